This design comes from an exercise in tuning for small area on the open sky130 flow, not from production work.
Where RTL was checked, it was by simulation tests only, not by an equivalence proof against the original.
Order is by start time. A run may have started before the one above it ended, and the first run may already hold edits.
The series may have gaps, and a smaller design here may also do less where the tests do not look.
Function not checked in runs 1 and 3 to 5: the RTL went through the layout flow alone.
Power is estimated from default activity; no workload was simulated.

===== flow/config.mk =====
export PLATFORM = sky130hd
export DESIGN_NAME = dxl2_tx
export DESIGN_NICKNAME = dxl2_tx
export VERILOG_FILES = /design/flow/design.v
export SDC_FILE = /design/flow/constraint.sdc
export NUM_CORES = 4
export LEC_CHECK = 0
export CAP_MARGIN = 20
export CORE_MARGIN = 2
export CORE_UTILIZATION = 40
export SLEW_MARGIN = 20

===== flow/constraint.sdc =====
create_clock -name core_clock -period 10.0 [get_ports {clk}]
set_input_delay 2.0000 -clock core_clock [delete_from_list [all_inputs] [get_ports {clk}]]
set_output_delay 2.0000 -clock core_clock [all_outputs]
set_load 0.01 [all_outputs]

===== flow/design.v =====
module dxl2_crc_table (
  input  wire [7:0]  idx,
  output reg  [15:0] val
);
  always @(*) begin
    case (idx)
      8'h00: val = 16'h0000;
      8'h01: val = 16'h8005;
      8'h02: val = 16'h800F;
      8'h03: val = 16'h000A;
      8'h04: val = 16'h801B;
      8'h05: val = 16'h001E;
      8'h06: val = 16'h0014;
      8'h07: val = 16'h8011;
      8'h08: val = 16'h8033;
      8'h09: val = 16'h0036;
      8'h0A: val = 16'h003C;
      8'h0B: val = 16'h8039;
      8'h0C: val = 16'h0028;
      8'h0D: val = 16'h802D;
      8'h0E: val = 16'h8027;
      8'h0F: val = 16'h0022;
      8'h10: val = 16'h8063;
      8'h11: val = 16'h0066;
      8'h12: val = 16'h006C;
      8'h13: val = 16'h8069;
      8'h14: val = 16'h0078;
      8'h15: val = 16'h807D;
      8'h16: val = 16'h8077;
      8'h17: val = 16'h0072;
      8'h18: val = 16'h0050;
      8'h19: val = 16'h8055;
      8'h1A: val = 16'h805F;
      8'h1B: val = 16'h005A;
      8'h1C: val = 16'h804B;
      8'h1D: val = 16'h004E;
      8'h1E: val = 16'h0044;
      8'h1F: val = 16'h8041;
      8'h20: val = 16'h80C3;
      8'h21: val = 16'h00C6;
      8'h22: val = 16'h00CC;
      8'h23: val = 16'h80C9;
      8'h24: val = 16'h00D8;
      8'h25: val = 16'h80DD;
      8'h26: val = 16'h80D7;
      8'h27: val = 16'h00D2;
      8'h28: val = 16'h00F0;
      8'h29: val = 16'h80F5;
      8'h2A: val = 16'h80FF;
      8'h2B: val = 16'h00FA;
      8'h2C: val = 16'h80EB;
      8'h2D: val = 16'h00EE;
      8'h2E: val = 16'h00E4;
      8'h2F: val = 16'h80E1;
      8'h30: val = 16'h00A0;
      8'h31: val = 16'h80A5;
      8'h32: val = 16'h80AF;
      8'h33: val = 16'h00AA;
      8'h34: val = 16'h80BB;
      8'h35: val = 16'h00BE;
      8'h36: val = 16'h00B4;
      8'h37: val = 16'h80B1;
      8'h38: val = 16'h8093;
      8'h39: val = 16'h0096;
      8'h3A: val = 16'h009C;
      8'h3B: val = 16'h8099;
      8'h3C: val = 16'h0088;
      8'h3D: val = 16'h808D;
      8'h3E: val = 16'h8087;
      8'h3F: val = 16'h0082;
      8'h40: val = 16'h8183;
      8'h41: val = 16'h0186;
      8'h42: val = 16'h018C;
      8'h43: val = 16'h8189;
      8'h44: val = 16'h0198;
      8'h45: val = 16'h819D;
      8'h46: val = 16'h8197;
      8'h47: val = 16'h0192;
      8'h48: val = 16'h01B0;
      8'h49: val = 16'h81B5;
      8'h4A: val = 16'h81BF;
      8'h4B: val = 16'h01BA;
      8'h4C: val = 16'h81AB;
      8'h4D: val = 16'h01AE;
      8'h4E: val = 16'h01A4;
      8'h4F: val = 16'h81A1;
      8'h50: val = 16'h01E0;
      8'h51: val = 16'h81E5;
      8'h52: val = 16'h81EF;
      8'h53: val = 16'h01EA;
      8'h54: val = 16'h81FB;
      8'h55: val = 16'h01FE;
      8'h56: val = 16'h01F4;
      8'h57: val = 16'h81F1;
      8'h58: val = 16'h81D3;
      8'h59: val = 16'h01D6;
      8'h5A: val = 16'h01DC;
      8'h5B: val = 16'h81D9;
      8'h5C: val = 16'h01C8;
      8'h5D: val = 16'h81CD;
      8'h5E: val = 16'h81C7;
      8'h5F: val = 16'h01C2;
      8'h60: val = 16'h0140;
      8'h61: val = 16'h8145;
      8'h62: val = 16'h814F;
      8'h63: val = 16'h014A;
      8'h64: val = 16'h815B;
      8'h65: val = 16'h015E;
      8'h66: val = 16'h0154;
      8'h67: val = 16'h8151;
      8'h68: val = 16'h8173;
      8'h69: val = 16'h0176;
      8'h6A: val = 16'h017C;
      8'h6B: val = 16'h8179;
      8'h6C: val = 16'h0168;
      8'h6D: val = 16'h816D;
      8'h6E: val = 16'h8167;
      8'h6F: val = 16'h0162;
      8'h70: val = 16'h8123;
      8'h71: val = 16'h0126;
      8'h72: val = 16'h012C;
      8'h73: val = 16'h8129;
      8'h74: val = 16'h0138;
      8'h75: val = 16'h813D;
      8'h76: val = 16'h8137;
      8'h77: val = 16'h0132;
      8'h78: val = 16'h0110;
      8'h79: val = 16'h8115;
      8'h7A: val = 16'h811F;
      8'h7B: val = 16'h011A;
      8'h7C: val = 16'h810B;
      8'h7D: val = 16'h010E;
      8'h7E: val = 16'h0104;
      8'h7F: val = 16'h8101;
      8'h80: val = 16'h8303;
      8'h81: val = 16'h0306;
      8'h82: val = 16'h030C;
      8'h83: val = 16'h8309;
      8'h84: val = 16'h0318;
      8'h85: val = 16'h831D;
      8'h86: val = 16'h8317;
      8'h87: val = 16'h0312;
      8'h88: val = 16'h0330;
      8'h89: val = 16'h8335;
      8'h8A: val = 16'h833F;
      8'h8B: val = 16'h033A;
      8'h8C: val = 16'h832B;
      8'h8D: val = 16'h032E;
      8'h8E: val = 16'h0324;
      8'h8F: val = 16'h8321;
      8'h90: val = 16'h0360;
      8'h91: val = 16'h8365;
      8'h92: val = 16'h836F;
      8'h93: val = 16'h036A;
      8'h94: val = 16'h837B;
      8'h95: val = 16'h037E;
      8'h96: val = 16'h0374;
      8'h97: val = 16'h8371;
      8'h98: val = 16'h8353;
      8'h99: val = 16'h0356;
      8'h9A: val = 16'h035C;
      8'h9B: val = 16'h8359;
      8'h9C: val = 16'h0348;
      8'h9D: val = 16'h834D;
      8'h9E: val = 16'h8347;
      8'h9F: val = 16'h0342;
      8'hA0: val = 16'h03C0;
      8'hA1: val = 16'h83C5;
      8'hA2: val = 16'h83CF;
      8'hA3: val = 16'h03CA;
      8'hA4: val = 16'h83DB;
      8'hA5: val = 16'h03DE;
      8'hA6: val = 16'h03D4;
      8'hA7: val = 16'h83D1;
      8'hA8: val = 16'h83F3;
      8'hA9: val = 16'h03F6;
      8'hAA: val = 16'h03FC;
      8'hAB: val = 16'h83F9;
      8'hAC: val = 16'h03E8;
      8'hAD: val = 16'h83ED;
      8'hAE: val = 16'h83E7;
      8'hAF: val = 16'h03E2;
      8'hB0: val = 16'h83A3;
      8'hB1: val = 16'h03A6;
      8'hB2: val = 16'h03AC;
      8'hB3: val = 16'h83A9;
      8'hB4: val = 16'h03B8;
      8'hB5: val = 16'h83BD;
      8'hB6: val = 16'h83B7;
      8'hB7: val = 16'h03B2;
      8'hB8: val = 16'h0390;
      8'hB9: val = 16'h8395;
      8'hBA: val = 16'h839F;
      8'hBB: val = 16'h039A;
      8'hBC: val = 16'h838B;
      8'hBD: val = 16'h038E;
      8'hBE: val = 16'h0384;
      8'hBF: val = 16'h8381;
      8'hC0: val = 16'h0280;
      8'hC1: val = 16'h8285;
      8'hC2: val = 16'h828F;
      8'hC3: val = 16'h028A;
      8'hC4: val = 16'h829B;
      8'hC5: val = 16'h029E;
      8'hC6: val = 16'h0294;
      8'hC7: val = 16'h8291;
      8'hC8: val = 16'h82B3;
      8'hC9: val = 16'h02B6;
      8'hCA: val = 16'h02BC;
      8'hCB: val = 16'h82B9;
      8'hCC: val = 16'h02A8;
      8'hCD: val = 16'h82AD;
      8'hCE: val = 16'h82A7;
      8'hCF: val = 16'h02A2;
      8'hD0: val = 16'h82E3;
      8'hD1: val = 16'h02E6;
      8'hD2: val = 16'h02EC;
      8'hD3: val = 16'h82E9;
      8'hD4: val = 16'h02F8;
      8'hD5: val = 16'h82FD;
      8'hD6: val = 16'h82F7;
      8'hD7: val = 16'h02F2;
      8'hD8: val = 16'h02D0;
      8'hD9: val = 16'h82D5;
      8'hDA: val = 16'h82DF;
      8'hDB: val = 16'h02DA;
      8'hDC: val = 16'h82CB;
      8'hDD: val = 16'h02CE;
      8'hDE: val = 16'h02C4;
      8'hDF: val = 16'h82C1;
      8'hE0: val = 16'h8243;
      8'hE1: val = 16'h0246;
      8'hE2: val = 16'h024C;
      8'hE3: val = 16'h8249;
      8'hE4: val = 16'h0258;
      8'hE5: val = 16'h825D;
      8'hE6: val = 16'h8257;
      8'hE7: val = 16'h0252;
      8'hE8: val = 16'h0270;
      8'hE9: val = 16'h8275;
      8'hEA: val = 16'h827F;
      8'hEB: val = 16'h027A;
      8'hEC: val = 16'h826B;
      8'hED: val = 16'h026E;
      8'hEE: val = 16'h0264;
      8'hEF: val = 16'h8261;
      8'hF0: val = 16'h0220;
      8'hF1: val = 16'h8225;
      8'hF2: val = 16'h822F;
      8'hF3: val = 16'h022A;
      8'hF4: val = 16'h823B;
      8'hF5: val = 16'h023E;
      8'hF6: val = 16'h0234;
      8'hF7: val = 16'h8231;
      8'hF8: val = 16'h8213;
      8'hF9: val = 16'h0216;
      8'hFA: val = 16'h021C;
      8'hFB: val = 16'h8219;
      8'hFC: val = 16'h0208;
      8'hFD: val = 16'h820D;
      8'hFE: val = 16'h8207;
      8'hFF: val = 16'h0202;
      default: val = 16'h0000;
    endcase
  end
endmodule
module dxl2_tx (
  input  wire        clk,
  input  wire        rst,         
  input  wire        s_valid,
  output wire        s_ready,
  input  wire [7:0]  s_data,
  input  wire        s_last,
  output wire        m_valid,
  input  wire        m_ready,
  output reg  [7:0]  m_data,
  output wire        m_last,
  output wire        rej_valid,
  output wire [1:0]  rej_code     
);
  localparam integer MAXP = 64;
  localparam integer BUF  = 1 + MAXP + (1 + MAXP) / 3;
  localparam [2:0] S_ID    = 3'd0;
  localparam [2:0] S_INST  = 3'd1;
  localparam [2:0] S_PARAM = 3'd2;
  localparam [2:0] S_FD    = 3'd3;    
  localparam [2:0] S_REJ   = 3'd4;
  localparam [2:0] S_OUT   = 3'd5;
  reg  [2:0]  state;
  reg  [7:0]  buffer [0:BUF-1];
  reg  [6:0]  wr;           
  reg  [6:0]  nparam;       
  reg  [7:0]  id_r;
  reg         id_bad;
  reg         too_long;
  reg         last_seen;
  reg  [1:0]  win;
  reg  [1:0]  code;
  reg  [7:0]  pos;          
  reg  [15:0] crc;
  wire s_hs = s_valid && s_ready;
  wire m_hs = m_valid && m_ready;
  assign s_ready   = (state == S_ID) || (state == S_INST) || (state == S_PARAM);
  assign rej_valid = (state == S_REJ);
  assign rej_code  = code;
  assign m_valid   = (state == S_OUT);
  reg [1:0] win_next;
  reg       win_match;
  always @(*) begin
    win_match = 1'b0;
    case (win)
      2'd0:    win_next = (s_data == 8'hFF) ? 2'd1 : 2'd0;
      2'd1:    win_next = (s_data == 8'hFF) ? 2'd2 : 2'd0;
      default: begin
        if (s_data == 8'hFD) begin
          win_next  = 2'd0;
          win_match = 1'b1;
        end else if (s_data == 8'hFF) begin
          win_next = 2'd2;
        end else begin
          win_next = 2'd0;
        end
      end
    endcase
  end
  wire [15:0] len     = {9'd0, wr} + 16'd2;       
  wire [7:0]  body_end = 8'd7 + {1'b0, wr};       
  always @(*) begin
    case (pos)
      8'd0: m_data = 8'hFF;
      8'd1: m_data = 8'hFF;
      8'd2: m_data = 8'hFD;
      8'd3: m_data = 8'h00;
      8'd4: m_data = id_r;
      8'd5: m_data = len[7:0];
      8'd6: m_data = len[15:8];
      default: begin
        if (pos < body_end)
          m_data = buffer[pos - 8'd7];
        else if (pos == body_end)
          m_data = crc[7:0];
        else
          m_data = crc[15:8];
      end
    endcase
  end
  assign m_last = (pos == body_end + 8'd1);
  wire [15:0] tab_val;
  dxl2_crc_table u_table (
    .idx (crc[15:8] ^ m_data),
    .val (tab_val)
  );
  wire [15:0] crc_next = {crc[7:0], 8'h00} ^ tab_val;
  task finish_input;
    begin
      if (id_bad) begin
        code  <= 2'd1;
        state <= S_REJ;
      end else if (too_long) begin
        code  <= 2'd2;
        state <= S_REJ;
      end else begin
        pos   <= 8'd0;
        crc   <= 16'h0000;
        state <= S_OUT;
      end
    end
  endtask
  always @(posedge clk) begin
    if (rst) begin
      state <= S_ID;
    end else begin
      case (state)
        S_ID: begin
          if (s_hs) begin
            id_r     <= s_data;
            id_bad   <= (s_data == 8'hFD) || (s_data == 8'hFF);
            too_long <= 1'b0;
            if (s_last) begin
              code  <= ((s_data == 8'hFD) || (s_data == 8'hFF)) ? 2'd1 : 2'd3;
              state <= S_REJ;
            end else begin
              state <= S_INST;
            end
          end
        end
        S_INST: begin
          if (s_hs) begin
            buffer[0] <= s_data;
            wr        <= 7'd1;
            nparam    <= 7'd0;
            win       <= (s_data == 8'hFF) ? 2'd1 : 2'd0;
            if (s_last)
              finish_input();
            else
              state <= S_PARAM;
          end
        end
        S_PARAM: begin
          if (s_hs) begin
            if (nparam == MAXP) begin
              too_long <= 1'b1;
              if (s_last) begin
                code  <= id_bad ? 2'd1 : 2'd2;
                state <= S_REJ;
              end
            end else begin
              nparam      <= nparam + 7'd1;
              buffer[wr]  <= s_data;
              wr          <= wr + 7'd1;
              win         <= win_next;
              last_seen   <= s_last;
              if (win_match)
                state <= S_FD;
              else if (s_last)
                finish_input();
            end
          end
        end
        S_FD: begin
          buffer[wr] <= 8'hFD;
          wr         <= wr + 7'd1;
          win        <= 2'd0;
          if (last_seen)
            finish_input();
          else
            state <= S_PARAM;
        end
        S_REJ: begin
          state <= S_ID;
        end
        default: begin  
          if (m_hs) begin
            if (pos < body_end)
              crc <= crc_next;
            pos <= pos + 8'd1;
            if (m_last)
              state <= S_ID;
          end
        end
      endcase
    end
  end
endmodule

===== flow/run.sh =====
#!/bin/bash
# synth_recipe.tcl (not shown) runs the flow's synth.tcl, then flattens the netlist and writes it again
# the make line also repeats each setting of config.mk as NAME=value (left out here)
make -C /OpenROAD-flow-scripts/flow DESIGN_CONFIG=/design/flow/config.mk WORK_HOME=/design/flow/orfs CLKGATE_MAP_FILE= SYNTH_SCRIPT=/design/flow/synth_recipe.tcl finish

==> impl_metrics.toml, run 1 <==
[outcome]
outcome = "finished clean"

[power]
p_int_mw = 5.096
p_sw_share_pct = 20.85
pwr-share-seq_pct = 53.6
p_per_area_nw_per_um2 = 183.1
p_leak_nw = 11.04
clkPwrFrac_pct = 44.0
ir_worst_vdd_mv = 0.1216
pwr-share-comb_pct = 2.5
p_sw_mw = 1.342

[clock_network]
clockRootBuffer = "clkbuf_16"
path_clk_slew_ps = 60
post_cts_resized = 0
cts_made_buffers = 79
cts_tree = "done"
clockBufferDepth = 3
cts.sinks = 744
cts-hold-fix-buffers = 0
clock_latency_ps = 630
cts.htree.levels = 3
cts_setup_buffers = 0

[synth]
syn-cell-area_um2 = 31300
synth_cell_type_count = 71
ys_async_sr_fraction_pct = 0
yosysTopAreaCell = "edfxtp_1"
yosysTopAreaCellShare_pct = 71.10
yosysSeqAreaShare_pct = 71.29
ys_warn_count = 2
ys_ff_latch = 744
synthesis.nets = 1790
ys.flop_type = "edfxtp_1"
synth_edf_count = 741
netlist_instances = 1757
synth_area_leaders = "edfxtp_1 (71%), mux4_2 (13%), nor2_1 (2.2%)"
syn-mean-instance-area_um2 = 17.81

[critical_path]
critPathLaunchType = "flip-flop"
slowest_stage = "a2111oi_1"
worstPathCellList = "inv_1, ha_1, a21boi_0, nor2_1, xnor2_1, ha_1, a21o_1, a21o_1, a21oi_1, nand2_1, a2111oi_1, o21a_1, o21a_1, clkdlybuf4s50_1"
critPathRequiredTime_ps = 8000
crit_buf_inv = 2
path_max_fanout = 15
cp-end-kind = "output port"
crit_family = "compound AO/OA/AOI/OAI gates"
cp_slowest_stage_delay_ps = 730
r2r_slack_ps = 3740
arrival_ps = 5960
critical_path_class = "reg -> out"

[timing]
fin_skew_ps = 21.58
drv_slew = 0
fmax_ghz = 0.1256
tns_ps = 0
final-setup-viol-count = 0
holdWs_ps = 569.8
hold_viol_final = 0
period_share_pct = 79.63
worst_slew_pin_slew_ps = 1088
slew_headroom_pct = 27.26
rsz0062_at_grt = "no"
fin_crit_ps = 7963

[place]
io_buffers = 26
dpl.cell_count = 2763
placed_cell_area_um2 = 32690
dp_hpwl_um = 45690
place_congestion = 0.8836

[die]
floorplan.die_area_um2 = 80490
core_area_um2 = 77470
die-width_um = 283.7
initial_core_util_pct = 40.40
io_pins = 27
die_y_um = 283.7
rows = 102

[grt]
antenna_found_initial = 0
grt_pass1_wl_um = 112400
track_usage_pct = 18.69
grt_pass1_vias = 16630
grt-ovfl-total = 0
grt_max_degree = 100

[cells_and_area]
antennaDiodeCount = 0
mostFrequentLayoutCell = "edfxtp_1"
fin_nets = 1837
drive_gt1_share_pct = 19.59
syn_to_final_growth_pct = 12.38
final_cell_mix = "edfxtp_1 (741), nor2_1 (187), mux4_2 (180)"
stdcell_count = 2908
final_area_um2 = 35170

[detailed_routing]
routed_via_density = 5.685
vias = 16530
drt_iter0_markers = 1772
ant_nets = 0
totalWireLength_um = 75150
wl_per_cell_um = 25.84
drt-pass1-iter-count = 6
drc = 0

[worst_hold_path]
min_path_type = "reg -> reg"

[run]
drv_cap = 0
## power by group through the flow
stage               logic [mW]  registers (mW)  clock network [mW]
floorplan               0.0977            3.51                   0
global placement         0.155            3.51                   0
detailed placement       0.160            3.51                   0
CTS                      0.160            3.45                2.88
global route             0.172            3.45                3.00
finish                   0.159            3.45                2.83
## registers in the layout, summed over array words and instances (netlist names)
| signal | flops |
|---|---|
| too_long | 1 |
| pos | 8 |
| state | 3 |
| last_seen | 1 |
| wr | 7 |
| nparam | 7 |
| id_r | 8 |
| crc | 16 |
| code | 2 |
| buffer | 688 |
| id_bad | 1 |
| win | 2 |
## worst paths after layout
kind              startpoint         to  cells past startpoint
hold reg to reg       crc[5]    crc[13]                      1
hold / removal        crc[5]    crc[13]                      1
setup reg to reg       wr[2]    crc[15]                     17
setup / recovery       wr[2]  m_data[6]                     14
## cell usage after synthesis (all sizes together) (6+ instances only)
library cell,number
nor2b,10
nand4,12
nand2b,7
clkbuf,40
inv,15
o211ai,8
nand2,107
a21o,7
or3,6
buf,54
nor3b,6
or2,12
nand3,49
a21oi,37
nor2,189
and3,8
edfxtp,741
a2111oi,6
xor2,29
mux4,180
ha,20
a31oi,13
nor3,19
xnor2,31
and2,13
nor4,6
o21ai,24
a211oi,6
mux2i,35
## metal layers
metal	routed length [um]	up-vias	GRT usage [%]	share of wire, %
met5	0	-	0	0
met4	1859	0	5.529	2.5
met3	5396	116	3.199	7.2
met2	35860	626	29.55	48
met1	32040	8687	26.68	43
li1	-	7103	-	-
## cell type report
| cell class | instances | area [um2] |
|---|---|---|
| fillers | 6600 | 42300 |
| flip-flops and latches | 744 | 22310 |
| multi-input cells | 904 | 8484 |
| clock buffers | 96 | 2062 |
| well taps | 1040 | 1301 |
| repair buffers | 60 | 540.5 |
| clock inverters | 49 | 414.1 |
| inverters | 15 | 56.30 |
## kinds of logic (layout without fill, tap and decap cells)
family	after synthesis	count (layout)	share of synthesized area, %
multiplexers	219	219	14.22
buffers and inverters	109	220	1.811
flip-flops	744	744	71.29
AO/OA/AOI/OAI	150	150	3.326
adder cells (fa/ha/maj)	20	20	0.7996
AND/OR/NAND/NOR	452	452	6.537
XOR/XNOR	63	63	2.019
## per-stage QoR
step	power, mW	setup slack, ps	util [%]
after detailed placement	3.675	2899	42.20
after CTS	6.485	2182	45.40
after global routing	6.618	1684	45.40
final	6.438	2037	45.40
after global placement	3.669	2927	42.20
after floorplan	3.605	3889	-
==> inputs of run 2 (changes only) <==
==> flow/design.v (replaced) <==
module dxl2_crc_table (
  input  wire [15:0] crc,
  input  wire [7:0]  data,
  output reg  [15:0] next
);
  integer k;
  always @(*) begin
    next = crc ^ {data, 8'h00};
    for (k = 0; k < 8; k = k + 1)
      next = next[15] ? ((next << 1) ^ 16'h8005) : (next << 1);
  end
endmodule
module dxl2_tx (
  input  wire        clk,
  input  wire        rst,         
  input  wire        s_valid,
  output wire        s_ready,
  input  wire [7:0]  s_data,
  input  wire        s_last,
  output wire        m_valid,
  input  wire        m_ready,
  output reg  [7:0]  m_data,
  output reg         m_last,
  output wire        rej_valid,
  output wire [1:0]  rej_code     
);
  localparam integer MAXP  = 64;
  localparam integer NSLOT = 2 + MAXP;      
  localparam [1:0] S_IN  = 2'd0;
  localparam [1:0] S_OUT = 2'd1;
  localparam [1:0] S_REJ = 2'd2;
  localparam [3:0] O_FF0  = 4'd0;
  localparam [3:0] O_FF1  = 4'd1;
  localparam [3:0] O_FD   = 4'd2;
  localparam [3:0] O_00   = 4'd3;
  localparam [3:0] O_ID   = 4'd4;
  localparam [3:0] O_LLO  = 4'd5;
  localparam [3:0] O_LHI  = 4'd6;
  localparam [3:0] O_BODY = 4'd7;
  localparam [3:0] O_STUF = 4'd8;
  localparam [3:0] O_CLO  = 4'd9;
  localparam [3:0] O_CHI  = 4'd10;
  reg  [7:0]  ring [0:NSLOT-1];
  reg  [6:0]  p;           
  reg  [1:0]  state;
  reg  [6:0]  cnt;         
  reg  [6:0]  sl;          
  reg  [1:0]  win;
  reg         id_bad;
  reg  [3:0]  op;
  reg         ov;
  reg  [15:0] crc;
  wire [7:0] tap = ring[NSLOT-1];
  wire in_st  = (state == S_IN);
  wire out_st = (state == S_OUT);
  wire rej_st = (state == S_REJ);
  wire p_wrap = p[6] & p[0];
  always @(posedge clk) begin
    if (rst || p_wrap) p <= 7'd0;
    else               p <= p + 7'd1;
  end
  wire full      = cnt[6] & cnt[1];             
  wire slot_here = (p == (in_st ? cnt : sl));
  wire [7:0] wbyte = in_st ? s_data : tap;
  wire hi6   = &wbyte[7:2];
  wire is_ff = hi6 & wbyte[1] & wbyte[0];
  wire is_fd = hi6 & ~wbyte[1] & wbyte[0];
  wire match = win[1] & is_fd;
  wire [1:0] win_next = match ? 2'd0 : (is_ff ? {win[0] | win[1], ~(win[0] | win[1])} : 2'd0);
  assign s_ready = in_st & (id_bad | full | slot_here);
  wire s_hs  = s_valid & s_ready;
  wire first = (cnt == 7'd0);
  always @(posedge clk) begin
    ring[0] <= (in_st & s_valid & slot_here) ? s_data : tap;
  end
  genvar gi;
  generate
    for (gi = 1; gi < NSLOT; gi = gi + 1) begin : g_ring
      always @(posedge clk) ring[gi] <= ring[gi-1];
    end
  endgenerate
  assign rej_valid = rej_st & ~ov;
  assign rej_code  = {~id_bad, id_bad | (cnt == 7'd1)};
  wire at_id  = (op == O_ID);
  wire at_bdy = (op == O_BODY);
  wire body_end = at_bdy & (sl == cnt);
  wire avail  = at_id ? (p == 7'd0) : at_bdy ? (slot_here & ~body_end) : 1'b1;
  wire ld     = out_st & (~ov | m_ready) & avail;
  wire [15:0] crc_next;
  reg  [7:0]  obyte;
  always @(*) begin
    case (op)
      O_FF0, O_FF1:  obyte = 8'hFF;
      O_FD, O_STUF:  obyte = 8'hFD;
      O_ID, O_BODY:  obyte = tap;
      O_LLO:         obyte = {1'b0, sl};
      O_CLO:         obyte = crc[7:0];
      O_CHI:         obyte = crc[15:8];
      default:       obyte = 8'h00;
    endcase
  end
  dxl2_crc_table u_crc (.crc(crc), .data(obyte), .next(crc_next));
  assign m_valid = ov;
  always @(posedge clk) begin
    if (ld) begin
      m_data <= obyte;
      m_last <= (op == O_CHI);
    end
  end
  always @(posedge clk) begin
    if (rst) begin
      state  <= S_IN;
      cnt    <= 7'd0;
      ov     <= 1'b0;
      id_bad <= 1'b0;
    end else begin
      if (ld)
        ov <= 1'b1;
      else if (m_ready)
        ov <= 1'b0;
      case (state)
        S_IN: begin
          if (s_hs) begin
            if (!full) cnt <= cnt + 7'd1;
            if (first) begin
              id_bad <= is_ff | is_fd;
              sl     <= 7'd2;
              win    <= 2'd0;
            end else begin
              sl  <= sl + 7'd1 + {6'd0, match};
              win <= win_next;
            end
            if (s_last) begin
              if (first || id_bad || full) begin
                if (first) cnt <= 7'd1;
                state <= S_REJ;
              end else begin
                state <= S_OUT;
                op    <= O_FF0;
                crc   <= 16'h0000;
              end
            end
          end
        end
        S_OUT: begin
          if (body_end)
            op <= O_CLO;
          if (ld) begin
            if (op != O_CLO && op != O_CHI)
              crc <= crc_next;
            case (op)
              O_LLO: begin
                op  <= O_LHI;
                sl  <= 7'd1;
                win <= 2'd0;
              end
              O_BODY: begin
                sl  <= sl + 7'd1;
                win <= win_next;
                op  <= match ? O_STUF : O_BODY;
              end
              O_STUF:  op <= O_BODY;
              O_CHI: begin
                state  <= S_IN;
                cnt    <= 7'd0;
                id_bad <= 1'b0;
              end
              default: op <= op + 4'd1;
            endcase
          end
        end
        default: begin  
          if (!ov) begin
            state  <= S_IN;
            cnt    <= 7'd0;
            id_bad <= 1'b0;
          end
        end
      endcase
    end
  end
endmodule
==> run 2 against run 1 <==
  * Still clean on timing, DRC and antenna
  * Worst setup slack better by 2400 ps
  * Via count down 60%
  * Hold slack worse by 260 ps
  * Area after synthesis down 54%
  * Non-clock buffer count down 30
  * Maximum frequency up 44%
  * Critical path type unchanged
  * Critical endpoint is now s_ready
==> impl_metrics.toml, run 2 <==
[synth]
synth_common_cells = "dfxtp_1 (546), edfxtp_1 (38), nand2_1 (37), nor2_1 (37)"
synth_edf_count = 38
yosysTopAreaCell = "dfxtp_1"
synth_cell_type_count = 60
ys_async_sr_fraction_pct = 0
ys_ff_latch = 584
yosysMostFrequentCell = "dfxtp_1"
ys_warn_count = 3
synth_area_leaders = "dfxtp_1 (76%), edfxtp_1 (7.9%), xor2_1 (1.5%)"
yosysTopAreaCellShare_pct = 75.87
netlist_instances = 940
ys.flop_type = "dfxtp_1"
syn-mean-instance-area_um2 = 15.33
yosysSeqAreaShare_pct = 83.79
synthesis.nets = 965
syn-cell-area_um2 = 14410

[detailed_routing]
drt-pass1-iter-count = 5
wl_per_cell_um = 13.57
drc = 0
routed_via_density = 4.373
vias = 6577
ant_nets = 0
drt_iter0_markers = 376
totalWireLength_um = 20410

[timing]
holdWs_ps = 310.8
hold_viol_final = 0
worst_slew_pin_slew_ps = 895.7
rsz0062_at_grt = "no"
fmax_ghz = 0.1807
fin_crit_ps = 5535
drv_slew = 0
tns_ps = 0
final-setup-viol-count = 0
fin_skew_ps = 26.45
slew_headroom_pct = 40.06
layout_setup_ws_ps = 4465
period_share_pct = 55.35

[clock_network]
cts_made_buffers = 52
path_clk_slew_ps = 60
post_cts_resized = 0
cts.htree.levels = 2
clock_latency_ps = 570
cts_setup_buffers = 0
clockRootBuffer = "clkbuf_16"
cts.sinks = 584
cts-hold-fix-buffers = 0
clockBufferDepth = 3
cts_tree = "done"

[grt]
grt_most_used_layer = "met2"
grt-ovfl-total = 0
grt_util_met1_pct = 15.68
met2_usage_pct = 16.06
gr-usage-met3_pct = 2.887
antenna_found_initial = 0
grt_pass1_vias = 6526
grt_max_degree = 27
grt_pass1_wl_um = 34090
track_usage_pct = 11.14

[die]
floorplan.die_area_um2 = 37550
die-width_um = 193.8
io_pins = 27
initial_core_util_pct = 40.60
core_area_um2 = 35480
rows = 69
die_y_um = 193.8

[place]
placed_cell_area_um2 = 15170
place_congestion = 0.8291
post-place-ws_ps = 5085
io_buffers = 26
dp_hpwl_um = 11990
dpl.cell_count = 1408

[worst_hold_path]
min_path_type = "reg -> reg"

[run]
drv_cap = 0

[cells_and_area]
syn_to_final_growth_pct = 18.26
nFillCells = 2986
drive_gt1_share_pct = 9.971
reg_top3 = "ring x528, crc x16, m_data x8"
largest_reg_flops = 528
top_register = "ring"
final_cell_mix = "dfxtp_1 (546), clkbuf_16 (55), edfxtp_1 (38)"
final_area_um2 = 17040
mostFrequentLayoutCell = "dfxtp_1"
antennaDiodeCount = 0
stdcell_count = 1504
postLayoutCoreUtil_pct = 48.01
fin_nets = 1026

[critical_path]
cp-end-kind = "output port"
critical_path_class = "reg -> out"
critPathLaunchType = "flip-flop"
path_max_fanout = 26
r2r_slack_ps = 5860
critPathRequiredTime_ps = 8000
arrival_ps = 3540

[power]
ir_worst_vdd_mv = 0.1637
power_mw = 4.987
p_leak_nw = 6.791
p_per_area_nw_per_um2 = 292.7

[outcome]
outcome = "finished clean"
-- run 2: cells by family (layout without fill, tap and decap cells) --
logic type,count (synthesis),in the layout,share of synthesized area (%)
DFF,584,584,83.79
AOI/OAI and AO/OA,88,88,4.412
adders and majority gates,12,12,1.042
and+or+nand+nor,163,163,5.723
muxes,12,12,0.9033
buffers and inverters,37,140,1.103
xor gates and xnor gates,44,44,3.022
-- run 2: worst paths after layout --
path | from | end | depth (start not counted)
worst max register to register | state[0] | crc[9] | 9
worst min-delay path | ring[1][6] | ring[2][6] | 0
worst min register to register | ring[1][6] | ring[2][6] | 0
worst max-delay path | state[0] | s_ready | 6
-- run 2: area by class of cell --
class                   count  area (um2)  area share (%)
clock buffers              80        1590           9.335
clock inverters            16       274.0           1.608
inverters                  14       52.55          0.3085
multi-input cells         319        2181           12.80
flip-flops and latches    584       12070           70.86
well taps                 461       576.8           3.386
repair buffers             30       290.3           1.704
-- run 2: metal layers --
layer / share of wire (%) / up-vias / wire, um
met4: 3.3 / 0 / 675
met5: 0 / - / 0
met3: 6.0 / 51 / 1226
met1: 49 / 3104 / 10010
met2: 42 / 164 / 8505
li1: - / 3258 / -
-- run 2: report_power, final --
group	switching (mW)	internal (mW)	leakage, nW	total, mW
Clock	0.821	1.24	0.911	2.06
Combinational	0.113	0.0902	1.07	0.203
Sequential	0.0853	2.64	4.81	2.73
-- run 2: critical path, cell delays in order (launching register included) --
cell and delay, ps:
dfxtp_1 550, nor2_1 800, mux2i_1 300, xor2_1 160
and4_1 420, o21a_1 210, clkdlybuf4s50_1 540
==> inputs of run 3 (changes only) <==
--- a/flow/design.v
+++ b/flow/design.v
@@ -63,3 +63,4 @@
   wire slot_here = (p == (in_st ? cnt : sl));
-  wire [7:0] wbyte = in_st ? s_data : tap;
+  reg  [7:0] obyte;
+  wire [7:0] wbyte = obyte;
   wire hi6   = &wbyte[7:2];
@@ -89,5 +90,6 @@
   wire [15:0] crc_next;
-  reg  [7:0]  obyte;
   always @(*) begin
-    case (op)
+    if (in_st)
+      obyte = s_data;
+    else case (op)
       O_FF0, O_FF1:  obyte = 8'hFF;
@@ -134,3 +136,2 @@
               if (first || id_bad || full) begin
-                if (first) cnt <= 7'd1;
                 state <= S_REJ;
==> flow/flow/run.sh (new file) <==
#!/bin/bash
# Standard layout, with CTS using clkbuf_8 leaf buffers on small sink
# clusters and no dummy loads, and plain buf_1 cells as the port buffers.
set -euo pipefail
export CTS_ARGS="-sink_clustering_enable -repair_clock_nets -dont_use_dummy_load -buf_list {sky130_fd_sc_hd__clkbuf_8} -sink_clustering_size 16 -sink_clustering_max_diameter 60"
export BUFFER_PORTS_ARGS="-buffer_cell sky130_fd_sc_hd__buf_1"
bash standard.sh > standard.log 2>&1
==> flow/standard.sh (new file) <==
#!/bin/bash
# synth_recipe.tcl (not shown) runs the flow's synth.tcl, then flattens the netlist and writes it again
# the make line also repeats each setting of config.mk as NAME=value (left out here)
make -C /OpenROAD-flow-scripts/flow DESIGN_CONFIG=/design/flow/config.mk WORK_HOME=/design/flow/orfs CLKGATE_MAP_FILE= SYNTH_SCRIPT=/design/flow/synth_recipe.tcl "${@:-finish}"
--- a/flow/config.mk
+++ b/flow/config.mk
@@ -7,2 +7,3 @@
 export LEC_CHECK = 0
+export ABC_AREA = 1
 export CAP_MARGIN = 20
removed: flow/run.sh
==> run 3 against run 2 <==
  * Clock power is 49% lower
  * Wire length is 7.0% higher
  * Via count is 9.7% higher
  * Sequential power is 2% higher
  * Combinational power is 120% higher
  * Final cell count is 10% higher
  * Flip-flop and latch count stayed put
  * Die area is 2.6% higher
  * Core utilization is 4.2 points lower
  * Worst setup slack better by 870 ps
  * Area after synthesis is 2.7% higher
  * Power is 14% lower
  * Largest cell class unchanged
==> impl_metrics.toml, run 3 <==
[cells_and_area]
final_cell_mix = "dfxtp_1 (546), nand2_1 (162), inv_1 (83)"
syn_to_final_growth_pct = 8.241
fin_nets = 1219
reg_top3 = "ring x528, crc x16, m_data x8"
top_register = "ring"
mostFrequentLayoutCell = "dfxtp_1"
final_area_um2 = 16010
postLayoutCoreUtil_pct = 43.83
multiInputGateArea_um2 = 2293
nFillCells = 3265
largest_reg_flops = 528
antennaDiodeCount = 0
drive_gt1_share_pct = 6.795
regArea_um2 = 12070

[synth]
synth_area_leaders = "dfxtp_1 (74%), edfxtp_1 (7.7%), nand2_1 (4.1%)"
yosysTopAreaCellShare_pct = 73.91
synth_common_cells = "dfxtp_1 (546), nand2_1 (162), inv_1 (83), nor2_1 (66), nand3_1 (44)"
syn-mean-instance-area_um2 = 13.03
ys_async_sr_fraction_pct = 0
netlist_instances = 1135
yosysTopAreaCell = "dfxtp_1"
syn-cell-area_um2 = 14790
synth_edf_count = 38
yosysSeqAreaShare_pct = 81.62
yosysMostFrequentCell = "dfxtp_1"
ys_warn_count = 3
ys.flop_type = "dfxtp_1"
ys_ff_latch = 584
synthesis.nets = 1160
synth_cell_type_count = 40

[clock_network]
cts-hold-fix-buffers = 0
post_cts_resized = 0
clock_latency_ps = 580
cts.htree.levels = 2
cts_made_buffers = 44
cts_tree = "done"
clockBufferDepth = 3
cts_setup_buffers = 0
clockRootBuffer = "clkbuf_8"
path_clk_slew_ps = 90
cts.sinks = 584

[detailed_routing]
routed_via_density = 4.348
drt-pass1-iter-count = 5
vias = 7218
totalWireLength_um = 21830
drt_iter0_markers = 494
wl_per_cell_um = 13.15
ant_nets = 0
drc = 0

[power]
pwr-share-seq_pct = 65.1
p_leak_nw = 6.522
p_sw_share_pct = 25.12
p_sw_mw = 1.078
clkPwrFrac_pct = 24.4
p_int_mw = 3.214
p_per_area_nw_per_um2 = 268.1
ir_worst_vdd_mv = 0.1100
power_mw = 4.292
pwr-share-comb_pct = 10.4

[timing]
hold_viol_final = 0
final-setup-viol-count = 0
fmax_ghz = 0.2142
slew_headroom_pct = 38.42
tns_ps = 0
drv_slew = 0
period_share_pct = 46.69
rsz0062_at_grt = "no"
fin_skew_ps = 54.05
worst_slew_pin_slew_ps = 919.4
fin_crit_ps = 4669

[die]
floorplan.die_area_um2 = 38530
io_pins = 27
rows = 70
die-width_um = 196.3
core_area_um2 = 36520
initial_core_util_pct = 40.49
die_y_um = 196.3

[critical_path]
cp-end-kind = "output port"
critical_path_class = "reg -> out"
path_max_fanout = 28
arrival_ps = 2670
critPathRequiredTime_ps = 8000
critPathLaunchType = "flip-flop"

[run]
drv_cap = 0

[place]
place_congestion = 0.8513
placed_cell_area_um2 = 15400
io_buffers = 26
dp_hpwl_um = 13360

[grt]
grt_max_degree = 29
grt-ovfl-total = 0
grt_pass1_vias = 7112
track_usage_pct = 11.67
grt_pass1_wl_um = 36030
antenna_found_initial = 0

[outcome]
outcome = "finished clean"

[worst_hold_path]
min_path_type = "reg -> reg"
==> run 3: path summary, 6_finish.rpt <==
| path | start | to | slack [ps] | depth (start not counted) |
|---|---|---|---|---|
| min | ring[29][6] | ring[30][6] | 290 | 0 |
| max | state[1] | s_ready | 5330 | 9 |
| max reg2reg | state[1] | sl[6] | 6230 | 15 |
| min reg2reg | ring[29][6] | ring[30][6] | 290 | 0 |
==> run 3: cell families (layout without fill, tap and decap cells) <==
family | Yosys count | count (layout) | synth area share, %
flops | 584 | 584 | 81.62
fa+ha+maj | 12 | 12 | 1.015
xor+xnor | 23 | 23 | 1.362
buf+inv | 104 | 161 | 2.902
compound gates | 75 | 75 | 2.809
simple gates | 336 | 336 | 10.21
mux | 1 | 1 | 0.07614
==> run 3: power by group through the flow <==
stage | Sequential [mW] | Combinational [mW] | Clock, mW
after floorplan | 2.80 | 0.341 | 0
after global placement | 2.85 | 0.438 | 0
after detailed placement | 2.84 | 0.445 | 0
after CTS | 2.80 | 0.447 | 1.10
after global routing | 2.83 | 0.505 | 1.18
final | 2.79 | 0.448 | 1.05
==> run 3: final cells by class <==
type                    count  area share [%]
flip-flops and latches    584           75.41
multi-input cells         447           14.33
clock buffers              44           3.783
well taps                 468           3.658
inverters                  89           2.118
repair buffers             28          0.7035
==> run 3: per-stage QoR <==
step                      worst slack, ps  instances  hold slack (ps)
after global placement               5559       1616            309.6
after floorplan                      5930       1135            309.6
final                                5331       1660            288.1
after detailed placement             5497       1616            312.1
after CTS                            5310       1660            286.7
after global routing                 5109       1660            274.6
==> run 3: critical path: stages (launching register included) <==
cell,delay (ps)
dfxtp_1,360
nor2_4,620
nand2_1,130
o21ai_1,140
xor2_1,150
nand2_1,60
nor3_1,150
nand2_1,140
a21oi_2,190
buf_1,170
==> run 3: per-layer routing <==
layer  up-vias  track usage [%]  part of all wire, %
li1       3689                -                    -
met1      3295            16.90                   51
met2       174            16.51                   39
met3        60            2.682                  5.8
met4         0            5.387                  3.7
met5         -                0                    0
==> inputs of run 4 (changes only) <==
==> flow/flow/run.sh (replaced) <==
#!/bin/bash
# Standard layout, with CTS using clkbuf_16 leaf buffers on large sink
# clusters and no dummy loads, and plain buf_1 cells as the port buffers.
set -euo pipefail
export CTS_ARGS="-sink_clustering_enable -repair_clock_nets -dont_use_dummy_load -buf_list {sky130_fd_sc_hd__clkbuf_16} -sink_clustering_size 30 -sink_clustering_max_diameter 60"
export BUFFER_PORTS_ARGS="-buffer_cell sky130_fd_sc_hd__buf_1"
bash standard.sh > standard.log 2>&1
==> run 4 against run 3 <==
  * Still clean on timing, DRC and antenna
  * Synthesized cell count unchanged
  * Worst setup slack better by 29 ps
  * Combinational power about the same
  * Wire length fell by 2.0%
  * Flip-flop and latch count is the same
  * Core utilization is 0.33 points higher
  * Critical path depth unchanged
  * Critical endpoint unchanged
  * Largest power group unchanged
==> impl_metrics.toml, run 4 <==
[place]
place_congestion = 0.8513
io_buffers = 26
post-place-ws_ps = 5497
dp_hpwl_um = 13360
placed_cell_area_um2 = 15400

[synth]
synth_cell_type_count = 40
yosysSeqAreaShare_pct = 81.62
yosysMostFrequentCell = "dfxtp_1"
synth_edf_count = 38
synth_common_cells = "dfxtp_1 (546), nand2_1 (162), inv_1 (83), nor2_1 (66), nand3_1 (44)"
syn-mean-instance-area_um2 = 13.03
ys_warn_count = 3
yosysTopAreaCellShare_pct = 73.91
syn-cell-area_um2 = 14790
ys_ff_latch = 584
ys.flop_type = "dfxtp_1"
synthesis.nets = 1160
synth_area_leaders = "dfxtp_1 (74%), edfxtp_1 (7.7%), nand2_1 (4.1%)"
ys_async_sr_fraction_pct = 0
netlist_instances = 1135
yosysTopAreaCell = "dfxtp_1"

[critical_path]
critPathRequiredTime_ps = 8000
cp-startpoint = "state[1]"
r2r-start = "state[1]"
cp-end-kind = "output port"
critical_path_class = "reg -> out"
arrival_ps = 2640
path_max_fanout = 28
critPathLaunchType = "flip-flop"

[die]
die_y_um = 196.3
initial_core_util_pct = 40.49
floorplan.die_area_um2 = 38530
core_area_um2 = 36520
die-width_um = 196.3
io_pins = 27
rows = 70

[grt]
grt_pass1_wl_um = 35440
grt_max_degree = 31
grt-ovfl-total = 0
track_usage_pct = 11.34
grt_pass1_vias = 6964
antenna_found_initial = 0

[worst_hold_path]
min_from = "ring[39][7]"
min_path_type = "reg -> reg"

[outcome]
outcome = "finished clean"

[cells_and_area]
top_register = "ring"
syn_to_final_growth_pct = 9.053
antennaDiodeCount = 0
fin_nets = 1204
drive_gt1_share_pct = 5.607
largest_reg_flops = 528
final_cell_mix = "dfxtp_1 (546), nand2_1 (162), inv_1 (83)"
reg_top3 = "ring x528, crc x16, m_data x8"
mostFrequentLayoutCell = "dfxtp_1"
nFillCells = 3258
final_area_um2 = 16130

[clock_network]
path_clk_slew_ps = 100
cts.sinks = 584
cts-hold-fix-buffers = 0
cts_setup_buffers = 0
clock_latency_ps = 580
clockRootBuffer = "clkbuf_16"
clockBufferDepth = 3
cts.htree.levels = 1
cts_tree = "done"
cts_made_buffers = 29
post_cts_resized = 0

[detailed_routing]
routed_via_density = 4.334
drc = 0
drt-pass1-iter-count = 5
vias = 7129
ant_nets = 0
totalWireLength_um = 21390
wl_per_cell_um = 13.00
drt_iter0_markers = 510

[timing]
hold_viol_final = 0
rsz0062_at_grt = "no"
fin_skew_ps = 49.25
fin_crit_ps = 4640
layout_setup_ws_ps = 5360
worst_slew_pin_slew_ps = 924.3
period_share_pct = 46.40
slew_headroom_pct = 38.09
fmax_ghz = 0.2155
drv_slew = 0
tns_ps = 0
final-setup-viol-count = 0

[power]
p_per_area_nw_per_um2 = 273.0
p_leak_nw = 6.563
ir_worst_vdd_mv = 0.1201

[run]
drv_cap = 0
-- run 4: final timing paths --
check	end	cells after the start	slack (ps)
worst min-delay path	ring[40][7]	0	270
worst max register to register	sl[6]	15	6180
worst min register to register	ring[40][7]	0	270
worst max-delay path	s_ready	9	5360
-- run 4: cells by family after synthesis --
logic type / after synthesis / share of synthesized area (%)
simple gates: 336 / 10.21
fa+ha+maj: 12 / 1.015
compound gates: 75 / 2.809
xor+xnor: 23 / 1.362
flops: 584 / 81.62
mux: 1 / 0.07614
buf+inv: 104 / 2.902
-- run 4: critical path, cell delays in order (launching register included) --
cell,delay (ps)
dfxtp_1,350
nor2_4,610
nand2_1,130
o21ai_1,140
xor2_1,150
nand2_1,60
nor3_1,150
nand2_1,140
a21oi_2,190
buf_1,170
-- run 4: final cells by class --
class / count / area, um2 / share of cell area [%]
Inverter: 89 / 339.1 / 2.102
Clock buffer: 29 / 725.7 / 4.500
Tap cell: 468 / 585.6 / 3.631
Multi-Input combinational cell: 447 / 2293 / 14.22
Timing Repair Buffer: 28 / 112.6 / 0.6982
Sequential cell: 584 / 12070 / 74.85
-- run 4: where the power goes --
part | leakage (nW) | internal, mW | switching (mW)
Combinational | 1.44 | 0.133 | 0.315
Clock | 0.357 | 0.515 | 0.645
Sequential | 4.76 | 2.69 | 0.108
-- run 4: layer usage --
metal	global-route usage (%)	wire length, um	up-vias	part of all wire [%]
met3	2.424	1091	45	5.1
met1	16.77	11310	3277	53
met4	3.704	568	0	2.7
met2	16.48	8425	136	39
met5	0	0	-	0
li1	-	-	3671	-
-- run 4: through the flow --
stage	hold slack (ps)	utilization (%)	power, mW	std cells
CTS	266.0	44.16	4.449	1645
global placement	309.6	42.17	3.285	1616
floorplan	309.6	-	3.141	1135
global route	259.3	44.16	4.627	1645
detailed placement	312.1	42.17	3.289	1616
finish	268.3	44.16	4.403	1645
==> inputs of run 5 (changes only) <==
--- a/flow/design.v
+++ b/flow/design.v
@@ -22,3 +22,3 @@
   output reg  [7:0]  m_data,
-  output reg         m_last,
+  output wire        m_last,
   output wire        rej_valid,
@@ -70,3 +70,3 @@
   wire [1:0] win_next = match ? 2'd0 : (is_ff ? {win[0] | win[1], ~(win[0] | win[1])} : 2'd0);
-  assign s_ready = in_st & (id_bad | full | slot_here);
+  assign s_ready = in_st & ~ov & (id_bad | full | slot_here);
   wire s_hs  = s_valid & s_ready;
@@ -82,3 +82,3 @@
   endgenerate
-  assign rej_valid = rej_st & ~ov;
+  assign rej_valid = rej_st;
   assign rej_code  = {~id_bad, id_bad | (cnt == 7'd1)};
@@ -105,7 +105,6 @@
   assign m_valid = ov;
+  assign m_last  = ~out_st;
   always @(posedge clk) begin
-    if (ld) begin
+    if (ld)
       m_data <= obyte;
-      m_last <= (op == O_CHI);
-    end
   end
@@ -173,7 +172,5 @@
         default: begin  
-          if (!ov) begin
-            state  <= S_IN;
-            cnt    <= 7'd0;
-            id_bad <= 1'b0;
-          end
+          state  <= S_IN;
+          cnt    <= 7'd0;
+          id_bad <= 1'b0;
         end
==> flow/flow/run.sh (replaced) <==
#!/bin/bash
# Standard layout, with CTS using clkbuf_8 leaf buffers on small sink
# clusters and no dummy loads, and plain buf_1 cells as the port buffers.
set -euo pipefail
export CTS_ARGS="-sink_clustering_enable -repair_clock_nets -dont_use_dummy_load -buf_list {sky130_fd_sc_hd__clkbuf_8} -sink_clustering_size 22 -sink_clustering_max_diameter 50"
export BUFFER_PORTS_ARGS="-buffer_cell sky130_fd_sc_hd__buf_1"
bash standard.sh > standard.log 2>&1
--- a/flow/config.mk
+++ b/flow/config.mk
@@ -7,3 +7,2 @@
 export LEC_CHECK = 0
-export ABC_AREA = 1
 export CAP_MARGIN = 20
==> run 5 against run 4 <==
  * Via count down 7.1%
  * Final cell count is 10% lower
  * First-iteration DRC count fell by 32%
  * Sequential power is 4% higher
  * Sequential share of layout area is 1.7 points higher
  * Cell area is 2.5% lower
  * Flip-flop and latch count shrank 1
  * Worst setup slack worse by 350 ps
  * Non-clock buffer count fell by 1
  * Critical endpoint unchanged
  * Largest cell class unchanged
  * Highest routed layer unchanged
==> impl_metrics.toml, run 5 <==
[outcome]
outcome = "finished clean"

[synth]
synthesis.nets = 989
yosysTopAreaCell = "dfxtp_1"
ys_async_sr_fraction_pct = 0
synth_edf_count = 37
syn-mean-instance-area_um2 = 15.13
synth_area_leaders = "dfxtp_1 (75%), edfxtp_1 (7.6%), xnor2_1 (1.3%)"
yosysSeqAreaShare_pct = 82.54
ys_warn_count = 3
synth_cell_type_count = 72
syn-cell-area_um2 = 14590
synth_common_cells = "dfxtp_1 (546), nor2_1 (47), edfxtp_1 (37), nand2_1 (26), nand3_1 (23)"
yosysMostFrequentCell = "dfxtp_1"
ys_ff_latch = 583
yosysTopAreaCellShare_pct = 74.92
netlist_instances = 964
ys.flop_type = "dfxtp_1"

[cells_and_area]
nFillCells = 3245
final_cell_mix = "dfxtp_1 (546), nor2_1 (47), clkbuf_8 (40)"
regArea_um2 = 12040
fin_nets = 1038
stdcell_count = 1473
largest_reg_flops = 528
mostFrequentLayoutCell = "dfxtp_1"
drive_gt1_share_pct = 6.924
reg_top3 = "ring x528, crc x16, m_data x8"
multiInputGateArea_um2 = 2386
top_register = "ring"
syn_to_final_growth_pct = 7.822

[timing]
fin_crit_ps = 4988
rsz0062_at_grt = "no"
slew_headroom_pct = 31.29
hold_viol_final = 0
fmax_ghz = 0.2005
fin_skew_ps = 121.8
tns_ps = 0
final-setup-viol-count = 0
period_share_pct = 49.88
drv_slew = 0
worst_slew_pin_slew_ps = 1029

[grt]
grt_pass1_vias = 6421
grt_max_degree = 24
grt-ovfl-total = 0
grt_pass1_wl_um = 34180
antenna_found_initial = 1
track_usage_pct = 11.35

[place]
dp_hpwl_um = 13360
io_buffers = 26
place_congestion = 0.8647
dpl.cell_count = 1432

[detailed_routing]
top_layer = "met4"
totalWireLength_um = 21400
vias = 6624
ant_nets = 0
met2_length_um = 8735
routed-wl-met3_um = 1007
drt_iter0_markers = 347
drt-pass1-iter-count = 4
wl_per_cell_um = 14.53
routed_via_density = 4.497
drc = 0
met1_length_um = 11130

[clock_network]
cts.htree.levels = 2
cts-hold-fix-buffers = 0
cts_made_buffers = 40
cts.sinks = 583
cts_tree = "done"
cts_setup_buffers = 0
clock_latency_ps = 610
clockBufferDepth = 3
post_cts_resized = 0
path_clk_slew_ps = 110
clockRootBuffer = "clkbuf_8"

[die]
die-width_um = 195.0
die_y_um = 195.0
rows = 69
io_pins = 27
core_area_um2 = 35740
floorplan.die_area_um2 = 38020
initial_core_util_pct = 40.82

[critical_path]
critPathRequiredTime_ps = 8000
cp-end-kind = "output port"
critPathLaunchType = "flip-flop"
arrival_ps = 2990
path_max_fanout = 23
critical_path_class = "reg -> out"

[run]
drv_cap = 0

[power]
p_per_area_nw_per_um2 = 280.5
power_mw = 4.412
ir_worst_vdd_mv = 0.1153
p_leak_nw = 6.044

[worst_hold_path]
min_path_type = "reg -> reg"
run 5: changes by cell type after synthesis, sizes merged, moves of 6 or more:
cell / before / now
a211oi: 0 / 9
and2: 0 / 9
and3: 0 / 10
buf: 8 / 14
inv: 88 / 17
mux2: 1 / 8
nand2: 176 / 26
nand3: 48 / 23
nand4: 20 / 2
nor2: 69 / 47
nor2b: 0 / 6
o21ai: 33 / 17
xnor2: 5 / 23
run 5: worst paths after layout:
check / startpoint / end / slack, ps / cells past startpoint
setup / recovery: state[0] / s_ready / 5010 / 7
hold / removal: ring[32][2] / ring[33][2] / 250 / 0
setup reg to reg: state[0] / sl[0] / 5630 / 7
hold reg to reg: ring[32][2] / ring[33][2] / 250 / 0
run 5: where the power goes:
group / internal, mW / leakage (nW) / switching [mW]
Sequential: 2.78 / 4.78 / 0.136
Clock: 0.360 / 0.288 / 0.628
Combinational: 0.216 / 0.980 / 0.295
Total: 3.35 / 6.04 / 1.06
run 5: final cells by class:
cell class / instances / share of cell area, %
repair buffers: 27 / 0.6682
diodes: 1 / 0.01591
multi-input cells: 343 / 15.17
inverters: 18 / 0.4295
well taps: 461 / 3.667
clock buffers: 40 / 3.500
flip-flops and latches: 583 / 76.55
run 5: critical path, cell delays in order, from the launching register on:
cell	delay, ps
dfxtp_1	800
or2_2	490
mux2i_1	270
xnor2_1	130
and4_1	300
nor3b_2	100
nor3_1	200
buf_1	180
run 5: routing by layer:
metal / track usage (%) / vias to the layer above
li1: - / 3295
met1: 16.31 / 3154
met2: 16.43 / 134
met3: 2.642 / 41
met4: 4.806 / 0
met5: 0 / -
run 5: cells by family after synthesis:
| group | Yosys count | synth area share [%] |
|---|---|---|
| AO/OA/AOI/OAI | 105 | 5.360 |
| XOR/XNOR | 48 | 3.242 |
| adder cells (fa/ha/maj) | 12 | 1.029 |
| buffers and inverters | 38 | 1.141 |
| flip-flops | 583 | 82.54 |
| multiplexers | 11 | 0.8234 |
| AND/OR/NAND/NOR | 167 | 5.866 |
run 5: metrics by stage:
stage	utilization (%)	worst slack, ps	instance area, um2	hold slack [ps]
after floorplan	-	5657	14590	309.6
after global placement	42.46	5554	15180	310.5
after detailed placement	42.46	5507	15180	312.1
after CTS	44.00	4934	15730	248.7
after global routing	44.01	4750	15730	260.9
final	44.01	5012	15730	253.7
==> inputs of run 6 (changes only) <==
==> flow/design.v (replaced) <==
module dxl2_crc_table (
  input  wire [15:0] crc,
  input  wire [7:0]  data,
  output reg  [15:0] next
);
  integer k;
  always @(*) begin
    next = crc ^ {data, 8'h00};
    for (k = 0; k < 8; k = k + 1)
      next = next[15] ? ((next << 1) ^ 16'h8005) : (next << 1);
  end
endmodule
module dxl2_tx (
  input  wire        clk,
  input  wire        rst,         
  input  wire        s_valid,
  output wire        s_ready,
  input  wire [7:0]  s_data,
  input  wire        s_last,
  output wire        m_valid,
  input  wire        m_ready,
  output reg  [7:0]  m_data,
  output wire        m_last,
  output wire        rej_valid,
  output wire [1:0]  rej_code     
);
  localparam integer MAXP  = 64;
  localparam integer NSLOT = 2 + MAXP;      
  localparam [6:0] S0  = 7'b0000000;
  localparam [6:0] S1  = 7'b0000001;
  localparam [6:0] S65 = 7'b1100011;
  localparam [6:0] S66 = 7'b1000111;
  localparam [15:0] CRC_HDR = 16'h0E28;
  localparam [3:0] T_FF0  = 4'd0;
  localparam [3:0] T_FF1  = 4'd1;
  localparam [3:0] T_FD   = 4'd2;
  localparam [3:0] T_00   = 4'd3;
  localparam [3:0] T_ID   = 4'd4;
  localparam [3:0] T_LLO  = 4'd5;
  localparam [3:0] T_LHI  = 4'd6;
  localparam [3:0] T_BODY = 4'd7;
  localparam [3:0] T_STUF = 4'd8;
  localparam [3:0] T_CLO  = 4'd9;
  localparam [3:0] T_CHI  = 4'd10;
  localparam [3:0] T_IN   = 4'd12;
  localparam [3:0] T_REJ  = 4'd13;
  function [6:0] lfsr;
    input [6:0] q;
    lfsr = {q[5:0], ~(q[6] ^ q[5])};
  endfunction
  reg  [7:0]  ring [0:NSLOT-1];
  reg  [6:0]  p;           
  reg  [3:0]  st;
  reg  [6:0]  cnt;         
  reg  [6:0]  sl;          
  reg  [1:0]  win;
  reg         id_bad;
  reg         ov;
  reg  [15:0] crc;
  wire [7:0] tap = ring[NSLOT-1];
  wire in_st  = (st == T_IN);
  wire rej_st = (st == T_REJ);
  wire out_st = ~st[3] | ~st[2];
  always @(posedge clk) begin
    if (rst || p == S65) p <= S0;
    else                 p <= lfsr(p);
  end
  wire full      = (cnt == S66);
  wire first     = (cnt == S0);
  wire slot_here = (p == cnt);
  reg [7:0] obyte;
  always @(*) begin
    case (st)
      T_FF0, T_FF1:  obyte = 8'hFF;
      T_FD, T_STUF:  obyte = 8'hFD;
      T_ID, T_BODY:  obyte = tap;
      T_LLO:         obyte = {1'b0, sl};
      T_CLO:         obyte = crc[7:0];
      T_CHI:         obyte = crc[15:8];
      T_IN:          obyte = s_data;
      default:       obyte = 8'h00;
    endcase
  end
  wire hi6   = &obyte[7:2];
  wire is_ff = hi6 & obyte[1] & obyte[0];
  wire is_fd = hi6 & ~obyte[1] & obyte[0];
  wire match = win[1] & is_fd;
  wire [1:0] win_next = (is_ff & ~match) ? {win[0] | win[1], ~(win[0] | win[1])} : 2'd0;
  assign s_ready = in_st & ~ov & (id_bad | full | slot_here);
  wire s_hs = s_valid & s_ready;
  always @(posedge clk) begin
    ring[0] <= (in_st & s_valid & slot_here) ? s_data : tap;
  end
  genvar gi;
  generate
    for (gi = 1; gi < NSLOT; gi = gi + 1) begin : g_ring
      always @(posedge clk) ring[gi] <= ring[gi-1];
    end
  endgenerate
  assign rej_valid = rej_st;
  assign rej_code  = {~id_bad, id_bad | (cnt == S1)};
  wire at_slot  = (st == T_ID) | (st == T_BODY);
  wire body_end = (st == T_BODY) & (sl == 7'b1111101);    
  wire avail    = at_slot ? (slot_here & ~body_end) : 1'b1;
  wire ld       = out_st & (~ov | m_ready) & avail;
  wire [15:0] crc_next;
  dxl2_crc_table u_crc (.crc(crc), .data(obyte), .next(crc_next));
  assign m_valid = ov;
  assign m_last  = ~out_st;
  always @(posedge clk) begin
    if (ld)
      m_data <= obyte;
    if (ld && st != T_CLO && st != T_CHI)
      crc <= (st == T_00) ? CRC_HDR : crc_next;
  end
  always @(posedge clk) begin
    if (rst) begin
      st     <= T_IN;
      cnt    <= S0;
      ov     <= 1'b0;
      id_bad <= 1'b0;
    end else begin
      if (ld)
        ov <= 1'b1;
      else if (m_ready)
        ov <= 1'b0;
      if (in_st) begin
        if (s_hs) begin
          if (!full) cnt <= lfsr(cnt);
          if (first) begin
            id_bad <= is_ff | is_fd;
            sl     <= 7'd2;
            win    <= 2'd0;
          end else begin
            sl  <= sl + 7'd1 + {6'd0, match};
            win <= win_next;
          end
          if (s_last) begin
            if (first || id_bad || full) begin
              st <= T_REJ;
            end else begin
              st  <= T_FF0;
              cnt <= S0;
            end
          end
        end
      end else if (rej_st) begin
        st     <= T_IN;
        cnt    <= S0;
        id_bad <= 1'b0;
      end else begin
        if (body_end)
          st <= T_CLO;
        if (ld) begin
          case (st)
            T_ID: begin
              st  <= T_LLO;
              cnt <= lfsr(cnt);
            end
            T_LLO: begin
              st  <= T_LHI;
              sl  <= ~sl;
              win <= 2'd0;
            end
            T_BODY: begin
              st  <= match ? T_STUF : T_BODY;
              cnt <= lfsr(cnt);
              sl  <= sl + 7'd1;
              win <= win_next;
            end
            T_STUF: begin
              st <= T_BODY;
              sl <= sl + 7'd1;
            end
            T_CHI: begin
              st     <= T_IN;
              cnt    <= S0;
              id_bad <= 1'b0;
            end
            default: st <= st + 4'd1;
          endcase
        end
      end
    end
  end
endmodule
==> flow/flow/run.sh (replaced) <==
#!/bin/bash
# Standard layout, with CTS using clkbuf_16 leaf buffers on large sink
# clusters and no dummy loads, and plain buf_1 cells as the port buffers.
set -euo pipefail
export CTS_ARGS="-sink_clustering_enable -repair_clock_nets -dont_use_dummy_load -buf_list {sky130_fd_sc_hd__clkbuf_16} -sink_clustering_size 40 -sink_clustering_max_diameter 60"
export BUFFER_PORTS_ARGS="-buffer_cell sky130_fd_sc_hd__buf_1"
bash standard.sh > standard.log 2>&1
==> run 6 against run 5 <==
  * Still clean
  * First-iteration DRC count shrank 8.9%
  * Final cell count shrank 3.8%
  * Combinational power up 66%
  * Flip-flop and latch count is 2 lower
  * Sequential share of layout area increased by 0.96 points
  * Critical path type unchanged
  * Critical endpoint unchanged
  * Largest cell class unchanged
  * Largest power group unchanged
==> impl_metrics.toml, run 6 <==
[die]
die-width_um = 192.0
initial_core_util_pct = 40.81
io_pins = 27
rows = 68
floorplan.die_area_um2 = 36850
core_area_um2 = 34630
die_y_um = 192.0

[cells_and_area]
final_cell_mix = "dfxtp_1 (548), nand2_1 (40), edfxtp_1 (33)"
fin_nets = 985
final_area_um2 = 15430
top_register = "ring"
syn_to_final_growth_pct = 9.208
nFillCells = 3050
reg_top3 = "ring x528, crc x16, m_data x8"
mostFrequentLayoutCell = "dfxtp_1"
antennaDiodeCount = 0
largest_reg_flops = 528
drive_gt1_share_pct = 4.886

[timing]
drv_slew = 0
worst_slew_pin_slew_ps = 946.2
hold_viol_final = 0
fmax_ghz = 0.2132
final-setup-viol-count = 0
layout_setup_ws_ps = 5309
period_share_pct = 46.91
tns_ps = 0
fin_skew_ps = 125.7
rsz0062_at_grt = "no"
fin_crit_ps = 4691
slew_headroom_pct = 36.83

[detailed_routing]
top_layer = "met4"
drt-pass1-iter-count = 5
vias = 6280
ant_nets = 0
drt_iter0_markers = 316
met2_length_um = 8080
wl_per_cell_um = 14.07
met1_length_um = 10270
routed_via_density = 4.432
totalWireLength_um = 19940
drc = 0
routed-wl-met3_um = 950

[place]
place_congestion = 0.7972
io_buffers = 26
post-place-ws_ps = 5392
placed_cell_area_um2 = 14710
dp_hpwl_um = 11780

[synth]
yosysTopAreaCellShare_pct = 77.63
ys_ff_latch = 581
syn-mean-instance-area_um2 = 15.24
muxShareOfSynthArea_pct = 0.6375
synthXorXnorAreaFrac_pct = 2.612
yosys.area_share.adder_pct = 0.7083
netlist_instances = 927
synth_edf_count = 33
synthesis.nets = 948
yosysMostFrequentCell = "dfxtp_1"
ys_async_sr_fraction_pct = 0
synth_comb_area_leader = "simple AND/OR/NAND/NOR gates"
yosysSeqAreaShare_pct = 84.65
ys.flop_type = "dfxtp_1"
yosys.area_share.simple_pct = 5.472
synth_cell_type_count = 62
synth_common_cells = "dfxtp_1 (548), nand2_1 (40), edfxtp_1 (33), a21oi_1 (27), nor2_1 (26)"
synth-compound-area-share_pct = 4.666
yosysTopAreaCell = "dfxtp_1"
syn-cell-area_um2 = 14130
synth_area_leaders = "dfxtp_1 (78%), edfxtp_1 (7.0%), xnor2_1 (1.1%)"
ys_warn_count = 3

[clock_network]
cts.sinks = 581
cts_tree = "done"
post_cts_resized = 0
path_clk_slew_ps = 110
cts_made_buffers = 29
clockBufferDepth = 3
cts.htree.levels = 1
clock_latency_ps = 620
cts_setup_buffers = 0
clockRootBuffer = "clkbuf_16"
cts-hold-fix-buffers = 0

[critical_path]
rr_endpoint = "sl[5]"
worstPathCellList = "inv_1, ha_1, nand2_1, nor3_1, buf_1"
slowest_stage = "ha_1"
path_max_fanout = 19
critical_path_class = "reg -> out"
arrival_ps = 2690
r2r_slack_ps = 6050
cp-end-kind = "output port"
r2r-start = "st[0]"
cp_slowest_stage_delay_ps = 630
critPathRequiredTime_ps = 8000
r2r_cells = 13
critPathLaunchType = "flip-flop"

[worst_hold_path]
min_path_type = "reg -> reg"
hold_depth = 0
min_from = "ring[41][1]"
min_to = "ring[42][1]"

[grt]
grt_max_degree = 41
antenna_found_initial = 0
grt-ovfl-total = 0
track_usage_pct = 10.97
grt_pass1_vias = 5979
grt_pass1_wl_um = 32060

[run]
drv_cap = 0

[outcome]
outcome = "finished clean"

[power]
power_mw = 4.806
p_per_area_nw_per_um2 = 311.5
ir_worst_vdd_mv = 0.1871
p_leak_nw = 5.987
run 6: changes by cell type in the layout (fill, tap and decap cells not counted), sizes merged, moves of 5 or more:
cell and delta:
o21ai +5, a211oi -5, nand2 +14, clkbuf -11, nor2 -21, xnor2 -5
a21oi +5, and3 -5, nor3b -5, nand2b +6, xor2 -6
run 6: area by class of cell:
class                   count  area, um2  share of cell area [%]
well taps                 455      569.3                   3.689
clock buffers              29      725.7                   4.702
multi-input cells         307       1992                   12.91
inverters                  15      56.30                  0.3648
flip-flops and latches    581      11960                   77.51
repair buffers             30      127.6                  0.8270
run 6: worst max-delay path by stage:
stage	from	to	slack [ps]	cells after the start
after CTS	st[0]	s_ready	5300	5
after floorplan	s_data[1]	sl[5]	5890	11
after global routing	st[0]	s_ready	5120	5
after detailed placement	s_data[1]	sl[5]	5390	12
after global placement	s_data[1]	sl[5]	5490	12
final	st[0]	s_ready	5310	5
run 6: cell families after synthesis:
kind of cell	Yosys count
xor gates and xnor gates	37
AOI/OAI and AO/OA	99
and+or+nand+nor	155
DFF	581
muxes	8
adders and majority gates	8
buffers and inverters	39
run 6: where the power goes:
| group | switching (mW) | total [mW] | internal [mW] |
|---|---|---|---|
| registers | 0.124 | 2.80 | 2.68 |
| clock network | 0.643 | 1.16 | 0.514 |
| logic | 0.489 | 0.849 | 0.360 |
| total | 1.26 | 4.81 | 3.55 |
run 6: metrics by stage:
stage	hold WS, ps	cells	utilization [%]
4_1_cts	266.0	1417	44.57
3_5_place_dp	312.1	1388	42.47
6_report	262.2	1417	44.57
2_1_floorplan	309.6	927	-
5_1_grt	253.4	1417	44.57
3_3_place_gp	310.7	1388	42.47
run 6: worst max-delay path: cells and delay by family, from the launching register on:
kind	cells	cell delay (ps)
adders and majority gates	1	630
buffers and inverters	2	310
DFF	1	330
and+or+nand+nor	2	910
run 6: layer usage:
layer / up-vias / track usage, %
met5: - / 0
met4: 0 / 3.876
met3: 53 / 2.010
met2: 136 / 15.87
met1: 2982 / 16.38
li1: 3109 / -
==> inputs of run 7 (changes only) <==
==> flow/flow/run.sh (replaced) <==
#!/bin/bash
# Standard layout, with CTS using clkbuf_8 leaf buffers on small sink
# clusters and no dummy loads, and plain buf_1 cells as the port buffers.
set -euo pipefail
export CTS_ARGS="-sink_clustering_enable -repair_clock_nets -dont_use_dummy_load -buf_list {sky130_fd_sc_hd__clkbuf_8} -sink_clustering_size 22 -sink_clustering_max_diameter 50"
export BUFFER_PORTS_ARGS="-buffer_cell sky130_fd_sc_hd__buf_1"
bash standard.sh > standard.log 2>&1
==> run 7 against run 6 <==
  * Clock skew is 28 ps lower
  * Flip-flop and latch count stayed put
  * Non-clock buffer count stayed put
  * Highest routed layer unchanged
  * Still clean
  * Critical endpoint unchanged
==> impl_metrics.toml, run 7 <==
[cells_and_area]
reg_top3 = "ring x528, crc x16, m_data x8"
mostFrequentLayoutCell = "dfxtp_1"
drive_gt1_share_pct = 5.864
stdcell_count = 1427
fin_nets = 995
syn_to_final_growth_pct = 7.872
top_register = "ring"
postLayoutCoreUtil_pct = 44.02
multiInputGateArea_um2 = 1992
nFillCells = 3089
regArea_um2 = 11960
antennaDiodeCount = 0
final_cell_mix = "dfxtp_1 (548), nand2_1 (40), clkbuf_8 (39)"
largest_reg_flops = 528

[detailed_routing]
ant_nets = 0
drt-pass1-iter-count = 5
vias = 6324
totalWireLength_um = 19990
wl_per_cell_um = 14.01
routed_via_density = 4.432
drc = 0
drt_iter0_markers = 367

[place]
dpl.cell_count = 1388
place_congestion = 0.7972
io_buffers = 26
dp_hpwl_um = 11780
post-place-ws_ps = 5392

[die]
core_area_um2 = 34630
io_pins = 27
floorplan.die_area_um2 = 36850
die_y_um = 192.0
die-width_um = 192.0
rows = 68
initial_core_util_pct = 40.81

[critical_path]
r2r-start = "st[1]"
r2r_slack_ps = 5970
path_max_fanout = 19
worstPathCellList = "inv_1, ha_1, nand2_1, nor3_1, buf_1"
cp_slowest_stage_delay_ps = 620
critPathLaunchType = "flip-flop"
critical_path_class = "reg -> out"
crit_end = "s_ready"
cp-startpoint = "st[1]"
critPathRequiredTime_ps = 8000
slowest_stage = "ha_1"
r2r_cells = 13
cp-end-kind = "output port"
arrival_ps = 2720
rr_endpoint = "sl[5]"

[synth]
syn-cell-area_um2 = 14130
yosysTopAreaCell = "dfxtp_1"
synth_common_cells = "dfxtp_1 (548), nand2_1 (40), edfxtp_1 (33), a21oi_1 (27), nor2_1 (26)"
yosysSeqAreaShare_pct = 84.65
netlist_instances = 927
ys_ff_latch = 581
ys.flop_type = "dfxtp_1"
synth_edf_count = 33
ys_async_sr_fraction_pct = 0
syn-mean-instance-area_um2 = 15.24
synthesis.nets = 948
ys_warn_count = 3
synth_cell_type_count = 62
synth_area_leaders = "dfxtp_1 (78%), edfxtp_1 (7.0%), xnor2_1 (1.1%)"
yosysMostFrequentCell = "dfxtp_1"
yosysTopAreaCellShare_pct = 77.63

[power]
ir_worst_vdd_mv = 0.1440
p_leak_nw = 5.910
p_per_area_nw_per_um2 = 303.7

[timing]
final-setup-viol-count = 0
fin_crit_ps = 4721
period_share_pct = 47.21
tns_ps = 0
fin_skew_ps = 98.06
rsz0062_at_grt = "no"
layout_setup_ws_ps = 5279
drv_slew = 0
hold_viol_final = 0
worst_slew_pin_slew_ps = 946.1
fmax_ghz = 0.2118
slew_headroom_pct = 36.58

[worst_hold_path]
min_from = "ring[52][1]"
min_path_type = "reg -> reg"

[clock_network]
clockRootBuffer = "clkbuf_8"
cts_made_buffers = 39
clock_latency_ps = 570
cts_tree = "done"
cts-hold-fix-buffers = 0
path_clk_slew_ps = 110
cts.sinks = 581
clockBufferDepth = 3
cts_setup_buffers = 0
cts.htree.levels = 2
post_cts_resized = 0

[grt]
track_usage_pct = 11.12
grt_pass1_wl_um = 32360
grt-ovfl-total = 0
grt_pass1_vias = 6091
grt_max_degree = 28
antenna_found_initial = 0

[run]
drv_cap = 0

[outcome]
outcome = "finished clean"
==> run 7: cell counts after synthesis <==
Identical to the previous run, type by type.
==> run 7: worst min-delay path by stage <==
stage                  end  slack (ps)  depth (start not counted)
6_report       ring[53][1]         280                          0
5_1_grt        ring[53][1]         280                          0
4_1_cts        ring[53][1]         280                          0
3_5_place_dp   ring[30][4]         310                          0
3_3_place_gp   ring[64][4]         310                          0
2_1_floorplan  ring[10][0]         310                          0
==> run 7: layer usage <==
metal / vias to the layer above / global-route usage, % / wire length, um
li1: 3124 / - / -
met1: 2999 / 16.35 / 10310
met2: 140 / 15.88 / 8070
met3: 61 / 2.503 / 930
met4: 0 / 4.260 / 683
met5: - / 0 / 0
==> run 7: critical path: cells and delay by family, from the launching register on <==
family | cells | cell delay (ps)
fa+ha+maj | 1 | 620
buf+inv | 2 | 280
flops | 1 | 370
simple gates | 2 | 910
==> run 7: area by class of cell <==
cell class / count / area share [%]
Clock buffer: 39 / 3.521
Inverter: 15 / 0.3694
Multi-Input combinational cell: 307 / 13.07
Sequential cell: 581 / 78.47
Tap cell: 455 / 3.735
Timing Repair Buffer: 30 / 0.8372
==> run 7: cells by family (layout without fill, tap and decap cells) <==
logic type	after synthesis	after routing	synth area share, %
simple gates	155	155	5.472
fa+ha+maj	8	8	0.7084
compound gates	99	99	4.666
mux	8	8	0.6375
flops	581	581	84.65
xor+xnor	37	37	2.612
buf+inv	39	84	1.257
==> run 7: report_power, final <==
group          switching, mW  internal [mW]
combinational          0.492          0.360
clock                  0.626          0.352
sequential             0.124           2.68
total                   1.24           3.39
==> run 7: metrics by stage <==
| step | instance area (um2) | total power, mW | hold slack (ps) |
|---|---|---|---|
| floorplan | 14130 | 3.477 | 309.6 |
| global placement | 14710 | 3.686 | 310.7 |
| detailed placement | 14710 | 3.696 | 312.1 |
| CTS | 15240 | 4.681 | 281.8 |
| global route | 15240 | 4.867 | 281.5 |
| finish | 15240 | 4.630 | 281.5 |
==> inputs of run 8 (changes only) <==
--- a/flow/design.v
+++ b/flow/design.v
@@ -55,3 +55,3 @@
   reg  [6:0]  sl;          
-  reg  [1:0]  win;
+  reg  [1:0]  win;         
   reg         id_bad;
@@ -79,3 +79,2 @@
       T_CHI:         obyte = crc[15:8];
-      T_IN:          obyte = s_data;
       default:       obyte = 8'h00;
@@ -83,8 +82,10 @@
   end
-  wire hi6   = &obyte[7:2];
-  wire is_ff = hi6 & obyte[1] & obyte[0];
-  wire is_fd = hi6 & ~obyte[1] & obyte[0];
-  wire match = win[1] & is_fd;
+  wire [7:0] wb = in_st ? s_data : tap;    
+  wire hi6   = &wb[7:2];
+  wire is_ff = hi6 & wb[1] & wb[0];
+  wire is_fd = hi6 & ~wb[1] & wb[0];
+  wire match = win[1] & ~win[0] & is_fd;
   wire [1:0] win_next = (is_ff & ~match) ? {win[0] | win[1], ~(win[0] | win[1])} : 2'd0;
-  assign s_ready = in_st & ~ov & (id_bad | full | slot_here);
+  wire pre_stuff = in_st & ~ov & s_valid & slot_here & match & ~id_bad;
+  assign s_ready = in_st & ~ov & (id_bad | full | (slot_here & ~match));
   wire s_hs = s_valid & s_ready;
@@ -127,2 +128,6 @@
       if (in_st) begin
+        if (pre_stuff) begin
+          sl  <= sl + 7'd1;
+          win <= 2'd3;
+        end
         if (s_hs) begin
@@ -134,3 +139,3 @@
           end else begin
-            sl  <= sl + 7'd1 + {6'd0, match};
+            sl  <= sl + 7'd1;
             win <= win_next;
==> flow/flow/run.sh (replaced) <==
#!/bin/bash
# Standard layout, with CTS using clkbuf_8 leaf buffers on small sink
# clusters and no dummy loads, and plain buf_1 cells as the port buffers.
set -euo pipefail
export CTS_ARGS="-sink_clustering_enable -repair_clock_nets -dont_use_dummy_load -buf_list {sky130_fd_sc_hd__clkbuf_8}"
export BUFFER_PORTS_ARGS="-buffer_cell sky130_fd_sc_hd__buf_1"
bash standard.sh > standard.log 2>&1
==> run 8 against run 7 <==
  * Area after synthesis fell by 1.4%
  * Cell area rose by 2.9%
  * Sequential power barely moved
==> impl_metrics.toml, run 8 <==
[detailed_routing]
drc = 0
drt_iter0_markers = 227
totalWireLength_um = 18900
routed_via_density = 4.243
ant_nets = 0
vias = 6021
wl_per_cell_um = 13.32
drt-pass1-iter-count = 4

[timing]
final-setup-viol-count = 0
fmax_ghz = 0.1830
fin_skew_ps = 45.74
fin_crit_ps = 5464
worst_slew_pin_slew_ps = 810.3
hold_viol_final = 0
slew_headroom_pct = 45.81
drv_slew = 0
period_share_pct = 54.64
tns_ps = 0
rsz0062_at_grt = "no"

[synth]
ys.flop_type = "dfxtp_1"
yosys.area_share.adder_pct = 0.5390
synthXorXnorAreaFrac_pct = 2.569
synth-compound-area-share_pct = 4.339
synth_area_leaders = "dfxtp_1 (79%), edfxtp_1 (7.1%), xor2_1 (1.4%)"
ys_ff_latch = 581
ys_async_sr_fraction_pct = 0
synth_common_cells = "dfxtp_1 (548), edfxtp_1 (33), nand2_1 (30), nor2_1 (27), xor2_1 (22)"
synth_comb_area_leader = "simple AND/OR/NAND/NOR gates"
synth_edf_count = 33
netlist_instances = 868
yosys.area_share.simple_pct = 4.923
yosysMostFrequentCell = "dfxtp_1"
syn-mean-instance-area_um2 = 16.05
yosysTopAreaCell = "dfxtp_1"
muxShareOfSynthArea_pct = 0.8175
ys_warn_count = 3
synth_cell_type_count = 68
yosysTopAreaCellShare_pct = 78.77
synthesis.nets = 887
syn-cell-area_um2 = 13930
yosysSeqAreaShare_pct = 85.89

[die]
floorplan.die_area_um2 = 36330
core_area_um2 = 34370
rows = 68
initial_core_util_pct = 40.52
die-width_um = 190.6
die_y_um = 190.6
io_pins = 27

[power]
p_leak_nw = 6.221
ir_worst_vdd_mv = 0.1870
power_mw = 4.981
p_per_area_nw_per_um2 = 317.5

[critical_path]
cp-end-kind = "output port"
critPathLaunchType = "primary input"
slowest_stage = "nor3_1"
r2r_cells = 8
crit_end = "s_ready"
crit_buf_inv = 2
r2r-start = "st[0]"
critical_path_class = "in -> out"
cp_slowest_stage_delay_ps = 370
crit_family = "simple AND/OR/NAND/NOR gates"
arrival_ps = 3460
critPathRequiredTime_ps = 8000
worstPathCellList = "buf_1, nand4_1, nor3_1, o21ai_2, a211oi_2, nor3_1, buf_1"
cp-startpoint = "s_data[0]"
path_max_fanout = 5
path_depth = 7
r2r_slack_ps = 6430
rr_endpoint = "sl[6]"

[clock_network]
cts_made_buffers = 85
cts-hold-fix-buffers = 0
clock_latency_ps = 590
post_cts_resized = 0
cts_tree = "done"
cts_setup_buffers = 0
cts.htree.levels = 3
clockRootBuffer = "clkbuf_8"
clockBufferDepth = 3
path_clk_slew_ps = 50
cts.sinks = 581

[cells_and_area]
drive_gt1_share_pct = 11.62
fin_nets = 985
largest_reg_flops = 528
final_cell_mix = "dfxtp_1 (548), clkbuf_8 (85), edfxtp_1 (33)"
reg_top3 = "ring x528, crc x16, m_data x8"
nFillCells = 3018
top_register = "ring"
syn_to_final_growth_pct = 12.67
mostFrequentLayoutCell = "dfxtp_1"
antennaDiodeCount = 0

[grt]
grt_util_met1_pct = 14.85
grt_max_degree = 24
track_usage_pct = 11.03
met2_usage_pct = 15.17
gr-usage-met3_pct = 3.791
grt_pass1_wl_um = 31440
grt_most_used_layer = "met2"
grt_pass1_vias = 6169
grt-ovfl-total = 0
antenna_found_initial = 1

[worst_hold_path]
hold_depth = 0
min_path_type = "reg -> reg"

[outcome]
outcome = "finished clean"

[place]
dp_hpwl_um = 10640
place_congestion = 0.7719
io_buffers = 26

[run]
drv_cap = 0
[run 8: changes by cell type in the layout (fill, tap and decap cells not counted), moves of 6 or more]
cell      change
clkbuf_8     +46
nand3_1      -15
o21ai_0      -15
nand2_1      -10
a21oi_1       -9
xnor2_1       -9
a32oi_1       -7
nor2b_1       -6
xor2_1        +6
[run 8: layer usage]
metal / part of all wire (%) / wire length (um) / vias to the layer above
met4: 2.6 / 491 / 2
met1: 50 / 9404 / 2830
met3: 5.9 / 1109 / 38
met2: 42 / 7883 / 136
li1: - / - / 3015
met5: 0.069 / 13 / -
[run 8: cell type report]
cell class	count	area [um2]	share of cell area, %
sequential	581	11960	76.23
multi-input combinational	259	1837	11.71
clock buffer	85	1170	7.456
tap	455	569.3	3.628
timing repair buffer	28	112.6	0.7176
inverter	11	41.29	0.2631
[run 8: stage by stage]
step	setup slack [ps]	cells	utilization, %	cell area [um2]	hold slack, ps
final	4536	1419	45.65	15690	285.2
after global routing	4339	1419	45.65	15690	291.7
after CTS	4442	1419	45.65	15690	294.5
after detailed placement	4439	1334	42.25	14520	312.1
after global placement	4452	1334	42.25	14520	310.4
after floorplan	4935	868	-	13930	309.6
[run 8: kinds of logic after synthesis]
group,after synthesis
muxes,10
AOI/OAI and AO/OA,79
xor gates and xnor gates,35
and+or+nand+nor,129
DFF,581
buffers and inverters,28
adders and majority gates,6
[run 8: report_power, final]
part           internal (mW)  switching, mW  total (mW)
logic                  0.338          0.404       0.742
clock network          0.749          0.721        1.47
registers               2.66          0.106        2.77
total                   3.75           1.23        4.98
[run 8: worst register-to-register path: cells and delay by family, from the launching register on]
family,cells,cell delay [ps]
buffers and inverters,1,130
flip-flops,1,330
AND/OR/NAND/NOR,3,1410
AO/OA/AOI/OAI,3,790
adder cells (fa/ha/maj),1,520
[run 8: how the worst min path moves through the flow]
stage,endpoint,from
2_1_floorplan,ring[10][0],ring[9][0]
3_3_place_gp,ring[61][1],ring[60][1]
3_5_place_dp,ring[25][0],ring[24][0]
4_1_cts,ring[35][0],ring[34][0]
5_1_grt,ring[24][0],ring[23][0]
6_report,ring[30][7],ring[29][7]
==> inputs of run 9 (changes only) <==
--- a/flow/flow/run.sh
+++ b/flow/flow/run.sh
@@ -4,3 +4,3 @@
 set -euo pipefail
-export CTS_ARGS="-sink_clustering_enable -repair_clock_nets -dont_use_dummy_load -buf_list {sky130_fd_sc_hd__clkbuf_8}"
+export CTS_ARGS="-sink_clustering_enable -repair_clock_nets -dont_use_dummy_load -buf_list {sky130_fd_sc_hd__clkbuf_8} -sink_clustering_size 22 -sink_clustering_max_diameter 50"
 export BUFFER_PORTS_ARGS="-buffer_cell sky130_fd_sc_hd__buf_1"
==> run 9 against run 8 <==
  * Via count shrank 4.2%
  * Power is 9.8% lower
  * Still clean on timing, DRC and antenna
  * Cell area decreased by 3.9%
  * Die area stayed put
  * Highest routed layer is now met4
  * Combinational power barely moved
  * Largest power group unchanged
  * Area after synthesis unchanged
  * Critical path type unchanged
==> impl_metrics.toml, run 9 <==
[detailed_routing]
drt-pass1-iter-count = 4
met2_length_um = 7327
drc = 0
wl_per_cell_um = 13.20
met1_length_um = 9191
drt_iter0_markers = 264
vias = 5766
totalWireLength_um = 18150
routed_via_density = 4.193
ant_nets = 0
top_layer = "met4"
routed-wl-met3_um = 1089

[synth]
synth_area_leaders = "dfxtp_1 (79%), edfxtp_1 (7.1%), xor2_1 (1.4%)"
syn-mean-instance-area_um2 = 16.05
ys_async_sr_fraction_pct = 0
yosysMostFrequentCell = "dfxtp_1"
syn-cell-area_um2 = 13930
netlist_instances = 868
yosysTopAreaCell = "dfxtp_1"
yosysSeqAreaShare_pct = 85.89
synth_edf_count = 33
ys.flop_type = "dfxtp_1"
ys_ff_latch = 581
yosysTopAreaCellShare_pct = 78.77
synth_cell_type_count = 68
synth_common_cells = "dfxtp_1 (548), edfxtp_1 (33), nand2_1 (30), nor2_1 (27), xor2_1 (22)"
ys_warn_count = 3
synthesis.nets = 887

[cells_and_area]
mostFrequentLayoutCell = "dfxtp_1"
postLayoutCoreUtil_pct = 43.86
nFillCells = 3062
syn_to_final_growth_pct = 8.239
multiInputGateArea_um2 = 1837
reg_top3 = "ring x528, crc x16, m_data x8"
regArea_um2 = 11960
top_register = "ring"
largest_reg_flops = 528
drive_gt1_share_pct = 7.291
final_area_um2 = 15070
fin_nets = 940
final_cell_mix = "dfxtp_1 (548), clkbuf_8 (40), edfxtp_1 (33)"

[grt]
grt_pass1_wl_um = 29660
grt-ovfl-total = 0
grt_pass1_vias = 5670
track_usage_pct = 10.26
antenna_found_initial = 1
grt_max_degree = 24

[clock_network]
cts.htree.levels = 2
cts_setup_buffers = 0
post_cts_resized = 0
path_clk_slew_ps = 120
clockBufferDepth = 3
cts-hold-fix-buffers = 0
clock_latency_ps = 590
cts.sinks = 581
cts_tree = "done"
cts_made_buffers = 40
clockRootBuffer = "clkbuf_8"

[timing]
drv_slew = 0
tns_ps = 0
slew_headroom_pct = 43.08
fin_crit_ps = 5466
rsz0062_at_grt = "no"
fin_skew_ps = 103.5
worst_slew_pin_slew_ps = 851.1
final-setup-viol-count = 0
layout_setup_ws_ps = 4534
fmax_ghz = 0.1830
hold_viol_final = 0
period_share_pct = 54.66

[power]
power_mw = 4.496
ir_worst_vdd_mv = 0.1437
p_leak_nw = 5.898
p_per_area_nw_per_um2 = 298.2

[critical_path]
r2r_cells = 8
rr_endpoint = "sl[6]"
crit_end = "s_ready"
critPathRequiredTime_ps = 8000
arrival_ps = 3470
cp-end-kind = "output port"
path_max_fanout = 5
slowest_stage = "nor3_1"
cp-startpoint = "s_data[0]"
r2r_slack_ps = 6420
critical_path_class = "in -> out"
r2r-start = "st[0]"
critPathLaunchType = "primary input"
cp_slowest_stage_delay_ps = 370
worstPathCellList = "buf_1, nand4_1, nor3_1, o21ai_2, a211oi_2, nor3_1, buf_1"

[die]
io_pins = 27
floorplan.die_area_um2 = 36330
rows = 68
die-width_um = 190.6
initial_core_util_pct = 40.52
core_area_um2 = 34370
die_y_um = 190.6

[place]
post-place-ws_ps = 4439
dp_hpwl_um = 10640
place_congestion = 0.7719
io_buffers = 26
placed_cell_area_um2 = 14520

[run]
drv_cap = 0

[worst_hold_path]
min_path_type = "reg -> reg"

[outcome]
outcome = "finished clean"
-- run 9: cell counts after synthesis --
Identical to the previous run, type by type.
-- run 9: cells by family after synthesis --
group                    share of synthesized area (%)
buffers and inverters                           0.9254
adder cells (fa/ha/maj)                         0.5390
multiplexers                                    0.8175
AND/OR/NAND/NOR                                  4.923
flip-flops                                       85.89
XOR/XNOR                                         2.569
AO/OA/AOI/OAI                                    4.339
-- run 9: worst min path at each step --
stage,from,to,slack [ps],depth (start not counted)
floorplan,ring[9][0],ring[10][0],310,0
global placement,ring[60][1],ring[61][1],310,0
detailed placement,ring[24][0],ring[25][0],310,0
CTS,ring[49][3],ring[50][3],250,0
global route,ring[45][3],ring[46][3],260,0
finish,ring[49][3],ring[50][3],250,0
-- run 9: per-stage QoR --
| stage | hold slack (ps) | cells |
|---|---|---|
| 4_1_cts | 254.7 | 1374 |
| 2_1_floorplan | 309.6 | 868 |
| 6_report | 254.3 | 1375 |
| 3_5_place_dp | 312.1 | 1334 |
| 5_1_grt | 255.3 | 1374 |
| 3_3_place_gp | 310.4 | 1334 |
-- run 9: critical path, delay by kind of cell --
family	cells	cell delay (ps)
compound gates	2	500
simple gates	3	670
buf+inv	2	290
-- run 9: power by group --
group          leakage [nW]  internal [mW]  total (mW)  switching, mW
Combinational         0.866          0.338       0.743          0.405
Clock                 0.288          0.360       0.989          0.629
Sequential             4.74           2.66        2.76          0.105
Total                  5.90           3.36        4.50           1.14
-- run 9: metal layers --
metal	vias to the layer above	global-route usage, %
met2	112	14.78
met4	0	4.323
met3	45	2.742
li1	2930	-
met1	2679	14.55
met5	-	0
-- run 9: layout make-up --
| cell class | count | share of cell area (%) |
|---|---|---|
| clock buffer | 40 | 3.652 |
| timing repair buffer | 28 | 0.7470 |
| multi-input combinational | 259 | 12.18 |
| tap | 455 | 3.777 |
| inverter | 11 | 0.2739 |
| antenna | 1 | 0.01660 |
| sequential | 581 | 79.35 |
==> inputs of run 10 (changes only) <==
==> flow/flow/run.sh (replaced) <==
#!/bin/bash
# The standard layout with three changes:
#  - synthesis maps logic with an area-oriented ABC script (synth_area.tcl is
#    synth_recipe.tcl with ABC's -script swapped); registers are untouched;
#  - CTS uses clkbuf_8 buffers on clusters of at most 22 sinks, no dummy loads;
#  - the port buffers are buf_1 cells.
set -euo pipefail
here=$(pwd)
export CTS_ARGS="-sink_clustering_enable -repair_clock_nets -dont_use_dummy_load -buf_list {sky130_fd_sc_hd__clkbuf_8} -sink_clustering_size 22 -sink_clustering_max_diameter 50"
export BUFFER_PORTS_ARGS="-buffer_cell sky130_fd_sc_hd__buf_1"
sed "s#SYNTH_SCRIPT=[^ ]*#SYNTH_SCRIPT=$here/flow/synth_area.tcl#" standard.sh > synth_area.sh
bash synth_area.sh synth > synth.log 2>&1
bash standard.sh > standard.log 2>&1
==> flow/flow/abc_area_min.script (new file) <==
&get -n
&st
&dch
&nf -a
&put
strash
dch
map -a
==> flow/flow/synth_area.tcl (new file) <==
proc synth {args} { yosys synth -nofsm -noshare {*}$args }
# area-oriented ABC mapping in place of the speed script
proc abc {args} {
  set i [lsearch -exact $args -script]
  if { $i >= 0 } { set args [lreplace $args $i [expr {$i + 1}] -script [file dirname [info script]]/abc_area_min.script] }
  set j [lsearch -exact $args -D]
  if { $j >= 0 } { set args [lreplace $args $j [expr {$j + 1}]] }
  yosys abc {*}$args
}
source $::env(SCRIPTS_DIR)/synth.tcl
# left out here: clear keep_hierarchy, flatten, clean up, hide names made inside functions, write 1_2_yosys.v
==> run 10 against run 9 <==
  * The flow now stops in 1_2_yosys
==> impl_metrics.toml, run 10 <==
[outcome]
tool.error = "ERROR: ABC script did not complete successfully"
lastStage = "1_2_yosys"
outcome = "aborted with a tool error"

[synth]
ys_warn_count = 3
==> inputs of run 11 (changes only) <==
--- a/flow/flow/synth_area.tcl
+++ b/flow/flow/synth_area.tcl
@@ -2,5 +2,6 @@
 # area-oriented ABC mapping in place of the speed script
+set ::area_abc_script [file join [file dirname [file normalize [info script]]] abc_area_min.script]
 proc abc {args} {
   set i [lsearch -exact $args -script]
-  if { $i >= 0 } { set args [lreplace $args $i [expr {$i + 1}] -script [file dirname [info script]]/abc_area_min.script] }
+  if { $i >= 0 } { set args [lreplace $args $i [expr {$i + 1}] -script $::area_abc_script] }
   set j [lsearch -exact $args -D]
==> run 11 against run 10 <==
  * The run now finishes clean
==> impl_metrics.toml, run 11 <==
[power]
p_per_area_nw_per_um2 = 310.7
power_mw = 4.614
pwr-share-comb_pct = 16.5
clkPwrFrac_pct = 21.3
pwr-share-seq_pct = 62.3
p_sw_mw = 1.231
p_int_mw = 3.384
ir_worst_vdd_mv = 0.1642
p_leak_nw = 5.701
p_sw_share_pct = 26.67

[synth]
synth_common_cells = "dfxtp_1 (548), clkinv_1 (64), nor2_1 (56), nand2_1 (34), edfxtp_1 (33)"
yosysTopAreaCell = "dfxtp_1"
synth_cell_type_count = 26
yosysTopAreaCellShare_pct = 80.63
synth_edf_count = 33
syn-mean-instance-area_um2 = 15.25
netlist_instances = 892
yosysSeqAreaShare_pct = 87.91
ys_async_sr_fraction_pct = 0
syn-cell-area_um2 = 13610
yosysMostFrequentCell = "dfxtp_1"
ys_warn_count = 3
ys_ff_latch = 581
synthesis.nets = 911
ys.flop_type = "dfxtp_1"
synth_area_leaders = "dfxtp_1 (81%), edfxtp_1 (7.3%), clkinv_1 (1.8%)"

[critical_path]
arrival_ps = 3390
critPathLaunchType = "primary input"
critPathRequiredTime_ps = 8000
path_max_fanout = 3
cp-end-kind = "output port"
r2r_cells = 9
critical_path_class = "in -> out"

[clock_network]
cts_setup_buffers = 0
path_clk_slew_ps = 120
post_cts_resized = 0
cts_made_buffers = 40
cts_tree = "done"
clockRootBuffer = "clkbuf_8"
clockBufferDepth = 3
cts-hold-fix-buffers = 0
clock_latency_ps = 570
cts.htree.levels = 2
cts.sinks = 581

[cells_and_area]
antennaDiodeCount = 0
final_cell_mix = "dfxtp_1 (548), clkinv_1 (64), nor2_1 (56)"
fin_nets = 982
top_register = "ring"
drive_gt1_share_pct = 5.099
syn_to_final_growth_pct = 9.159
postLayoutCoreUtil_pct = 44.29
mostFrequentLayoutCell = "dfxtp_1"
largest_reg_flops = 528
reg_top3 = "ring x528, crc x16, m_data x8"
final_area_um2 = 14850

[place]
place_congestion = 0.8606
io_buffers = 26
placed_cell_area_um2 = 14300
dp_hpwl_um = 10860

[detailed_routing]
top_layer = "met4"
vias = 5945
routed_via_density = 4.219
ant_nets = 0
wl_per_cell_um = 12.75
routed-wl-met3_um = 857
met2_length_um = 7367
totalWireLength_um = 17970
drc = 0
met1_length_um = 8927
drt-pass1-iter-count = 5
drt_iter0_markers = 319

[timing]
fmax_ghz = 0.1856
rsz0062_at_grt = "no"
holdWs_ps = 269.7
worst_slew_pin_slew_ps = 1022
fin_skew_ps = 65.52
period_share_pct = 53.88
tns_ps = 0
final-setup-viol-count = 0
slew_headroom_pct = 31.61
drv_slew = 0
fin_crit_ps = 5388
hold_viol_final = 0

[die]
die-width_um = 188.4
io_pins = 27
rows = 67
core_area_um2 = 33530
floorplan.die_area_um2 = 35510
initial_core_util_pct = 40.58
die_y_um = 188.4

[outcome]
outcome = "finished clean"

[worst_hold_path]
hold_depth = 0
min_path_type = "reg -> reg"

[grt]
grt_max_degree = 23
grt_pass1_wl_um = 29660
track_usage_pct = 10.45
antenna_found_initial = 0
grt-ovfl-total = 0
grt_pass1_vias = 5918

[run]
drv_cap = 0
==> run 11: power by group through the flow <==
stage	Clock [mW]	Combinational [mW]	Sequential, mW
2_1_floorplan	0	0.559	2.89
3_3_place_gp	0	0.736	2.92
3_5_place_dp	0	0.753	2.92
4_1_cts	1.04	0.759	2.88
5_1_grt	1.11	0.855	2.91
6_report	0.982	0.760	2.87
==> run 11: layer usage <==
layer  GRT usage (%)  vias up
met4           5.889        0
met1           14.46     2778
li1                -     2989
met5               0        -
met3           2.440       54
met2           15.11      124
==> run 11: area by class of cell <==
cell class	instances	area [um2]
Timing Repair Buffer	29	120.1
Inverter	64	240.2
Fill cell	3012	18680
Clock buffer	40	550.5
Sequential cell	581	11960
Tap cell	448	560.5
Multi-Input combinational cell	247	1420
==> run 11: logic make-up (layout without fill, tap and decap cells) <==
kind of cell             count (synthesis)  in the layout  synth area share (%)
adder cells (fa/ha/maj)                  6              6                0.5517
flip-flops                             581            581                 87.91
AND/OR/NAND/NOR                        124            124                 3.862
AO/OA/AOI/OAI                           86             86                 3.917
XOR/XNOR                                31             31                 1.995
buffers and inverters                   64            133                 1.766
==> run 11: final timing paths <==
path                from     endpoint  slack (ps)
max            s_data[6]      s_ready        4610
max reg2reg        st[0]        sl[6]        6290
min          ring[18][1]  ring[19][1]         270
min reg2reg  ring[18][1]  ring[19][1]         270
==> run 11: worst max-delay path, cell delays in order <==
cell	delay, ps
buf_1	100
nand4_1	210
o32ai_1	410
nand4_1	240
a21oi_1	240
nor3_1	70
buf_1	130
==> run 11: per-stage QoR <==
stage	std cells	worst slack, ps
5_1_grt	1409	4539
3_3_place_gp	1369	4621
4_1_cts	1409	4598
3_5_place_dp	1369	4606
6_report	1409	4612
2_1_floorplan	892	5295
==> inputs of run 12 (changes only) <==
--- a/flow/flow/run.sh
+++ b/flow/flow/run.sh
@@ -8,3 +8,3 @@
 here=$(pwd)
-export CTS_ARGS="-sink_clustering_enable -repair_clock_nets -dont_use_dummy_load -buf_list {sky130_fd_sc_hd__clkbuf_8} -sink_clustering_size 22 -sink_clustering_max_diameter 50"
+export CTS_ARGS="-sink_clustering_enable -repair_clock_nets -dont_use_dummy_load -buf_list {sky130_fd_sc_hd__clkbuf_8} -sink_clustering_size 24 -sink_clustering_max_diameter 50"
 export BUFFER_PORTS_ARGS="-buffer_cell sky130_fd_sc_hd__buf_1"
--- a/flow/config.mk
+++ b/flow/config.mk
@@ -9,3 +9,4 @@
 export CORE_MARGIN = 2
-export CORE_UTILIZATION = 40
+export CORE_UTILIZATION = 65
+export PLACE_DENSITY = 0.75
 export SLEW_MARGIN = 20
==> run 12 against run 11 <==
  * Still clean on timing, DRC and antenna
  * Wire length down 2.3%
  * Hold slack got worse by 11 ps
  * Flip-flop and latch count stayed put
  * Worst setup slack improved by 130 ps
  * Critical path type unchanged
==> impl_metrics.toml, run 12 <==
[outcome]
outcome = "finished clean"

[critical_path]
critPathLaunchType = "primary input"
critPathRequiredTime_ps = 8000
r2r_slack_ps = 6070
arrival_ps = 3250
rr_endpoint = "crc[0]"
path_max_fanout = 3
r2r-start = "st[0]"
cp-end-kind = "output port"
r2r_cells = 9
critical_path_class = "in -> out"

[cells_and_area]
final_cell_mix = "dfxtp_1 (548), clkinv_1 (64), nor2_1 (56)"
final_area_um2 = 14550
reg_top3 = "ring x528, crc x16, m_data x8"
top_register = "ring"
syn_to_final_growth_pct = 6.933
fin_nets = 976
mostFrequentLayoutCell = "dfxtp_1"
largest_reg_flops = 528
antennaDiodeCount = 0
nFillCells = 1319
drive_gt1_share_pct = 4.293

[power]
p_per_area_nw_per_um2 = 312.1
ir_worst_vdd_mv = 0.1855
p_leak_nw = 5.655
power_mw = 4.542

[synth]
syn-cell-area_um2 = 13610
yosysTopAreaCellShare_pct = 80.63
synth_common_cells = "dfxtp_1 (548), clkinv_1 (64), nor2_1 (56), nand2_1 (34), edfxtp_1 (33)"
synthesis.nets = 911
synth_edf_count = 33
yosysTopAreaCell = "dfxtp_1"
ys_async_sr_fraction_pct = 0
netlist_instances = 892
synth_cell_type_count = 26
ys_warn_count = 3
yosysMostFrequentCell = "dfxtp_1"
ys_ff_latch = 581
yosysSeqAreaShare_pct = 87.91
syn-mean-instance-area_um2 = 15.25
ys.flop_type = "dfxtp_1"
synth_area_leaders = "dfxtp_1 (81%), edfxtp_1 (7.3%), clkinv_1 (1.8%)"

[die]
initial_core_util_pct = 66.82
io_pins = 27
rows = 52
core_area_um2 = 20360
floorplan.die_area_um2 = 22110
die_y_um = 148.7
die-width_um = 148.7

[grt]
grt_util_met1_pct = 25.63
grt_pass1_wl_um = 28640
grt_pass1_vias = 5705
met2_usage_pct = 23.63
grt_most_used_layer = "met1"
antenna_found_initial = 1
track_usage_pct = 16.64
grt-ovfl-total = 0
grt_max_degree = 25
gr-usage-met3_pct = 3.620

[timing]
layout_setup_ws_ps = 4747
fin_skew_ps = 87.60
period_share_pct = 52.53
rsz0062_at_grt = "no"
fin_crit_ps = 5253
final-setup-viol-count = 0
fmax_ghz = 0.1904
hold_viol_final = 0
holdWs_ps = 258.6
worst_slew_pin_slew_ps = 1020
drv_slew = 0
slew_headroom_pct = 31.72
tns_ps = 0

[worst_hold_path]
hold_depth = 0
min_path_type = "reg -> reg"
min_from = "ring[18][1]"
min_to = "ring[19][1]"

[clock_network]
clock_latency_ps = 560
cts.sinks = 581
cts_made_buffers = 35
path_clk_slew_ps = 120
cts-hold-fix-buffers = 0
cts_setup_buffers = 0
cts.htree.levels = 2
post_cts_resized = 0
clockRootBuffer = "clkbuf_8"
cts_tree = "done"
clockBufferDepth = 3

[place]
post-place-ws_ps = 4795
place_congestion = 0.8640
placed_cell_area_um2 = 14070
dp_hpwl_um = 11140
io_buffers = 26

[detailed_routing]
drt_iter0_markers = 366
totalWireLength_um = 17560
ant_nets = 0
routed_via_density = 4.814
wl_per_cell_um = 14.33
vias = 5897
drt-pass1-iter-count = 7
drc = 0

[run]
drv_cap = 0
-- run 12: power breakdown --
part | leakage (nW) | switching, mW | internal [mW]
clock | 0.252 | 0.600 | 0.318
combinational | 0.632 | 0.483 | 0.264
sequential | 4.77 | 0.119 | 2.76
total | 5.66 | 1.20 | 3.34
-- run 12: per-layer routing --
metal / vias to the layer above / share of wire, %
met3: 34 / 5.8
li1: 2972 / -
met2: 119 / 41
met1: 2772 / 51
met4: 0 / 2.2
met5: - / 0
-- run 12: through the flow --
| stage | utilization [%] | cells |
|---|---|---|
| 3_3_place_gp | 69.05 | 1190 |
| 4_1_cts | 71.45 | 1225 |
| 3_5_place_dp | 69.08 | 1190 |
| 2_1_floorplan | - | 892 |
| 6_report | 71.45 | 1225 |
| 5_1_grt | 71.45 | 1225 |
-- run 12: cells by family after synthesis --
kind of cell | share of synthesized area [%]
xor gates and xnor gates | 1.995
buffers and inverters | 1.766
DFF | 87.91
AOI/OAI and AO/OA | 3.917
adders and majority gates | 0.5517
and+or+nand+nor | 3.862
-- run 12: worst max path at each step --
stage / to / slack [ps] / from / cells past startpoint
after floorplan: s_ready / 5300 / s_data[7] / 5
after global placement: s_ready / 4810 / s_data[6] / 7
after detailed placement: s_ready / 4800 / s_data[3] / 7
after CTS: s_ready / 4800 / s_data[3] / 7
after global routing: s_ready / 4720 / s_data[4] / 7
final: s_ready / 4750 / s_data[6] / 7
-- run 12: final cells by class --
class	count	area [um2]	area share, %
multi-input combinational	247	1416	9.734
tap	270	337.8	2.322
sequential	581	11960	82.21
clock buffer	35	481.7	3.311
timing repair buffer	28	112.6	0.7739
inverter	64	240.2	1.651
-- run 12: worst max-delay path, cell delays in order --
cell	delay [ps]
buf_1	100
nand4_1	120
o32ai_1	310
nand4_1	260
a21oi_1	260
nor3_1	70
buf_1	140
==> inputs of run 13 (changes only) <==
--- a/flow/design.v
+++ b/flow/design.v
@@ -27,3 +27,3 @@
   localparam integer MAXP  = 64;
-  localparam integer NSLOT = 2 + MAXP;      
+  localparam integer NSLOT = 1 + MAXP;      
   localparam [6:0] S0  = 7'b0000000;
@@ -64,3 +64,3 @@
   always @(posedge clk) begin
-    if (rst || p == S65) p <= S0;
+    if (rst || p == S65) p <= S1;
     else                 p <= lfsr(p);
@@ -75,6 +75,6 @@
       T_FD, T_STUF:  obyte = 8'hFD;
-      T_ID, T_BODY:  obyte = tap;
+      T_BODY:        obyte = tap;
       T_LLO:         obyte = {1'b0, sl};
       T_CLO:         obyte = crc[7:0];
-      T_CHI:         obyte = crc[15:8];
+      T_ID, T_CHI:   obyte = crc[15:8];
       default:       obyte = 8'h00;
@@ -89,3 +89,3 @@
   wire pre_stuff = in_st & ~ov & s_valid & slot_here & match & ~id_bad;
-  assign s_ready = in_st & ~ov & (id_bad | full | (slot_here & ~match));
+  assign s_ready = in_st & ~ov & (first | id_bad | full | (slot_here & ~match));
   wire s_hs = s_valid & s_ready;
@@ -102,8 +102,9 @@
   assign rej_code  = {~id_bad, id_bad | (cnt == S1)};
-  wire at_slot  = (st == T_ID) | (st == T_BODY);
-  wire body_end = (st == T_BODY) & (sl == 7'b1111101);    
-  wire avail    = at_slot ? (slot_here & ~body_end) : 1'b1;
+  wire at_body  = (st == T_BODY);
+  wire body_end = at_body & (sl == 7'b1111101);    
+  wire avail    = ~at_body | (slot_here & ~body_end);
   wire ld       = out_st & (~ov | m_ready) & avail;
   wire [15:0] crc_next;
-  dxl2_crc_table u_crc (.crc(crc), .data(obyte), .next(crc_next));
+  wire [7:0] crc_data = (st == T_ID) ? CRC_HDR[15:8] : obyte;
+  dxl2_crc_table u_crc (.crc(crc), .data(crc_data), .next(crc_next));
   assign m_valid = ov;
@@ -113,4 +114,6 @@
       m_data <= obyte;
-    if (ld && st != T_CLO && st != T_CHI)
-      crc <= (st == T_00) ? CRC_HDR : crc_next;
+    if (ld && (st == T_ID || st == T_LLO || st == T_LHI || st == T_BODY || st == T_STUF))
+      crc <= crc_next;
+    else if (in_st && s_hs && first)
+      crc <= {s_data, CRC_HDR[7:0]};
   end
@@ -147,3 +150,3 @@
               st  <= T_FF0;
-              cnt <= S0;
+              cnt <= S1;
             end
@@ -160,6 +163,3 @@
           case (st)
-            T_ID: begin
-              st  <= T_LLO;
-              cnt <= lfsr(cnt);
-            end
+            T_ID: st <= T_LLO;
             T_LLO: begin
--- a/flow/flow/run.sh
+++ b/flow/flow/run.sh
@@ -8,3 +8,3 @@
 here=$(pwd)
-export CTS_ARGS="-sink_clustering_enable -repair_clock_nets -dont_use_dummy_load -buf_list {sky130_fd_sc_hd__clkbuf_8} -sink_clustering_size 24 -sink_clustering_max_diameter 50"
+export CTS_ARGS="-sink_clustering_enable -repair_clock_nets -dont_use_dummy_load -buf_list {sky130_fd_sc_hd__clkbuf_8} -sink_clustering_size 22 -sink_clustering_max_diameter 50"
 export BUFFER_PORTS_ARGS="-buffer_cell sky130_fd_sc_hd__buf_1"
--- a/flow/config.mk
+++ b/flow/config.mk
@@ -9,4 +9,3 @@
 export CORE_MARGIN = 2
-export CORE_UTILIZATION = 65
-export PLACE_DENSITY = 0.75
+export CORE_UTILIZATION = 40
 export SLEW_MARGIN = 20
==> run 13 against run 12 <==
  * Still clean
  * Worst setup slack lost 850 ps
  * Cell area grew 1.4%
  * Clock skew shrank 25 ps
  * Critical path type unchanged
  * Largest power group unchanged
==> impl_metrics.toml, run 13 <==
[outcome]
outcome = "finished clean"

[clock_network]
clock_latency_ps = 570
clockRootBuffer = "clkbuf_8"
cts_setup_buffers = 0
cts_made_buffers = 40
post_cts_resized = 0
cts.sinks = 573
cts_tree = "done"
path_clk_slew_ps = 120
clockBufferDepth = 3
cts-hold-fix-buffers = 0
cts.htree.levels = 2

[cells_and_area]
syn_to_final_growth_pct = 9.142
multiInputGateArea_um2 = 1500
nFillCells = 3014
largest_reg_flops = 520
mostFrequentLayoutCell = "dfxtp_1"
regArea_um2 = 11800
reg_top3 = "ring x520, crc x16, m_data x8"
antennaDiodeCount = 0
final_cell_mix = "dfxtp_1 (540), clkinv_1 (60), nor2_1 (51)"
drive_gt1_share_pct = 5.149
fin_nets = 992
top_register = "ring"

[power]
ir_worst_vdd_mv = 0.1376
p_per_area_nw_per_um2 = 285.4
p_leak_nw = 5.585

[critical_path]
cp-end-kind = "output port"
critPathLaunchType = "primary input"
critical_path_class = "in -> out"
arrival_ps = 4110
path_max_fanout = 3
critPathRequiredTime_ps = 8000

[detailed_routing]
totalWireLength_um = 18710
drt-pass1-iter-count = 5
drc = 0
wl_per_cell_um = 13.18
drt_iter0_markers = 365
vias = 6067
routed_via_density = 4.276
ant_nets = 0

[timing]
period_share_pct = 61.08
fin_crit_ps = 6108
slew_headroom_pct = 38.79
hold_viol_final = 0
worst_slew_pin_slew_ps = 911.1
rsz0062_at_grt = "no"
layout_setup_ws_ps = 3892
final-setup-viol-count = 0
fmax_ghz = 0.1637
fin_skew_ps = 62.72
drv_slew = 0
tns_ps = 0

[synth]
ys_async_sr_fraction_pct = 0
ys.flop_type = "dfxtp_1"
yosysTopAreaCell = "dfxtp_1"
synth_cell_type_count = 29
syn-cell-area_um2 = 13520
yosysMostFrequentCell = "dfxtp_1"
synthesis.nets = 921
synth_area_leaders = "dfxtp_1 (80%), edfxtp_1 (7.3%), clkinv_1 (1.7%)"
synth_edf_count = 33
yosysTopAreaCellShare_pct = 79.95
ys_warn_count = 3
syn-mean-instance-area_um2 = 14.99
synth_common_cells = "dfxtp_1 (540), clkinv_1 (60), nor2_1 (51), nand2_1 (48), edfxtp_1 (33)"
yosysSeqAreaShare_pct = 87.28
netlist_instances = 902
ys_ff_latch = 573

[die]
die_y_um = 187.9
core_area_um2 = 33450
initial_core_util_pct = 40.43
io_pins = 27
rows = 67
die-width_um = 187.9
floorplan.die_area_um2 = 35290

[grt]
grt_max_degree = 23
track_usage_pct = 10.88
grt-ovfl-total = 0
antenna_found_initial = 0
grt_pass1_vias = 6046
grt_pass1_wl_um = 31040

[place]
post-place-ws_ps = 3963
io_buffers = 26
place_congestion = 0.8553
dp_hpwl_um = 11350

[worst_hold_path]
min_path_type = "reg -> reg"

[run]
drv_cap = 0
run 13: changes by cell type in the layout (fill, tap and decap cells not counted), sizes merged, moves of 5 or more:
cell | before | now
nand2 | 34 | 48
dfxtp | 548 | 540
o21ai | 24 | 32
a211oi | 7 | 2
a22oi | 4 | 9
clkbuf | 35 | 40
nor2 | 56 | 51
o211ai | 9 | 4
run 13: through the flow:
stage | cells | utilization, % | instance area (um2) | power [mW] | hold slack [ps]
CTS | 1419 | 44.11 | 14750 | 4.259 | 249.9
finish | 1419 | 44.12 | 14760 | 4.212 | 257.0
global route | 1419 | 44.12 | 14760 | 4.449 | 235.6
global placement | 1379 | 42.46 | 14200 | 3.257 | 310.3
floorplan | 902 | - | 13520 | 3.077 | 309.6
detailed placement | 1379 | 42.46 | 14200 | 3.277 | 312.1
run 13: routing by layer:
layer / vias up / GRT usage [%] / part of all wire [%]
met1: 2859 / 15.97 / 52
met2: 128 / 15.26 / 39
met4: 0 / 4.543 / 3.2
met5: - / 0 / 0
li1: 3027 / - / -
met3: 53 / 2.695 / 5.3
run 13: logic make-up (layout without fill, tap and decap cells):
| logic type | count (synthesis) | in the layout | share of synthesized area [%] |
|---|---|---|---|
| AOI/OAI and AO/OA | 91 | 91 | 4.016 |
| buffers and inverters | 60 | 129 | 1.666 |
| adders and majority gates | 6 | 6 | 0.5552 |
| xor gates and xnor gates | 31 | 31 | 2.008 |
| and+or+nand+nor | 141 | 141 | 4.478 |
| DFF | 573 | 573 | 87.28 |
run 13: where the power goes:
part / total (mW) / leakage, nW / switching [mW] / internal (mW)
Clock: 0.980 / 0.288 / 0.619 / 0.361
Sequential: 2.51 / 4.66 / 0.0693 / 2.44
Combinational: 0.720 / 0.640 / 0.476 / 0.244
Total: 4.21 / 5.59 / 1.16 / 3.05
run 13: worst paths after layout:
check	startpoint	endpoint	slack (ps)	cells past startpoint
worst max-delay path	s_data[6]	s_ready	3890	11
worst min-delay path	ring[62][5]	ring[63][5]	260	0
worst max register to register	st[3]	sl[0]	5500	12
worst min register to register	ring[62][5]	ring[63][5]	260	0
run 13: final cells by class:
class                           count  area share (%)
Multi-Input combinational cell    269           10.17
Tap cell                          448           3.798
Sequential cell                   573           79.97
Inverter                           60           1.526
Timing Repair Buffer               29          0.8139
Clock buffer                       40           3.730
run 13: worst max-delay path, cell delays in order:
cell and delay, ps:
buf_1 160, clkinv_1 130, nor4_1 490, nand2_1 150, nor2_1 160, nor2_1 60, nor4_1 410, clkinv_1 180
nand2_1 100, a21oi_1 80, buf_1 170
==> inputs of run 14 (changes only) <==
--- a/flow/config.mk
+++ b/flow/config.mk
@@ -9,3 +9,4 @@
 export CORE_MARGIN = 2
-export CORE_UTILIZATION = 40
+export CORE_UTILIZATION = 65
+export PLACE_DENSITY = 0.75
 export SLEW_MARGIN = 20
==> run 14 against run 13 <==
  * Flip-flop and latch count did not move
  * Combinational power fell by 2%
  * Final cell count fell by 13%
  * Critical path depth did not move
  * Sequential power barely moved
  * Largest cell class unchanged
  * Count of clock-buffer cells in the layout fell by 4
  * Die area fell by 38%
==> impl_metrics.toml, run 14 <==
[synth]
yosysSeqAreaShare_pct = 87.28
ys_ff_latch = 573
netlist_instances = 902
yosysTopAreaCell = "dfxtp_1"
ys_async_sr_fraction_pct = 0
syn-cell-area_um2 = 13520
yosysTopAreaCellShare_pct = 79.95
synth_cell_type_count = 29
synth_edf_count = 33
yosysMostFrequentCell = "dfxtp_1"
syn-mean-instance-area_um2 = 14.99
synth_area_leaders = "dfxtp_1 (80%), edfxtp_1 (7.3%), clkinv_1 (1.7%)"
ys.flop_type = "dfxtp_1"
ys_warn_count = 3
synthesis.nets = 921
synth_common_cells = "dfxtp_1 (540), clkinv_1 (60), nor2_1 (51), nand2_1 (48), edfxtp_1 (33)"

[grt]
grt-ovfl-total = 0
grt_max_degree = 23
grt_pass1_wl_um = 29870
grt_pass1_vias = 5908
track_usage_pct = 17.36
antenna_found_initial = 0

[die]
die-width_um = 148.2
io_pins = 27
floorplan.die_area_um2 = 21970
core_area_um2 = 20300
rows = 52
die_y_um = 148.2
initial_core_util_pct = 66.61

[power]
p_per_area_nw_per_um2 = 286.3
p_sw_share_pct = 27.26
ir_worst_vdd_mv = 0.1690
pwr-share-seq_pct = 60.6
p_int_mw = 3.014
clkPwrFrac_pct = 22.4
p_sw_mw = 1.129
p_leak_nw = 5.551
pwr-share-comb_pct = 17.0

[timing]
tns_ps = 0
period_share_pct = 60.81
drv_slew = 0
fin_crit_ps = 6081
holdWs_ps = 276.8
fmax_ghz = 0.1644
fin_skew_ps = 56.17
hold_viol_final = 0
slew_headroom_pct = 33.46
worst_slew_pin_slew_ps = 994.5
final-setup-viol-count = 0
rsz0062_at_grt = "no"

[clock_network]
cts.sinks = 573
cts_made_buffers = 36
clockBufferDepth = 3
cts_setup_buffers = 0
clock_latency_ps = 550
cts.htree.levels = 2
cts-hold-fix-buffers = 0
cts_tree = "done"
clockRootBuffer = "clkbuf_8"
post_cts_resized = 0
path_clk_slew_ps = 120

[detailed_routing]
ant_nets = 0
drc = 0
routed_via_density = 4.794
totalWireLength_um = 18050
drt_iter0_markers = 342
wl_per_cell_um = 14.60
drt-pass1-iter-count = 4
vias = 5925

[cells_and_area]
final_cell_mix = "dfxtp_1 (540), clkinv_1 (60), nor2_1 (51)"
drive_gt1_share_pct = 4.658
regArea_um2 = 11800
antennaDiodeCount = 0
syn_to_final_growth_pct = 7.032
postLayoutCoreUtil_pct = 71.30
largest_reg_flops = 520
reg_top3 = "ring x520, crc x16, m_data x8"
stdcell_count = 1236
top_register = "ring"
final_area_um2 = 14470
mostFrequentLayoutCell = "dfxtp_1"
nFillCells = 1330
multiInputGateArea_um2 = 1500
fin_nets = 987

[critical_path]
cp-end-kind = "output port"
path_max_fanout = 3
critPathLaunchType = "primary input"
critPathRequiredTime_ps = 8000
critical_path_class = "in -> out"
arrival_ps = 4080

[worst_hold_path]
min_path_type = "reg -> reg"

[run]
drv_cap = 0

[place]
dpl.cell_count = 1200
place_congestion = 0.8837
dp_hpwl_um = 11320
io_buffers = 26
placed_cell_area_um2 = 13970

[outcome]
outcome = "finished clean"
[run 14: worst max-delay path, cell delays in order]
cell and delay [ps]:
buf_1 110, clkinv_1 90, nor3_1 670, nand2_1 110, nor2_1 160, nor2_1 60, nor4_1 410, clkinv_1 170
nand2_1 90, a21oi_1 80, buf_1 140
[run 14: through the flow]
stage / power, mW / worst slack [ps]
after global routing: 4.362 / 3874
after global placement: 3.242 / 4056
final: 4.143 / 3919
after CTS: 4.172 / 3956
after detailed placement: 3.256 / 3955
after floorplan: 3.077 / 4726
[run 14: power groups by stage]
| stage | clock [mW] | combinational, mW | sequential, mW |
|---|---|---|---|
| finish | 0.928 | 0.704 | 2.51 |
| global route | 1.05 | 0.792 | 2.52 |
| CTS | 0.961 | 0.699 | 2.51 |
| detailed placement | 0 | 0.694 | 2.56 |
| global placement | 0 | 0.682 | 2.56 |
| floorplan | 0 | 0.529 | 2.55 |
[run 14: kinds of logic (layout without fill, tap and decap cells)]
logic type | after synthesis | in the layout | synth area share, %
xor gates and xnor gates | 31 | 31 | 2.008
DFF | 573 | 573 | 87.28
and+or+nand+nor | 141 | 141 | 4.478
AOI/OAI and AO/OA | 91 | 91 | 4.016
adders and majority gates | 6 | 6 | 0.5552
buffers and inverters | 60 | 124 | 1.666
[run 14: metal layers]
layer | global-route usage [%] | up-vias | share of wire [%]
met5 | 0 | - | 0
met4 | 7.238 | 0 | 3.5
li1 | - | 3021 | -
met3 | 4.264 | 42 | 3.9
met2 | 25.74 | 111 | 43
met1 | 24.81 | 2751 | 50
[run 14: final timing paths]
kind	cells past startpoint	from	to	slack (ps)
max	11	s_data[0]	s_ready	3920
min reg2reg	0	ring[6][1]	ring[7][1]	280
max reg2reg	12	st[3]	sl[0]	5690
min	0	ring[6][1]	ring[7][1]	280
[run 14: cell type report]
cell class / count / share of cell area, %
Multi-Input combinational cell: 269 / 10.37
Sequential cell: 573 / 81.54
Timing Repair Buffer: 28 / 0.7781
Inverter: 60 / 1.556
Clock buffer: 36 / 3.424
Tap cell: 270 / 2.334
==> inputs of run 15 (changes only) <==
--- a/flow/config.mk
+++ b/flow/config.mk
@@ -9,4 +9,4 @@
 export CORE_MARGIN = 2
-export CORE_UTILIZATION = 65
-export PLACE_DENSITY = 0.75
+export CORE_UTILIZATION = 75
+export PLACE_DENSITY = 0.85
 export SLEW_MARGIN = 20
==> run 15 against run 14 <==
  * Still clean on timing, DRC and antenna
  * Flip-flop and latch count unchanged
  * Count of clock-buffer cells in the layout down 1
  * Global-route usage up 4.5 points
  * Sequential power about the same
  * Die area down 13%
  * Critical path depth unchanged
  * Area after synthesis unchanged
  * Combinational power up 4.8%
  * Sequential share of layout area up 0.33 points
  * Cell area down 0.41%
  * Worst setup slack better by 150 ps
  * Critical endpoint unchanged
  * Largest power group unchanged
==> impl_metrics.toml, run 15 <==
[timing]
drv_slew = 0
hold_viol_final = 0
rsz0062_at_grt = "no"
holdWs_ps = 281.3
slew_headroom_pct = 32.19
fmax_ghz = 0.1685
worst_slew_pin_slew_ps = 1009
final-setup-viol-count = 0
fin_skew_ps = 77.58
tns_ps = 0
period_share_pct = 59.34
fin_crit_ps = 5934

[clock_network]
cts_setup_buffers = 0
post_cts_resized = 0
cts_tree = "done"
cts-hold-fix-buffers = 0
cts_made_buffers = 35
cts.sinks = 573
clockBufferDepth = 3
cts.htree.levels = 2
clockRootBuffer = "clkbuf_8"
path_clk_slew_ps = 90
clock_latency_ps = 560

[synth]
ys_ff_latch = 573
syn-cell-area_um2 = 13520
netlist_instances = 902
ys_warn_count = 3
ys.flop_type = "dfxtp_1"
yosysTopAreaCellShare_pct = 79.95
synth_common_cells = "dfxtp_1 (540), clkinv_1 (60), nor2_1 (51), nand2_1 (48), edfxtp_1 (33)"
yosysTopAreaCell = "dfxtp_1"
synthesis.nets = 921
yosysMostFrequentCell = "dfxtp_1"
yosysSeqAreaShare_pct = 87.28
synth_area_leaders = "dfxtp_1 (80%), edfxtp_1 (7.3%), clkinv_1 (1.7%)"
ys_async_sr_fraction_pct = 0
synth_edf_count = 33
synth_cell_type_count = 29
syn-mean-instance-area_um2 = 14.99

[detailed_routing]
wl_per_cell_um = 17.02
drt-pass1-iter-count = 7
ant_nets = 0
vias = 6102
drt_iter0_markers = 527
routed_via_density = 5.111
totalWireLength_um = 20320
drc = 0

[critical_path]
path_max_fanout = 3
critical_path_class = "in -> out"
critPathLaunchType = "primary input"
arrival_ps = 3930
cp_slowest_stage_delay_ps = 500
worstPathCellList = "buf_1, clkinv_1, nor4_1, nand2_1, nor2_1, nor2_1, nor4_1, clkinv_1, nand2_1, a21oi_1, buf_1"
cp-end-kind = "output port"
slowest_stage = "nor4_1"
critPathRequiredTime_ps = 8000

[cells_and_area]
final_cell_mix = "dfxtp_1 (540), clkinv_1 (60), nor2_1 (51)"
largest_reg_flops = 520
top_register = "ring"
reg_top3 = "ring x520, crc x16, m_data x8"
mostFrequentLayoutCell = "dfxtp_1"
antennaDiodeCount = 0
syn_to_final_growth_pct = 6.597
nFillCells = 877
drive_gt1_share_pct = 4.663
fin_nets = 986

[grt]
grt_max_degree = 23
grt-ovfl-total = 0
grt_pass1_vias = 6280
antenna_found_initial = 0
track_usage_pct = 21.85
grt_pass1_wl_um = 32600

[die]
die_y_um = 138.3
core_area_um2 = 17840
initial_core_util_pct = 75.79
rows = 49
io_pins = 27
floorplan.die_area_um2 = 19120
die-width_um = 138.3

[outcome]
outcome = "finished clean"

[worst_hold_path]
min_path_type = "reg -> reg"

[power]
ir_worst_vdd_mv = 0.2225
p_leak_nw = 5.544
p_per_area_nw_per_um2 = 289.5

[run]
drv_cap = 0

[place]
io_buffers = 26
place_congestion = 0.8952
dp_hpwl_um = 13110
-- run 15: metal layers --
metal	GRT usage [%]	vias up	wire length (um)
met5	0	-	0
met4	9.506	0	718
met3	3.568	59	921
met2	35.36	183	9556
met1	29.86	2843	9119
li1	-	3017	-
-- run 15: where the power goes --
| group | switching (mW) | internal, mW | leakage, nW |
|---|---|---|---|
| clock network | 0.601 | 0.318 | 0.252 |
| logic | 0.495 | 0.243 | 0.635 |
| registers | 0.0721 | 2.44 | 4.66 |
-- run 15: cell type report --
cell class	count	area (um2)	share of cell area, %
clock buffer	35	481.7	3.342
inverter	60	225.2	1.563
multi-input combinational	269	1506	10.45
sequential	573	11800	81.88
tap	229	286.5	1.988
timing repair buffer	28	112.6	0.7813
-- run 15: path summary, 6_finish.rpt --
path                     from          end  slack (ps)  depth (start not counted)
setup / recovery    s_data[6]      s_ready        4070                         11
hold / removal    ring[48][7]  ring[49][7]         280                          0
setup reg to reg        st[2]        sl[3]        5640                         12
hold reg to reg   ring[48][7]  ring[49][7]         280                          0
-- run 15: cells by family after synthesis --
| family | Yosys count | synth area share [%] |
|---|---|---|
| flip-flops | 573 | 87.28 |
| XOR/XNOR | 31 | 2.008 |
| AO/OA/AOI/OAI | 91 | 4.016 |
| adder cells (fa/ha/maj) | 6 | 0.5552 |
| AND/OR/NAND/NOR | 141 | 4.478 |
| buffers and inverters | 60 | 1.666 |
-- run 15: per-stage QoR --
step | total power, mW | setup WS (ps) | util [%] | cell area (um2) | instances
3_3_place_gp | 3.237 | 4171 | 78.03 | 13920 | 1159
6_report | 4.173 | 4066 | 80.79 | 14410 | 1194
2_1_floorplan | 3.077 | 4726 | - | 13520 | 902
4_1_cts | 4.168 | 4086 | 80.73 | 14400 | 1194
5_1_grt | 4.342 | 3819 | 80.79 | 14410 | 1194
3_5_place_dp | 3.276 | 4096 | 78.03 | 13920 | 1159
-- run 15: worst max-delay path, delay by kind of cell --
family / cells / cell delay (ps)
AND/OR/NAND/NOR: 6 / 1310
AO/OA/AOI/OAI: 1 / 80
buffers and inverters: 4 / 540
==> inputs of run 16 (changes only) <==
--- a/flow/flow/run.sh
+++ b/flow/flow/run.sh
@@ -8,3 +8,3 @@
 here=$(pwd)
-export CTS_ARGS="-sink_clustering_enable -repair_clock_nets -dont_use_dummy_load -buf_list {sky130_fd_sc_hd__clkbuf_8} -sink_clustering_size 22 -sink_clustering_max_diameter 50"
+export CTS_ARGS="-sink_clustering_enable -repair_clock_nets -dont_use_dummy_load -buf_list {sky130_fd_sc_hd__clkbuf_8} -sink_clustering_size 22 -sink_clustering_max_diameter 70"
 export BUFFER_PORTS_ARGS="-buffer_cell sky130_fd_sc_hd__buf_1"
--- a/flow/config.mk
+++ b/flow/config.mk
@@ -9,4 +9,4 @@
 export CORE_MARGIN = 2
-export CORE_UTILIZATION = 75
-export PLACE_DENSITY = 0.85
+export CORE_UTILIZATION = 65
+export PLACE_DENSITY = 0.75
 export SLEW_MARGIN = 20
==> run 16 against run 15 <==
  * Still clean
  * Cell area fell by 0.16%
  * Die area increased by 15%
  * Register-to-register slack better by 60 ps
  * Power is 2.3% lower
  * Maximum frequency is 2.4% lower
  * Critical path type unchanged
  * Largest cell class unchanged
==> impl_metrics.toml, run 16 <==
[cells_and_area]
drive_gt1_share_pct = 4.063
reg_top3 = "ring x520, crc x16, m_data x8"
top_register = "ring"
syn_to_final_growth_pct = 6.422
antennaDiodeCount = 0
mostFrequentLayoutCell = "dfxtp_1"
stdcell_count = 1230
fin_nets = 981
largest_reg_flops = 520
nFillCells = 1357
multiInputGateArea_um2 = 1500
regArea_um2 = 11800
final_cell_mix = "dfxtp_1 (540), clkinv_1 (60), nor2_1 (51)"

[critical_path]
critical_path_class = "in -> out"
critPathLaunchType = "primary input"
critPathRequiredTime_ps = 8000
worstPathCellList = "buf_1, clkinv_1, nor3_1, nand2_1, nor2_1, nor2_1, nor4_1, clkinv_1, nand2_1, a21oi_1, buf_1"
cp-end-kind = "output port"
cp_slowest_stage_delay_ps = 670
slowest_stage = "nor3_1"
path_max_fanout = 3
r2r_slack_ps = 5700
arrival_ps = 4080

[synth]
muxShareOfSynthArea_pct = 0
synth_comb_area_leader = "simple AND/OR/NAND/NOR gates"
ys.flop_type = "dfxtp_1"
yosys.area_share.adder_pct = 0.5552
synth_cell_type_count = 29
yosys.area_share.simple_pct = 4.479
yosysMostFrequentCell = "dfxtp_1"
synthesis.nets = 921
yosysTopAreaCell = "dfxtp_1"
ys_ff_latch = 573
synthXorXnorAreaFrac_pct = 2.008
syn-cell-area_um2 = 13520
syn-mean-instance-area_um2 = 14.99
synth_common_cells = "dfxtp_1 (540), clkinv_1 (60), nor2_1 (51), nand2_1 (48), edfxtp_1 (33)"
synth-compound-area-share_pct = 4.016
synth_area_leaders = "dfxtp_1 (80%), edfxtp_1 (7.3%), clkinv_1 (1.7%)"
synth_edf_count = 33
yosysTopAreaCellShare_pct = 79.95
yosysSeqAreaShare_pct = 87.28
ys_warn_count = 3
netlist_instances = 902
ys_async_sr_fraction_pct = 0

[die]
io_pins = 27
floorplan.die_area_um2 = 21970
initial_core_util_pct = 66.61
die-width_um = 148.2
rows = 52
core_area_um2 = 20300
die_y_um = 148.2

[clock_network]
cts_made_buffers = 30
cts_setup_buffers = 0
cts.sinks = 573
post_cts_resized = 0
cts_tree = "done"
clock_latency_ps = 600
cts-hold-fix-buffers = 0
clockBufferDepth = 3
path_clk_slew_ps = 110
cts.htree.levels = 1
clockRootBuffer = "clkbuf_8"

[timing]
slew_headroom_pct = 33.52
drv_slew = 0
fin_skew_ps = 24.85
fin_crit_ps = 6078
final-setup-viol-count = 0
worst_slew_pin_slew_ps = 993.5
rsz0062_at_grt = "no"
hold_viol_final = 0
tns_ps = 0
layout_setup_ws_ps = 3922
period_share_pct = 60.78
fmax_ghz = 0.1645

[detailed_routing]
routed_via_density = 4.781
totalWireLength_um = 17970
drc = 0
vias = 5881
drt_iter0_markers = 340
ant_nets = 0
wl_per_cell_um = 14.61
drt-pass1-iter-count = 7

[worst_hold_path]
min_path_type = "reg -> reg"

[grt]
track_usage_pct = 16.90
grt_pass1_vias = 5791
grt_max_degree = 23
antenna_found_initial = 0
grt-ovfl-total = 0
grt_pass1_wl_um = 29430

[outcome]
outcome = "finished clean"

[place]
dpl.cell_count = 1200
io_buffers = 26
post-place-ws_ps = 3955
place_congestion = 0.8837
dp_hpwl_um = 11320

[power]
p_leak_nw = 5.508
ir_worst_vdd_mv = 0.1730
power_mw = 4.076
p_per_area_nw_per_um2 = 283.2

[run]
drv_cap = 0
[run 16: cell count changes in the layout (fill, tap and decap cells not counted)]
| cell | change |
|---|---|
| nor4_1 | +1 |
| clkbuf_8 | -5 |
| nor4_2 | -1 |
[run 16: cell families after synthesis]
| kind of cell | after synthesis |
|---|---|
| AND/OR/NAND/NOR | 141 |
| AO/OA/AOI/OAI | 91 |
| XOR/XNOR | 31 |
| adder cells (fa/ha/maj) | 6 |
| flip-flops | 573 |
| buffers and inverters | 60 |
[run 16: path summary, 6_finish.rpt]
path | start | end | cells past startpoint
max | s_data[0] | s_ready | 11
min | ring[14][0] | ring[15][0] | 0
max reg2reg | st[2] | sl[5] | 12
min reg2reg | ring[14][0] | ring[15][0] | 0
[run 16: metal layers]
| metal | routed length (um) | global-route usage (%) |
|---|---|---|
| met4 | 673 | 6.810 |
| met2 | 7619 | 25.46 |
| met1 | 9018 | 24.73 |
| met3 | 660 | 2.914 |
| met5 | 0 | 0 |
[run 16: power by group]
group | internal (mW) | switching, mW | leakage, nW
clock network | 0.271 | 0.588 | 0.216
logic | 0.244 | 0.462 | 0.634
registers | 2.44 | 0.0688 | 4.66
[run 16: critical path, delay by kind of cell]
kind	cells	cell delay (ps)
compound gates	1	80
buf+inv	4	510
simple gates	6	1490
[run 16: metrics by stage]
step | instance area (um2) | hold slack (ps) | utilization (%)
6_report | 14390 | 305.6 | 70.89
4_1_cts | 14390 | 309.7 | 70.86
5_1_grt | 14390 | 307.6 | 70.89
3_5_place_dp | 13970 | 312.1 | 68.83
2_1_floorplan | 13520 | 309.6 | -
3_3_place_gp | 13970 | 310.7 | 68.83
[run 16: area by class of cell]
| class | instances | area share [%] |
|---|---|---|
| clock buffers | 30 | 2.869 |
| inverters | 60 | 1.565 |
| multi-input cells | 269 | 10.43 |
| flip-flops and latches | 573 | 82.01 |
| well taps | 270 | 2.348 |
| repair buffers | 28 | 0.7825 |

[port drivers added, routing unchanged]
No port has a modelled driver above. Below, the same layouts with a new extraction and two added sets of constraints. Step 1: set_driving_cell puts a clkbuf_16 on clk and a buf_2 on each other input, an assumption about the parent block. Step 2, shift: input delay + t, output delay - t, t = (earliest + latest rising clock arrival at the registers) / 2. This alone moves slack from input paths to output paths. Three values: no drivers, after step 1, after step 2; two values: the first two.
run | t, ns | setup slack, ns | worst hold slack (ns) | worst setup path after step 2
run 1 | 0.686 | 2.037 / 1.972 / 2.659 | 0.570 / 0.570 / 0.570 | register to output
run 2 | 0.603 | 4.465 / 4.418 / 5.021 | 0.311 / 0.311 / 0.311 | register to output
run 3 | 0.602 | 5.331 / 5.285 / 5.506 | 0.288 / 0.288 / 0.288 | input to register
run 4 | 0.599 | 5.360 / 5.308 / 5.447 | 0.268 / 0.268 / 0.268 | input to register
run 5 | 0.589 | 5.012 / 4.972 / 5.560 | 0.254 / 0.254 / 0.254 | register to output
run 6 | 0.607 | 5.309 / 5.256 / 5.332 | 0.262 / 0.262 / 0.262 | input to register
run 7 | 0.572 | 5.279 / 5.229 / 5.335 | 0.282 / 0.282 / 0.282 | input to register
run 8 | 0.610 | 4.536 / 4.459 / 4.459 | 0.285 / 0.285 / 0.285 | input to output
run 9 | 0.577 | 4.534 / 4.457 / 4.457 | 0.254 / 0.254 / 0.254 | input to output
run 11 | 0.586 | 4.612 / 4.588 / 4.588 | 0.270 / 0.270 / 0.270 | input to output
run 12 | 0.568 | 4.747 / 4.722 / 4.722 | 0.259 / 0.259 / 0.259 | input to output
run 13 | 0.583 | 3.892 / 3.868 / 3.868 | 0.257 / 0.257 / 0.257 | input to output
run 14 | 0.566 | 3.919 / 3.883 / 3.883 | 0.277 / 0.277 / 0.277 | input to output
run 15 | 0.558 | 4.066 / 4.040 / 4.040 | 0.281 / 0.281 / 0.281 | input to output
run 16 | 0.627 | 3.922 / 3.887 / 3.887 | 0.306 / 0.306 / 0.306 | input to output
After both steps setup and hold are still met in every run listed.
